Source: an optimization exercise on an open RTL-to-GDS flow (aim: small area, a short achievable clock period and few clock cycles per item). Production flows keep margins and buffers that such runs may drop.
At most, simulation tests tie the RTL to the original design; equivalence was not proved.
Order is by start time. A run may have started before the one above it ended, and the first run may already hold edits.
The series may have gaps, and a smaller design here may also do less where the tests do not look.
Function not checked in runs 2, 5 and 9: the RTL went through the layout flow alone.
Power and IR drop assume default switching activity.

===== design/flow/constraint.sdc =====
create_clock -name core_clock -period 6.0 [get_ports {clk}]
set_input_delay 1.2000 -clock core_clock [delete_from_list [all_inputs] [get_ports {clk}]]
set_output_delay 1.2000 -clock core_clock [all_outputs]
set_load 0.01 [all_outputs]

===== design/flow/run.sh =====
#!/bin/bash
# synth_recipe.tcl (not shown) runs the flow's synth.tcl, then flattens the netlist and writes it again
# the make line also repeats each setting of config.mk as NAME=value (left out here)
make -C /OpenROAD-flow-scripts/flow DESIGN_CONFIG=/design/flow/config.mk WORK_HOME=/design/flow/orfs CLKGATE_MAP_FILE= SYNTH_SCRIPT=/design/flow/synth_recipe.tcl finish

===== design/flow/design.v =====
module pd_unit (
    input  wire        clk,
    input  wire        rst,           
    input  wire        req_valid,
    output wire        req_ready,
    input  wire        req_op,        
    input  wire [3:0]  req_width,     
    input  wire [63:0] req_value,     
    input  wire [71:0] req_field,     
    output reg         resp_valid,
    output reg  [7:0]  resp_status,
    output reg  [71:0] resp_field,    
    output reg  [63:0] resp_value     
);
    localparam [7:0] ST_OK    = 8'h00;
    localparam [7:0] ST_DIGIT = 8'h04;
    localparam [7:0] ST_RANGE = 8'h05;
    localparam [7:0] ST_WIDTH = 8'h06;
    localparam [1:0] S_IDLE = 2'd0;
    localparam [1:0] S_ENC  = 2'd1;
    localparam [1:0] S_DEC  = 2'd2;
    reg [1:0]  state;
    reg [6:0]  count;
    reg [63:0] bin;       
    reg [71:0] bcd;       
    assign req_ready = (state == S_IDLE);
    wire accept = req_valid && req_ready;
    wire width_bad = (req_width == 4'd0) || (req_width > 4'd9);
    reg [63:0] limit;
    always @(*) begin
        case (req_width)
            4'd1:    limit = 64'd100;
            4'd2:    limit = 64'd10000;
            4'd3:    limit = 64'd1000000;
            4'd4:    limit = 64'd100000000;
            4'd5:    limit = 64'd10000000000;
            4'd6:    limit = 64'd1000000000000;
            4'd7:    limit = 64'd100000000000000;
            4'd8:    limit = 64'd10000000000000000;
            default: limit = 64'd1000000000000000000;
        endcase
    end
    wire range_bad = (req_value >= limit);
    reg [71:0] field_mask;
    integer i;
    always @(*) begin
        for (i = 0; i < 9; i = i + 1)
            field_mask[8*i +: 8] = (i < req_width) ? 8'hFF : 8'h00;
    end
    wire [71:0] field_in = req_field & field_mask;
    reg digit_bad;
    integer j;
    always @(*) begin
        digit_bad = 1'b0;
        for (j = 0; j < 18; j = j + 1)
            if (field_in[4*j +: 4] > 4'd9)
                digit_bad = 1'b1;
    end
    reg [71:0] bcd_adj;
    integer k;
    always @(*) begin
        for (k = 0; k < 18; k = k + 1)
            bcd_adj[4*k +: 4] = (bcd[4*k +: 4] >= 4'd5) ? bcd[4*k +: 4] + 4'd3
                                                        : bcd[4*k +: 4];
    end
    wire [63:0] dec_next = (bin << 3) + (bin << 1) + {60'd0, bcd[71:68]};
    always @(posedge clk) begin
        if (rst) begin
            state      <= S_IDLE;
            resp_valid <= 1'b0;
        end else begin
            resp_valid <= 1'b0;
            case (state)
                S_IDLE: begin
                    if (accept) begin
                        if (width_bad) begin
                            resp_valid  <= 1'b1;
                            resp_status <= ST_WIDTH;
                            resp_field  <= 72'd0;
                            resp_value  <= 64'd0;
                        end else if (req_op == 1'b0) begin
                            if (range_bad) begin
                                resp_valid  <= 1'b1;
                                resp_status <= ST_RANGE;
                                resp_field  <= 72'd0;
                                resp_value  <= 64'd0;
                            end else begin
                                bin   <= req_value;
                                bcd   <= 72'd0;
                                count <= 7'd64;
                                state <= S_ENC;
                            end
                        end else begin
                            if (digit_bad) begin
                                resp_valid  <= 1'b1;
                                resp_status <= ST_DIGIT;
                                resp_field  <= 72'd0;
                                resp_value  <= 64'd0;
                            end else begin
                                bin   <= 64'd0;
                                bcd   <= field_in;
                                count <= 7'd18;
                                state <= S_DEC;
                            end
                        end
                    end
                end
                S_ENC: begin
                    bcd   <= {bcd_adj[70:0], bin[63]};
                    bin   <= {bin[62:0], 1'b0};
                    count <= count - 7'd1;
                    if (count == 7'd1) begin
                        resp_valid  <= 1'b1;
                        resp_status <= ST_OK;
                        resp_field  <= {bcd_adj[70:0], bin[63]};
                        resp_value  <= 64'd0;
                        state       <= S_IDLE;
                    end
                end
                S_DEC: begin
                    bin   <= dec_next;
                    bcd   <= {bcd[67:0], 4'd0};
                    count <= count - 7'd1;
                    if (count == 7'd1) begin
                        resp_valid  <= 1'b1;
                        resp_status <= ST_OK;
                        resp_field  <= 72'd0;
                        resp_value  <= dec_next;
                        state       <= S_IDLE;
                    end
                end
                default: state <= S_IDLE;
            endcase
        end
    end
endmodule

===== design/flow/config.mk =====
export PLATFORM = sky130hd
export DESIGN_NAME = pd_unit
export DESIGN_NICKNAME = pd_unit
export VERILOG_FILES = /design/flow/design.v
export SDC_FILE = /design/flow/constraint.sdc
export NUM_CORES = 4
export LEC_CHECK = 0
export CAP_MARGIN = 20
export CORE_MARGIN = 2
export CORE_UTILIZATION = 40
export SLEW_MARGIN = 20

==> summary.txt, run 1 <==
status=timing/DRC/antenna clean; final setup fails=0; Post-Layout Inst Area=24,100 um^2; final HPWL from detailed placement=47.8 mm; Chip Width=225 um; CP Class=input pin to register; Syn Area/Cell=9.77 um^2; R2R depth=13; dpl cells=2,837; total wire length=63.4 mm; RSZ-0062 raised after global routing=no; Final Critical Period=5.30 ns; worst endpoint required time=6.20 ns; CTS max path bufs=3; # diodes=0; gr usage total=24.6%; fin crit share=88.3%; Max-cap violations=0; fillers=4,424; Peak VDD IR=0.194 mV; largest net degree at the start of global routing=90; share of layout cells above drive strength 1=5.29%; clock root cell=clkbuf_16; die height=225 um; main flop type after synthesis=edfxtp_1; Critical Path AT=5.50 ns; CP delay by family, top=compound AO/OA/AOI/OAI gates; WL/cell=21.8 um; post-synthesis register bit count=285; WL met1=27.1 mm; routed via count=16,900; Critical Path Source Type=input pin; cts hold-fix bufs=0; Yosys cell types=85; Fin Hold WS=0.582 ns; crit end category=register; pins over their slew limit=0; Final Hold Vio Count=0; slowest CP cell=clkdlybuf4s50_1; # resized after CTS=0; Power Density=353 nW/um^2; Core ar.=47,800 um^2; Hold Crit Depth=2; Clock Pin Slew Worst Setup and Hold Paths=0.06 ns; Max FO, Critical Path=67; Starting Density=40.7%; placed cell areas=23,100 um^2; # DRC=0; die area=50,400 um^2; vias in the first global route=16,900; CTS tree=done; dpl ws=0.195 ns; worst reg2reg startpoint=bin[0]; layout net count=2,624; Final WS setup=0.700 ns; Top-Level Pins=290; commonest cells after routing, fill and taps aside=clkdlybuf4s50_1 (284), edfxtp_1 (282), a21oi_1 (228); Antenna Nets Post-Route=0; Overflow after GRT=0; CTS H-tree lvls=2; CTS buffer count=36; 1st-pass router iterations=5; worst path cell trace=clkdlybuf4s50_1 -> clkinvlp_4 -> ha_4 -> buf_4 -> a21oi_4 -> ha_1 -> nand3_1 -> a21oi_1 -> a211o_1 -> a211o_1 -> a21o_1 -> a211oi_2 -> o21a_1 -> o31ai_4 -> and3_4 -> nor4_4 -> buf_4 -> buf_12; relative slew slack=30.1%; Reg-to-Reg End=bin[60]; Hold Crit Class=register to register; top sig layer=met5; Met2 Wirelength=29.4 mm; critical path's largest stage delay=0.62 ns; final std cells w/o fill=2,902; gpl congestion=0.915; worst-margin pin slew=1.05 ns; Post-synth EDFFs=282; 1st-iter DRT viols=1,681; synth warn=1; setup bufs post-CTS=0; Vias per Instance=5.82; TritonCTS Sinks=285; worst skew pair latency=0.56 ns; P_leak=9.34 nW; DR WL met3=4.61 mm; clock skew=0.0197 ns; initial antenna violation count=3; share of synthesized registers carrying an async set or reset=0%; crit path buf inv count=5; Syn-to-layout area delta=23.9%; WHS Endpoint=bin[62]; Netlist Area Pre-Place=19,500 um^2; Hold Crit Start=bin[61]; reg2reg setup slack=1.50 ns; first-pass GRT wire length=95.8 mm; fmax=0.189 GHz; IO Port Bufs=284; post-synthesis sequential area ratio=43.8%; most common cell after layout, fill and taps aside=clkdlybuf4s50_1; std cell rows=80; Total Power=8.51 mW; Syn Inst Count=1,991
-- Yosys cell counts, types with 4 or more instances --
master | number | area share, %
a211o_1 | 6 | 0.27
a211oi_1 | 9 | 0.35
a21boi_0 | 7 | 0.27
a21o_1 | 56 | 2.2
a21oi_1 | 230 | 5.9
a222oi_1 | 7 | 0.36
a22o_1 | 32 | 1.4
a22oi_1 | 20 | 0.77
a31o_2 | 4 | 0.18
a31oi_1 | 14 | 0.45
and2_1 | 20 | 0.64
and3_1 | 7 | 0.23
buf_1 | 4 | 0.077
buf_4 | 5 | 0.19
clkbuf_1 | 62 | 1.2
edfxtp_1 | 282 | 44
ha_1 | 218 | 14
inv_1 | 83 | 1.6
mux2i_1 | 4 | 0.21
nand2_1 | 204 | 3.9
nand2b_1 | 27 | 0.87
nand3_1 | 15 | 0.39
nand4_1 | 26 | 0.84
nand4b_1 | 4 | 0.18
nor2_1 | 181 | 3.5
nor2b_1 | 7 | 0.23
nor3_1 | 41 | 1.1
nor3b_1 | 6 | 0.23
nor4_1 | 5 | 0.16
o2111ai_1 | 6 | 0.27
o211ai_1 | 8 | 0.31
o21a_1 | 9 | 0.35
o21ai_0 | 176 | 4.5
o21bai_1 | 10 | 0.39
o22ai_1 | 21 | 0.68
o31ai_1 | 9 | 0.35
or2_2 | 5 | 0.16
xnor2_1 | 51 | 2.3
xor2_1 | 42 | 1.9
-- state kept, by name, indices dropped and copies added (netlist names) --
name and flops:
bcd 72, bin 64, count 7, resp_field 72
resp_status 3, resp_valid 1, resp_value 64, state 2
-- worst max-delay path by stage --
stage | end | startpoint | slack, ns | cells past startpoint
2_1_floorplan | bcd[0] | req_width[1] | -2.45 | 16
3_3_place_gp | bin[13] | req_width[1] | 0.29 | 19
3_5_place_dp | bin[9] | req_width[1] | 0.19 | 18
4_1_cts | bin[12] | req_width[1] | 0.78 | 18
5_1_grt | bin[12] | req_width[2] | 0.55 | 15
6_report | bcd[24] | req_width[1] | 0.70 | 18
-- cell type report --
| class | count | area (um^2) | area share [%] |
|---|---|---|---|
| Multi-Input combinational cell | 1542 | 10300 | 42.9 |
| Sequential cell | 285 | 8530 | 35.4 |
| Timing Repair Buffer | 308 | 3090 | 12.8 |
| Clock buffer | 41 | 920 | 3.81 |
| Tap cell | 615 | 769 | 3.19 |
| Inverter | 87 | 334 | 1.39 |
| Clock inverter | 24 | 143 | 0.591 |
-- worst register-to-register path: stages (launching register included) --
cell       delay, ns
edfxtp_1        0.46
fa_1            0.60
inv_1           0.07
fa_1            0.45
nand2b_1        0.19
a21oi_1         0.26
o21a_1          0.32
o2111ai_1       0.27
nand4b_1        0.32
and4b_4         0.32
o31ai_4         0.12
o41a_2          0.42
xor2_1          0.31
o21ai_0         0.12
-- power breakdown --
part,internal [mW],switching [mW]
sequential,2.74,0.225
combinational,1.45,2.09
clock,1.11,0.895
total,5.30,3.21
-- cells by family (layout without fill, tap and decap cells) --
kind of cell               Yosys count  after routing  synth area share (%)
AOI/OAI and AO/OA                  653            653                  20.6
xor gates and xnor gates            93             93                  4.19
adders and majority gates          221            221                  14.3
buffers and inverters              168            460                  3.74
DFF                                285            285                  43.8
muxes                                4              4                 0.206
other                                1              5                0.0193
and+or+nand+nor                    566            566                  13.2
-- layer usage --
metal | global-route usage (%) | vias to the layer above
met3 | 5.12 | 117
li1 | - | 7911
met1 | 32.3 | 8192
met5 | 0 | -
met4 | 8.99 | 6
met2 | 40.1 | 652
-- stage by stage --
step | setup TNS [ns] | util (%)
floorplan | -333.57 | -
global placement | 0 | 48.2
detailed placement | 0 | 48.2
CTS | 0 | 50.4
global route | 0 | 50.4
finish | 0 | 50.4
Testbench counts, summed over its fixed seeds: cycles 101,076, items 2,400.
==> run 2: changes to the inputs <==
==> design/flow/design.v (replaced) <==
module pd_unit (
    input  wire        clk,
    input  wire        rst,           
    input  wire        req_valid,
    output wire        req_ready,
    input  wire        req_op,        
    input  wire [3:0]  req_width,     
    input  wire [63:0] req_value,     
    input  wire [71:0] req_field,     
    output reg         resp_valid,
    output wire [7:0]  resp_status,
    output wire [71:0] resp_field,    
    output wire [63:0] resp_value     
);
    wire width_bad = (req_width == 4'd0) || (req_width > 4'd9);
    reg [63:0] limit;
    always @(*) begin
        case (req_width)
            4'd1:    limit = 64'd100;
            4'd2:    limit = 64'd10000;
            4'd3:    limit = 64'd1000000;
            4'd4:    limit = 64'd100000000;
            4'd5:    limit = 64'd10000000000;
            4'd6:    limit = 64'd1000000000000;
            4'd7:    limit = 64'd100000000000000;
            4'd8:    limit = 64'd10000000000000000;
            default: limit = 64'd1000000000000000000;
        endcase
    end
    wire range_bad = (req_value >= limit);
    reg [71:0] field_mask;
    integer i;
    always @(*) begin
        for (i = 0; i < 9; i = i + 1)
            field_mask[8*i +: 8] = (i < req_width) ? 8'hFF : 8'h00;
    end
    wire [71:0] field_in = req_field & field_mask;
    reg digit_bad;
    integer j;
    always @(*) begin
        digit_bad = 1'b0;
        for (j = 0; j < 18; j = j + 1)
            if (field_in[4*j +: 4] > 4'd9)
                digit_bad = 1'b1;
    end
    wire [2:0] st_in = width_bad ? 3'd6
                     : req_op    ? (digit_bad ? 3'd4 : 3'd0)
                     :             (range_bad ? 3'd5 : 3'd0);
    wire [71:0] a_in = req_op ? field_in : {12'd0, req_value[59:0]};
    reg [3:0] top_in;
    reg [7:0] ch_in;
    integer c;
    always @(*) begin
        top_in = 4'd0;
        ch_in  = a_in[7:0];
        for (c = 1; c < 9; c = c + 1)
            if (|a_in[8*c +: 8]) begin
                top_in = c;
                ch_in  = a_in[8*c +: 8];
            end
    end
    reg          busy;      
    reg          first;     
    reg  [3:0]   idx;       
    reg  [7:0]   ch;        
    reg          op_r;
    reg  [2:0]   st_r;
    reg  [71:0]  a;
    reg  [71:0]  b;
    reg          rop;       
    reg  [2:0]   rst_r;     
    wire last = (idx == 4'd0);
    assign req_ready = !busy || last;
    wire accept = req_valid && req_ready;
    wire [3:0] idx_dn = idx - 4'd1;
    wire [7:0] ch_dn  = a[8*idx_dn +: 8];
    function [71:0] dabble;
        input [71:0] x;
        input [7:0]  bits;
        reg   [71:0] e, n;
        reg   [3:0]  dd;
        reg          cc;
        integer l, k;
        begin
            e = x;
            for (l = 7; l >= 0; l = l - 1) begin
                for (k = 0; k < 18; k = k + 1) begin
                    dd = e[4*k +: 4];
                    cc = (k == 0) ? bits[l] : e[4*k-1];
                    n[4*k+3] = dd[2] | (dd[1] & (dd[0] | cc));
                    n[4*k+2] = cc ? dd[2] : (dd[1] & ~dd[0]);
                    n[4*k+1] = dd[0] & (cc ? ~dd[2] : ~dd[1]);
                    n[4*k]   = (cc & ~dd[1]) | ((~cc & dd[1]) | dd[2]);
                end
                e = n;
            end
            dabble = e;
        end
    endfunction
    wire [71:0] enc_next  = dabble(b, ch);
    wire [11:0] enc_first = dabble(72'd0, ch);
    wire [6:0]  cv = {ch[7:4], 3'd0} + {2'd0, ch[7:4], 1'b0} + {3'd0, ch[3:0]};
    wire [59:0] t1 = {b[53:0], 6'd0};
    wire [59:0] t2 = {b[54:0], 5'd0};
    wire [59:0] t3 = {b[57:0], 2'd0};
    wire [59:0] s1 = t1 ^ t2 ^ t3;
    wire [59:0] c1 = {((t1 & t2) | (t1 & t3) | (t2 & t3)), 1'b0};
    wire [59:0] t4 = {53'd0, cv};
    wire [59:0] s2 = s1 ^ c1 ^ t4;
    wire [59:0] c2 = {((s1 & c1) | (s1 & t4) | (c1 & t4)), 1'b0};
    wire [59:0] dec_next = s2 + c2;
    wire [71:0] b_next = first ? (op_r ? {65'd0, cv} : {60'd0, enc_first})
                               : (op_r ? {12'd0, dec_next} : enc_next);
    always @(posedge clk) begin
        b <= b_next;
        if (accept) begin
            a    <= a_in;
            op_r <= req_op;
            st_r <= st_in;
        end
        if (rst) begin
            busy       <= 1'b0;
            resp_valid <= 1'b0;
        end else begin
            resp_valid <= busy && last;
            if (busy && last) begin
                rop   <= op_r;
                rst_r <= st_r;
            end
            if (accept) begin
                busy  <= 1'b1;
                first <= 1'b1;
                idx   <= top_in;
                ch    <= ch_in;
            end else begin
                if (last)
                    busy <= 1'b0;
                first <= 1'b0;
                idx   <= idx_dn;
                ch    <= ch_dn;
            end
        end
    end
    reg [71:0] bcd;
    reg [3:0]  qr;
    integer m;
    always @(*) begin
        for (m = 0; m < 18; m = m + 1) begin
            qr = b[4*m +: 4];
            bcd[4*m+3] = qr[3] & (qr[2] | (qr[1] & qr[0]));
            bcd[4*m+2] = qr[3] ? ~(qr[2] | (qr[1] & qr[0])) : qr[2];
            bcd[4*m+1] = qr[3] ? ((qr[1] ^ qr[0]) & ~qr[2]) : qr[1];
            bcd[4*m]   = qr[3] ? ~(qr[0] ^ qr[2]) : (qr[0] & ~qr[2]);
        end
    end
    wire ok = (rst_r == 3'd0);
    assign resp_status = {5'd0, rst_r};
    assign resp_field  = (ok && !rop) ? bcd : 72'd0;
    assign resp_value  = (ok &&  rop) ? {4'd0, b[59:0]} : 64'd0;
endmodule
--- a/design/flow/config.mk
+++ b/design/flow/config.mk
@@ -6,6 +6,7 @@
 export NUM_CORES = 4
 export LEC_CHECK = 0
+export ABC_AREA = 1
 export CAP_MARGIN = 20
 export CORE_MARGIN = 2
-export CORE_UTILIZATION = 40
+export CORE_UTILIZATION = 55
 export SLEW_MARGIN = 20
==> run 2 against run 1 <==
Setup slack got worse by 0.13 ns. Global-route usage rose by 8.0 points. Cell count increased by 73%. Count of clock-buffer cells in the layout down 24.
==> summary.txt, run 2 <==
multi-input gate area in the final layout=18,400 um^2; Starting Density=55.7%; gr usage total=32.6%; R2R depth=23; area leader, netlist=nand2_1; vias in the first global route=25,000; top cells by area, synth=nand2_1 (16%), ha_1 (12%), edfxtp_1 (11%), nor2_1 (9.1%), inv_1 (8.3%); Max-cap violations=0; most used cell, CP=a21oi_1; Chip Width=218 um; Worst path depth=23; dpl cells=4,997; first-pass GRT wire length=126 mm; share of layout cells above drive strength 1=5.73%; fillers=4,469; layout net count=4,862; Clock Pin Slew Worst Setup and Hold Paths=0.08 ns; Overflow after GRT=0; status=timing/DRC/antenna clean; Critical Path Source Type=register; Syn Inst Count=4,161; CTS max path bufs=2; register area=4270 um^2; synth warn=1; Vias per Instance=5.51; total wire length=79.0 mm; fmax=0.184 GHz; Antenna Nets Post-Route=0; routed via count=27,700; std cell rows=78; gpl congestion=1.04; final std cells w/o fill=5,030; crit end category=register; crit path buf inv count=3; cts hold-fix bufs=0; RSZ-0062 raised after global routing=no; Max FO, Critical Path=7; Hold Crit Depth=0; worst endpoint required time=6.34 ns; Final Hold Vio Count=0; CP delay by family, top=compound AO/OA/AOI/OAI gates; relative slew slack=35.7%; die area=47,600 um^2; final setup fails=0; CTS tree=done; Critical Path AT=5.77 ns; setup TNS=0 ns; top cells by count, synth=nand2_1 (1,055), nor2_1 (608), inv_1 (560); Final Critical Period=5.43 ns; CP Class=register to register; clock skew=0.0139 ns; worst skew pair latency=0.45 ns; final HPWL from detailed placement=65.0 mm; # DRC=0; main flop type after synthesis=edfxtp_1; Post-synth EDFFs=93; most common cell after layout, fill and taps aside=nand2_1; critical path's largest stage delay=0.50 ns; clock root cell=clkbuf_16; Yosys cell types=64; Synth top area share=15.7%; Syn Area/Cell=6.06 um^2; 1st-pass router iterations=12; Netlist Area Pre-Place=25,200 um^2; WL/cell=15.7 um; Top Registers=a: 72 flops, b: 72 flops, ch: 8 flops; Core ar.=45,300 um^2; CTS buffer count=17; setup bufs post-CTS=0; slowest CP cell=fa_1; most common cell in the netlist=nand2_1; post-synthesis sequential area ratio=17.0%; largest net degree at the start of global routing=89; fin crit share=90.5%; worst path cell trace=inv_1 -> fa_1 -> fa_1 -> o21ai_0 -> xor2_1 -> fa_1 -> inv_1 -> ha_1 -> inv_1 -> o21ai_0 -> a21oi_1 -> o21ai_1 -> a21oi_1 -> o21ai_0 -> a21boi_1 -> o21bai_1 -> a21oi_1 -> o21bai_1 -> nand2_1 -> nand2_1 -> nand2_1 -> a21oi_1 -> nor2_1; worst-margin pin slew=0.961 ns; Hold Crit Class=register to register; 1st-iter DRT viols=2,563; commonest cells after routing, fill and taps aside=nand2_1 (1,053), nor2_1 (608), inv_1 (559); Top-Level Pins=290; die height=218 um; initial antenna violation count=0; # resized after CTS=0; post-synthesis register bit count=167; # diodes=0; IO Port Bufs=280; TritonCTS Sinks=167; pins over their slew limit=0; share of synthesized registers carrying an async set or reset=0%; CTS H-tree lvls=4; Syn-to-layout area delta=16.0%
==> run 2: layer usage <==
layer  GRT usage (%)  routed length, um  up-vias
met4            10.6               2690        0
met5               0                  0        -
li1                -                  -    14200
met1            44.8              36300    12400
met2            53.5              35600      952
met3            3.17               4480      171
==> run 2: final timing paths <==
| path | endpoint | slack, ns | start |
|---|---|---|---|
| worst max register to register | b[48] | 0.57 | ch[4] |
| worst min-delay path | rst_r[1] | 0.45 | st_r[1] |
| worst min register to register | rst_r[1] | 0.45 | st_r[1] |
| worst max-delay path | b[48] | 0.57 | ch[4] |
==> run 2: cell type report <==
class | count | share of cell area (%)
well taps | 600 | 2.57
clock inverters | 15 | 0.573
flip-flops and latches | 167 | 14.6
inverters | 614 | 7.88
clock buffers | 17 | 1.45
multi-input cells | 3319 | 62.8
repair buffers | 298 | 10.1
==> run 2: cell families after synthesis <==
| logic type | Yosys count | synth area share (%) |
|---|---|---|
| AND/OR/NAND/NOR | 2150 | 35.9 |
| buffers and inverters | 683 | 10.3 |
| other | 1 | 0.0149 |
| AO/OA/AOI/OAI | 812 | 18.5 |
| multiplexers | 9 | 0.357 |
| XOR/XNOR | 38 | 1.32 |
| adder cells (fa/ha/maj) | 301 | 16.6 |
| flip-flops | 167 | 17.0 |
==> run 2: stage by stage <==
step / utilization (%) / hold WS, ns / worst slack [ns] / instance area (um^2)
2_1_floorplan: - / 0.400 / 1.42 / 25200
3_3_place_gp: 63.2 / 0.402 / 0.803 / 28600
3_5_place_dp: 63.2 / 0.429 / 0.735 / 28600
4_1_cts: 64.5 / 0.452 / 0.682 / 29200
5_1_grt: 64.6 / 0.455 / 0.0814 / 29300
6_report: 64.6 / 0.450 / 0.568 / 29300
==> run 2: worst register-to-register path, delay by kind of cell (launching register included) <==
| family | cells | cell delay (ns) |
|---|---|---|
| DFF | 1 | 0.46 |
| AOI/OAI and AO/OA | 11 | 2.34 |
| and+or+nand+nor | 4 | 0.31 |
| xor gates and xnor gates | 1 | 0.30 |
| buffers and inverters | 3 | 0.34 |
| adders and majority gates | 4 | 1.59 |
Power of run 2 is not shown: default switching activity piles up to over one toggle a cycle in this logic, so the estimate is an artifact.
==> run 3: changes to the inputs <==
==> design/flow/design.v (replaced) <==
module pd_unit (
    input  wire        clk,
    input  wire        rst,           
    input  wire        req_valid,
    output wire        req_ready,
    input  wire        req_op,        
    input  wire [3:0]  req_width,     
    input  wire [63:0] req_value,     
    input  wire [71:0] req_field,     
    output reg         resp_valid,
    output wire [7:0]  resp_status,
    output wire [71:0] resp_field,    
    output wire [63:0] resp_value     
);
    wire width_bad = (req_width == 4'd0) || (req_width > 4'd9);
    wire big = (req_value >= 64'd1000000000000000000);
    reg [9:0] bm;
    integer i;
    always @(*) begin
        for (i = 0; i < 10; i = i + 1)
            bm[i] = (i < req_width);
    end
    reg digit_bad;
    integer j;
    always @(*) begin
        digit_bad = 1'b0;
        for (j = 0; j < 18; j = j + 1)
            if (bm[j/2] && req_field[4*j +: 4] > 4'd9)
                digit_bad = 1'b1;
    end
    wire [2:0] fl_in = {width_bad, req_op ? digit_bad : big, req_op};
    reg  [6:0]  pv [0:8];             
    reg  [8:0]  nzb;                  
    reg  [7:0]  nze;                  
    reg  [63:0] a_in;
    integer c;
    always @(*) begin
        for (c = 0; c < 9; c = c + 1) begin
            pv[c]  = {req_field[8*c+4 +: 4], 3'd0} + {2'd0, req_field[8*c+4 +: 4], 1'b0}
                   + {3'd0, req_field[8*c +: 4]};
            if (!bm[c])
                pv[c] = 7'd0;
            nzb[c] = (|req_field[8*c +: 8]) && bm[c];
        end
        for (c = 0; c < 8; c = c + 1)
            nze[c] = |req_value[8*c +: 8];
        for (c = 0; c < 9; c = c + 1)
            a_in[7*c +: 7] = pv[c];
        a_in[63] = 1'b0;
        if (!req_op)
            a_in = req_value;
    end
    wire [7:0] nz = req_op ? {3'd0, nzb[8], nzb[7] | nzb[6], nzb[5] | nzb[4],
                              nzb[3] | nzb[2], nzb[1] | nzb[0]} : nze;
    reg  [7:0] lo_oh;
    reg        above;
    always @(*) begin
        above = 1'b0;
        for (c = 7; c >= 1; c = c - 1) begin
            lo_oh[c-1] = nz[c] && !above;
            above      = above || nz[c];
        end
        lo_oh[0] = lo_oh[0] || !above;
        lo_oh[7] = 1'b0;
    end
    reg  [63:0]  a;
    reg          a_v;       
    reg          a_first;   
    reg          a_hi;      
    reg  [7:0]   a_sel;     
    reg          a_op;
    reg  [2:0]   a_fl;      
    reg  [3:0]   a_w;       
    reg  [13:0]  ch_lo;     
    reg  [13:0]  ch_hi;     
    reg          ch_v;      
    reg          ch_op;
    reg          ch_first;  
    reg          ch_last;   
    reg  [2:0]   ch_fl;
    reg  [3:0]   ch_w;
    reg  [71:0]  b;
    reg  [2:0]   rfl;       
    reg  [3:0]   rw;        
    assign req_ready = !a_v || a_sel[0];
    wire accept = req_valid && req_ready;
    wire [7:0] hi_sel = a_hi ? {a_sel[6:0], 1'b0} : 8'd0;
    reg  [13:0] lo_c, hi_c;           
    reg  [7:0]  lo_b, hi_b;           
    always @(*) begin
        lo_c = 14'd0; hi_c = 14'd0; lo_b = 8'd0; hi_b = 8'd0;
        for (c = 0; c < 5; c = c + 1) begin
            lo_c = lo_c | ((c < 4 ? a[14*c +: 14] : {7'd0, a[56 +: 7]}) & {14{a_sel[c]}});
            hi_c = hi_c | ((c < 4 ? a[14*c +: 14] : {7'd0, a[56 +: 7]}) & {14{hi_sel[c]}});
        end
        for (c = 0; c < 8; c = c + 1) begin
            lo_b = lo_b | (a[8*c +: 8] & {8{a_sel[c]}});
            hi_b = hi_b | (a[8*c +: 8] & {8{hi_sel[c]}});
        end
    end
    wire [13:0] hi_d = {hi_c[13:7], 6'd0} + {1'b0, hi_c[13:7], 5'd0}
                     + {5'd0, hi_c[13:7], 2'd0} + {7'd0, hi_c[6:0]};
    function [71:0] dabble;
        input [71:0] x;
        input [7:0]  bits;
        reg   [71:0] e, n;
        reg   [3:0]  dd;
        reg          cc;
        integer l, k;
        begin
            e = x;
            for (l = 7; l >= 0; l = l - 1) begin
                for (k = 0; k < 18; k = k + 1) begin
                    dd = e[4*k +: 4];
                    cc = (k == 0) ? bits[l] : e[4*k-1];
                    n[4*k+3] = dd[2] | (dd[1] & (dd[0] | cc));
                    n[4*k+2] = cc ? dd[2] : (dd[1] & ~dd[0]);
                    n[4*k+1] = dd[0] & (cc ? ~dd[2] : ~dd[1]);
                    n[4*k]   = (cc ^ dd[1]) | dd[2];
                end
                e = n;
            end
            dabble = e;
        end
    endfunction
    wire [11:0] hi_e = dabble(72'd0, hi_b);
    wire [71:0] b_in     = ch_first ? {58'd0, ch_hi} : b;
    wire [71:0] enc_next = dabble(b_in, ch_lo[7:0]);
    wire [59:0] bb = b_in[59:0];
    wire [59:0] dec_next = {bb[46:0], 13'd0} + {bb[48:0], 11'd0}
                         - {bb[51:0], 8'd0} + {bb[55:0], 4'd0}
                         + {46'd0, ch_lo[13:7], 6'd0} + {47'd0, ch_lo[13:7], 5'd0}
                         + {51'd0, ch_lo[13:7], 2'd0} + {53'd0, ch_lo[6:0]};
    wire [71:0] b_next = ch_op ? {12'd0, dec_next} : enc_next;
    always @(posedge clk) begin
        b        <= b_next;
        ch_lo    <= a_op ? lo_c : {6'd0, lo_b};
        ch_hi    <= a_op ? hi_d : {2'd0, hi_e};
        ch_op    <= a_op;
        ch_first <= a_first;
        ch_last  <= a_sel[0];
        ch_fl    <= a_fl;
        ch_w     <= a_w;
        rfl      <= ch_fl;
        rw       <= ch_w;
        if (accept) begin
            a     <= a_in;
            a_sel <= lo_oh;
            a_hi  <= above;
            a_op  <= req_op;
            a_fl  <= fl_in;
            a_w   <= req_width;
        end else begin
            a_sel <= {1'b0, a_sel[7:1]};
        end
        if (rst) begin
            a_v        <= 1'b0;
            ch_v       <= 1'b0;
            resp_valid <= 1'b0;
        end else begin
            resp_valid <= ch_v && ch_last;
            ch_v       <= a_v;
            a_first    <= accept;
            if (accept)
                a_v <= 1'b1;
            else if (a_sel[0])
                a_v <= 1'b0;
        end
    end
    reg [71:0] bcd;
    reg [3:0]  qr;
    integer m;
    always @(*) begin
        for (m = 0; m < 18; m = m + 1) begin
            qr = b[4*m +: 4];
            bcd[4*m+3] = qr[3] & (qr[2] | (qr[1] & qr[0]));
            bcd[4*m+2] = qr[3] ? ~(qr[2] | (qr[1] & qr[0])) : qr[2];
            bcd[4*m+1] = qr[3] ? ((qr[1] ^ qr[0]) & ~qr[2]) : qr[1];
            bcd[4*m]   = qr[3] ? ~(qr[0] ^ qr[2]) : (qr[0] & ~qr[2]);
        end
    end
    reg over;
    integer t;
    always @(*) begin
        over = 1'b0;
        for (t = 1; t < 9; t = t + 1)
            if ((|b[8*t +: 8]) && (t >= rw))
                over = 1'b1;
    end
    wire       rop = rfl[0];
    wire [2:0] st  = rfl[2] ? 3'd6
                   : rop    ? (rfl[1] ? 3'd4 : 3'd0)
                   :          ((rfl[1] || over) ? 3'd5 : 3'd0);
    wire ok = (st == 3'd0);
    assign resp_status = {5'd0, st};
    assign resp_field  = (ok && !rop) ? bcd : 72'd0;
    assign resp_value  = (ok &&  rop) ? {4'd0, b[59:0]} : 64'd0;
endmodule
==> run 3 against run 2 <==
Core utilization is 1.2 points lower. Wire length is 13% higher. Global-route usage is 0.61 points higher. First-iteration DRC count is 4.1% higher. Register-to-register slack worse by 0.16 ns. Clock skew is 0.0019 ns lower. Still clean on timing, DRC and antenna. Count of clock-buffer cells in the layout is 2 higher. Sequential share of layout area is 0.10 points lower. Maximum frequency is 2.9% lower. Critical path depth is 1 higher. Area after synthesis is 13% higher.
==> summary.txt, run 3 <==
Netlist Area Pre-Place=28,500 um^2; Post-synth EDFFs=73; gr usage total=33.2%; largest net degree at the start of global routing=64; CTS buffer count=17; layout net count=5,415; Critical Path AT=5.98 ns; IO Port Bufs=280; R2R depth=24; WHS Endpoint=rfl[1]; CTS tree=done; fillers=5,037; Syn-to-layout area delta=14.0%; Top Registers=b: 72 flops, a: 64 flops; pins over their slew limit=0; 1st-iter DRT viols=2,667; top cells by area, synth=nand2_1 (17%), ha_1 (11%), inv_1 (9.8%), fa_1 (9.6%), dfxtp_1 (8.8%); Chip Width=232 um; worst-margin pin slew=0.851 ns; RSZ-0062 raised after global routing=no; worst skew pair latency=0.49 ns; post-synthesis register bit count=199; synth warn=2; Core ar.=51,300 um^2; top cells by count, synth=nand2_1 (1,317), inv_1 (747), nor2_1 (568); Max-cap violations=0; placed cell areas=31,900 um^2; worst path cell trace=inv_4 -> buf_4 -> nand2_1 -> nand2_2 -> ha_1 -> fa_1 -> inv_1 -> fa_1 -> ha_1 -> nand2_1 -> inv_1 -> a21oi_1 -> o21ai_0 -> a21boi_0 -> o21ai_0 -> a21boi_1 -> o21ai_0 -> a21boi_0 -> o21ai_0 -> nand2_1 -> nand3_1 -> xor2_1 -> nand2_1 -> nand2_1; final setup fails=0; CTS H-tree lvls=4; std cell rows=83; worst reg2reg startpoint=ch_first; share of layout cells above drive strength 1=3.05%; clock root cell=clkbuf_16; dpl cells=5,533; crit path buf inv count=4; # diodes=0; share of synthesized registers carrying an async set or reset=0%; CP delay by family, top=compound AO/OA/AOI/OAI gates; total wire length=89.3 mm; setup bufs post-CTS=0; Hold Crit Start=ch_fl[1]; Vias per Instance=5.44; clock skew=0.0121 ns; Critical Path Source Type=register; Syn Area/Cell=6.17 um^2; cts hold-fix bufs=0; CTS max path bufs=2; fmax=0.179 GHz; initial antenna violation count=0; 1st-pass router iterations=6; final std cells w/o fill=5,565; Largest register FFs=72; first-pass GRT wire length=143 mm; final HPWL from detailed placement=75.0 mm; Synth top area share=17.3%; Reg-to-Reg End=b[59]; Yosys cell types=61; most flop-heavy register=b; Max FO, Critical Path=27; main flop type after synthesis=dfxtp_1; CP Class=register to register; Top-Level Pins=290; most used cell, CP=nand2_1; Clock Pin Slew Worst Setup and Hold Paths=0.08 ns; WL/cell=16.0 um; # DRC=0; fin crit share=93.3%; commonest cells after routing, fill and taps aside=nand2_1 (1,317), inv_1 (745), nor2_1 (568); critical path's largest stage delay=0.48 ns; slowest CP cell=fa_1; area leader, netlist=nand2_1; Final Critical Period=5.60 ns; Final Hold Vio Count=0; reg2reg setup slack=0.40 ns; Hold Crit Depth=0; Post-Layout Inst Area=32,500 um^2; Antenna Nets Post-Route=0; worst endpoint required time=6.39 ns; die height=232 um; post-synthesis sequential area ratio=16.5%; most common cell after layout, fill and taps aside=nand2_1; setup TNS=0 ns; TritonCTS Sinks=199; status=timing/DRC/antenna clean; Syn Inst Count=4,625; die area=53,700 um^2; most common cell in the netlist=nand2_1; crit end category=register; # resized after CTS=0; gpl congestion=1.02; Starting Density=55.6%; routed via count=30,200; vias in the first global route=27,700; Overflow after GRT=0; Hold Crit Class=register to register; relative slew slack=43.3%
[run 3: cell count changes after synthesis, sizes merged, moves of 23 or more]
cell / delta
nand2: +240
inv: +157
fa: +80
dfxtp: +52
nor2: -49
nor3: -27
o21ai: -23
[run 3: cells by family (layout without fill, tap and decap cells)]
| group | after synthesis | count (layout) | synth area share, % |
|---|---|---|---|
| AO/OA/AOI/OAI | 781 | 781 | 15.5 |
| XOR/XNOR | 45 | 45 | 1.38 |
| adder cells (fa/ha/maj) | 399 | 399 | 21.1 |
| buffers and inverters | 847 | 1099 | 11.6 |
| flip-flops | 199 | 199 | 16.5 |
| multiplexers | 1 | 1 | 0.0351 |
| other | 1 | 9 | 0.0131 |
| AND/OR/NAND/NOR | 2352 | 2352 | 33.9 |
[run 3: metrics by stage]
step | utilization [%] | setup WS (ns) | hold WS [ns]
after global routing | 63.4 | 0.00545 | 0.335
final | 63.4 | 0.404 | 0.330
after detailed placement | 62.3 | 0.366 | 0.312
after global placement | 62.3 | 0.471 | 0.310
after CTS | 63.4 | 0.334 | 0.329
after floorplan | - | 1.03 | 0.310
[run 3: layer usage]
metal  share of wire, %  up-vias  global-route usage [%]
li1                   -    15400                       -
met1                 45    13700                    44.8
met2                 46     1020                    55.6
met3                6.6      128                    4.38
met4                2.6        0                    9.13
met5                  0        -                       0
[run 3: worst max path at each step]
stage                        start    end  slack, ns  depth (start not counted)
after floorplan           ch_first  b[59]       1.03                         27
final                     ch_first  b[59]       0.40                         24
after CTS                 ch_first  b[59]       0.33                         24
after global placement    ch_first  b[59]       0.47                         24
after detailed placement  ch_first  b[59]       0.37                         24
after global routing      ch_first  b[55]      0.005                         26
[run 3: cell type report]
type	count	area, um^2	area share [%]
multi-input cells	3587	20500	63.2
flip-flops and latches	199	4720	14.5
repair buffers	299	2940	9.04
inverters	768	2890	8.87
well taps	680	851	2.62
clock buffers	19	454	1.40
clock inverters	13	128	0.392
[run 3: worst register-to-register path, stage by stage (launching register included)]
cell,delay (ns)
dfxtp_4,0.39
inv_4,0.08
buf_4,0.36
nand2_1,0.13
nand2_2,0.21
ha_1,0.29
fa_1,0.48
inv_1,0.05
fa_1,0.47
ha_1,0.34
nand2_1,0.07
inv_1,0.04
a21oi_1,0.22
o21ai_0,0.18
a21boi_0,0.34
o21ai_0,0.19
a21boi_1,0.37
o21ai_0,0.21
a21boi_0,0.36
o21ai_0,0.25
nand2_1,0.11
nand3_1,0.08
xor2_1,0.16
nand2_1,0.07
nand2_1,0.06
Testbench counts for the RTL of run 3, summed over its fixed seeds: cycles 3,793, items 2,400.
Power of run 3 is left out for the same reason.
==> run 4: changes to the inputs <==
--- a/design/flow/config.mk
+++ b/design/flow/config.mk
@@ -9,4 +9,4 @@
 export CAP_MARGIN = 20
 export CORE_MARGIN = 2
-export CORE_UTILIZATION = 55
+export CORE_UTILIZATION = 45
 export SLEW_MARGIN = 20
==> run 4 against run 3 <==
Worst hold slack improved by 0.0010 ns. Wire length increased by 4.7%. Register-to-register slack about the same. Sequential share of layout area decreased by 0.11 points. Design area increased by 0.78%. Global-route usage decreased by 4.9 points. Count of clock-buffer cells in the layout decreased by 1. Via count decreased by 1.2%. Synthesized cell count unchanged. Critical path depth increased by 1.
==> summary.txt, run 4 <==
setup TNS=0 ns; Syn Area/Cell=6.17 um^2; worst skew pair latency=0.51 ns; Syn Inst Count=4,625; Max-cap violations=0; Critical Path AT=6.06 ns; # DRC=0; Yosys cell types=61; clock root cell=clkbuf_16; status=timing/DRC/antenna clean; Reg-to-Reg End=b[59]; Final Critical Period=5.60 ns; CP delay by family, top=compound AO/OA/AOI/OAI gates; largest net degree at the start of global routing=64; Antenna Nets Post-Route=0; area leader, netlist=nand2_1; worst-margin pin slew=1.03 ns; R2R depth=25; pins over their slew limit=0; Synth top area share=17.3%; first-pass GRT wire length=148 mm; gpl congestion=0.959; share of synthesized registers carrying an async set or reset=0%; TritonCTS Sinks=199; Post-synth EDFFs=73; 1st-pass router iterations=5; CTS tree=done; crit path buf inv count=5; total wire length=93.5 mm; most common cell after layout, fill and taps aside=nand2_1; Chip Width=256 um; Netlist Area Pre-Place=28,500 um^2; Largest register FFs=72; synth warn=2; layout net count=5,422; commonest cells after routing, fill and taps aside=nand2_1 (1,317), inv_1 (745), nor2_1 (568); Worst path depth=25; worst endpoint required time=6.45 ns; Overflow after GRT=0; most common cell in the netlist=nand2_1; most used cell, CP=nand2_1; # diodes=0; share of layout cells above drive strength 1=3.17%; top cells by count, synth=nand2_1 (1,317), inv_1 (747), nor2_1 (568); slowest CP cell=fa_1; main flop type after synthesis=dfxtp_1; vias in the first global route=28,200; RSZ-0062 raised after global routing=no; final HPWL from detailed placement=78.5 mm; CTS buffer count=17; CTS H-tree lvls=4; reg2reg setup slack=0.40 ns; Starting Density=45.4%; std cell rows=92; Critical Path Source Type=register; gr usage total=28.3%; critical path's largest stage delay=0.55 ns; top cells by area, synth=nand2_1 (17%), ha_1 (11%), inv_1 (9.8%), fa_1 (9.6%), dfxtp_1 (8.8%); post-synthesis sequential area ratio=16.5%; Max FO, Critical Path=11; Core ar.=62,900 um^2; Hold Crit Start=ch_w[0]; initial antenna violation count=2; crit end category=register; Vias per Instance=5.21; setup bufs post-CTS=0; routed via count=29,900; Final Hold Vio Count=0; WL/cell=16.3 um; final setup fails=0; Hold Crit Class=register to register; CTS max path bufs=2; Syn-to-layout area delta=14.9%; fin crit share=93.4%; 1st-iter DRT viols=2,143; most flop-heavy register=b; relative slew slack=30.5%; clock skew=0.0177 ns; Clock Pin Slew Worst Setup and Hold Paths=0.09 ns; CP Class=register to register; die area=65,400 um^2; Top-Level Pins=290; post-synthesis register bit count=199; crit path capture=b[59]; worst reg2reg startpoint=ch_first; Top Registers=b: 72 flops, a: 64 flops; IO Port Bufs=280; CP Launch Point=ch_first; fmax=0.178 GHz; die height=256 um
run 4: logic make-up after synthesis:
kind of cell / after synthesis / share of synthesized area (%)
buffers and inverters: 847 / 11.6
adder cells (fa/ha/maj): 399 / 21.1
AO/OA/AOI/OAI: 781 / 15.5
XOR/XNOR: 45 / 1.38
other: 1 / 0.0131
multiplexers: 1 / 0.0351
flip-flops: 199 / 16.5
AND/OR/NAND/NOR: 2352 / 33.9
run 4: timing repair:
action | 4_1_cts | 5_1_grt
endpoints found under the setup margin | 0 | 5
hold buffers | 0 | 0
resized for setup | 0 | 3
run 4: layout make-up:
class,count,area (um^2)
Fill cell,6670,30100
Multi-Input combinational cell,3587,20600
Sequential cell,199,4720
Timing Repair Buffer,306,2990
Inverter,768,2890
Tap cell,846,1060
Clock buffer,18,429
Clock inverter,14,141
run 4: layer usage:
metal,track usage [%],part of all wire [%],vias to the layer above
met2,46.5,45,786
li1,-,-,15400
met5,0,0,-
met3,3.40,5.5,133
met4,8.97,2.7,0
met1,38.7,46,13500
run 4: worst min path at each step:
stage | end | slack (ns) | cells after the start
finish | rw[0] | 0.33 | 0
detailed placement | rw[0] | 0.31 | 0
global route | rw[0] | 0.34 | 0
floorplan | rfl[1] | 0.31 | 0
CTS | rw[0] | 0.33 | 0
global placement | rw[0] | 0.31 | 0
run 4: per-stage QoR:
step	worst slack, ns	instance area [um^2]	instances	util, %	hold WS (ns)
floorplan	1.03	28600	4633	-	0.310
global placement	0.537	32200	5706	51.2	0.313
detailed placement	0.409	32200	5706	51.2	0.313
CTS	0.395	32800	5738	52.2	0.333
global route	0.0588	32800	5738	52.2	0.335
finish	0.395	32800	5738	52.2	0.331
run 4: worst reg2reg max path: cells and delay by family (launching register included):
| family | cells | cell delay [ns] |
|---|---|---|
| buf+inv | 5 | 0.34 |
| simple gates | 6 | 0.50 |
| compound gates | 9 | 2.33 |
| flops | 1 | 0.39 |
| xor+xnor | 1 | 0.15 |
| fa+ha+maj | 4 | 1.84 |
Power of run 4 is left out for the same reason.
==> run 5: changes to the inputs <==
==> design/flow/design.v (replaced) <==
module pd_unit (
    input  wire        clk,
    input  wire        rst,           
    input  wire        req_valid,
    output wire        req_ready,
    input  wire        req_op,        
    input  wire [3:0]  req_width,     
    input  wire [63:0] req_value,     
    input  wire [71:0] req_field,     
    output reg         resp_valid,
    output wire [7:0]  resp_status,
    output wire [71:0] resp_field,    
    output wire [63:0] resp_value     
);
    localparam integer EB  = 8;                  
    localparam integer NCE = (64 + EB - 1) / EB;   
    localparam integer NCD = 6;                  
    localparam integer NC  = (NCE > NCD) ? NCE : NCD;
    localparam integer HW  = 4 * ((EB * 3 + 9) / 10);   
    wire width_bad = (req_width == 4'd0) || (req_width > 4'd9);
    wire big = (req_value >= 64'd1000000000000000000);
    reg [17:0] dm;
    integer i;
    always @(*) begin
        for (i = 0; i < 18; i = i + 1)
            dm[i] = (i / 2 < req_width);
    end
    reg digit_bad;
    always @(*) begin
        digit_bad = 1'b0;
        for (i = 0; i < 18; i = i + 1)
            if (dm[i] && req_field[4*i +: 4] > 4'd9)
                digit_bad = 1'b1;
    end
    wire [2:0] fl_in = {width_bad, req_op ? digit_bad : big, req_op};
    reg  [71:0]   fm;                 
    reg  [NC-1:0] nz;                 
    reg  [EB*NCE-1:0] vin;
    integer c;
    always @(*) begin
        vin = {{(EB*NCE-64){1'b0}}, req_value};
        for (i = 0; i < 18; i = i + 1)
            fm[4*i +: 4] = req_field[4*i +: 4] & {4{dm[i]}};
        nz = {NC{1'b0}};
        if (req_op) begin
            for (c = 0; c < NCD; c = c + 1)
                nz[c] = |fm[12*c +: 12];
        end else begin
            for (c = 0; c < NCE; c = c + 1)
                nz[c] = |vin[EB*c +: EB];
        end
    end
    wire [71:0] a_in = req_op ? fm : {8'd0, req_value};
    reg  [NC-1:0] lo_oh;
    reg           above;
    always @(*) begin
        above = 1'b0;
        lo_oh = {NC{1'b0}};
        for (c = NC - 1; c >= 1; c = c - 1) begin
            lo_oh[c-1] = nz[c] && !above;
            above      = above || nz[c];
        end
        lo_oh[0] = lo_oh[0] || !above;
    end
    reg  [71:0]   a;
    reg           a_v;       
    reg           a_first;   
    reg           a_hi;      
    reg  [NC-1:0] a_sel;     
    reg           a_op;
    reg  [2:0]    a_fl;      
    reg  [3:0]    a_w;       
    reg  [9:0]    ch_lo;     
    reg  [11:0]   ch_hi;     
    reg           ch_v;      
    reg           ch_op;
    reg           ch_first;  
    reg           ch_last;   
    reg  [2:0]    ch_fl;
    reg  [3:0]    ch_w;
    reg  [71:0]   b;
    reg  [2:0]    rfl;       
    reg  [3:0]    rw;        
    assign req_ready = !a_v || a_sel[0];
    wire accept = req_valid && req_ready;
    wire [NC-1:0] hi_sel = a_hi ? {a_sel[NC-2:0], 1'b0} : {NC{1'b0}};
    reg  [11:0] lo_g, hi_g;           
    reg  [EB-1:0] lo_b, hi_b;         
    reg  [EB*NCE-1:0] av;
    always @(*) begin
        av = {{(EB*NCE-64){1'b0}}, a[63:0]};
        lo_g = 12'd0; hi_g = 12'd0; lo_b = {EB{1'b0}}; hi_b = {EB{1'b0}};
        for (c = 0; c < NCD; c = c + 1) begin
            lo_g = lo_g | (a[12*c +: 12] & {12{a_sel[c]}});
            hi_g = hi_g | (a[12*c +: 12] & {12{hi_sel[c]}});
        end
        for (c = 0; c < NCE; c = c + 1) begin
            lo_b = lo_b | (av[EB*c +: EB] & {EB{a_sel[c]}});
            hi_b = hi_b | (av[EB*c +: EB] & {EB{hi_sel[c]}});
        end
    end
    function [9:0] val3;              
        input [11:0] g;
        begin
            val3 = {g[11:8], 6'd0} + {1'b0, g[11:8], 5'd0} + {4'd0, g[11:8], 2'd0}
                 + {3'd0, g[7:4], 3'd0} + {5'd0, g[7:4], 1'b0} + {6'd0, g[3:0]};
        end
    endfunction
    function [71:0] dabble;
        input [71:0]   x;
        input [EB-1:0] bits;
        reg   [71:0] e, n;
        reg   [3:0]  dd;
        reg          cc;
        integer l, k;
        begin
            e = x;
            for (l = EB - 1; l >= 0; l = l - 1) begin
                for (k = 0; k < 18; k = k + 1) begin
                    dd = e[4*k +: 4];
                    cc = (k == 0) ? bits[l] : e[4*k-1];
                    n[4*k+3] = dd[2] | (dd[1] & (dd[0] | cc));
                    n[4*k+2] = cc ? dd[2] : (dd[1] & ~dd[0]);
                    n[4*k+1] = dd[0] & (cc ? ~dd[2] : ~dd[1]);
                    n[4*k]   = (cc ^ dd[1]) | dd[2];
                end
                e = n;
            end
            dabble = e;
        end
    endfunction
    wire [71:0] hi_full = dabble(72'd0, hi_b);
    wire [11:0] hi_e    = hi_full[11:0];
    wire [71:0] b_in     = ch_first ? {60'd0, ch_hi} : b;
    wire [71:0] enc_next = dabble(b_in, ch_lo[EB-1:0]);
    wire [59:0] bb = b_in[59:0];
    wire [59:0] dec_next = {bb[49:0], 10'd0} - {bb[55:0], 4'd0} - {bb[56:0], 3'd0}
                         + {50'd0, ch_lo};
    wire [71:0] b_next = ch_op ? {12'd0, dec_next} : enc_next;
    always @(posedge clk) begin
        b        <= b_next;
        ch_lo    <= a_op ? val3(lo_g) : {{(10-EB){1'b0}}, lo_b};
        ch_hi    <= a_op ? {2'd0, val3(hi_g)} : hi_e;
        ch_op    <= a_op;
        ch_first <= a_first;
        ch_last  <= a_sel[0];
        ch_fl    <= a_fl;
        ch_w     <= a_w;
        rfl      <= ch_fl;
        rw       <= ch_w;
        if (accept) begin
            a     <= a_in;
            a_sel <= lo_oh;
            a_hi  <= above;
            a_op  <= req_op;
            a_fl  <= fl_in;
            a_w   <= req_width;
        end else begin
            a_sel <= {1'b0, a_sel[NC-1:1]};
        end
        if (rst) begin
            a_v        <= 1'b0;
            ch_v       <= 1'b0;
            resp_valid <= 1'b0;
        end else begin
            resp_valid <= ch_v && ch_last;
            ch_v       <= a_v;
            a_first    <= accept;
            if (accept)
                a_v <= 1'b1;
            else if (a_sel[0])
                a_v <= 1'b0;
        end
    end
    reg [71:0] bcd;
    reg [3:0]  qr;
    integer m;
    always @(*) begin
        for (m = 0; m < 18; m = m + 1) begin
            qr = b[4*m +: 4];
            bcd[4*m+3] = qr[3] & (qr[2] | (qr[1] & qr[0]));
            bcd[4*m+2] = qr[3] ? ~(qr[2] | (qr[1] & qr[0])) : qr[2];
            bcd[4*m+1] = qr[3] ? ((qr[1] ^ qr[0]) & ~qr[2]) : qr[1];
            bcd[4*m]   = qr[3] ? ~(qr[0] ^ qr[2]) : (qr[0] & ~qr[2]);
        end
    end
    reg over;
    integer t;
    always @(*) begin
        over = 1'b0;
        for (t = 1; t < 9; t = t + 1)
            if ((|b[8*t +: 8]) && (t >= rw))
                over = 1'b1;
    end
    wire       rop = rfl[0];
    wire [2:0] st  = rfl[2] ? 3'd6
                   : rop    ? (rfl[1] ? 3'd4 : 3'd0)
                   :          ((rfl[1] || over) ? 3'd5 : 3'd0);
    wire ok = (st == 3'd0);
    assign resp_status = {5'd0, st};
    assign resp_field  = (ok && !rop) ? bcd : 72'd0;
    assign resp_value  = (ok &&  rop) ? {4'd0, b[59:0]} : 64'd0;
endmodule
==> run 5 against run 4 <==
Non-clock buffer count decreased by 9. Die area decreased by 8.0%. Clock skew decreased by 0.0048 ns. Critical path type is now register to primary output. Highest routed layer unchanged.
==> summary.txt, run 5 <==
share of synthesized registers carrying an async set or reset=0%; most common cell after layout, fill and taps aside=nand2_1; cts hold-fix bufs=0; dpl ws=1.00 ns; relative slew slack=42.5%; gr usage total=30.3%; largest family of logic cells by synthesized area=simple AND/OR/NAND/NOR gates; IO Port Bufs=280; Syn Inst Count=4,430; post-synthesis register bit count=199; Final Critical Period=5.18 ns; worst endpoint required time=4.80 ns; Syn-to-layout area delta=15.8%; Critical Path Source Type=register; Syn Area/Cell=5.92 um^2; area leader, netlist=nand2_1; clock root cell=clkbuf_16; fin crit share=86.3%; Synth top area share=18.1%; final HPWL from detailed placement=78.1 mm; Vias per Instance=5.27; CP Class=register to primary output; Max-cap violations=0; top cells by area, synth=nand2_1 (18%), inv_1 (9.6%), edfxtp_1 (9.3%), dfxtp_1 (9.0%), nor2_1 (8.2%); routed via count=28,700; final std cells w/o fill=5,452; setup bufs post-CTS=0; RSZ-0062 raised after global routing=no; synth warn=1; CTS buffer count=17; Post-synth EDFFs=81; fmax=0.193 GHz; total wire length=92.9 mm; die height=245 um; commonest cells after routing, fill and taps aside=nand2_1 (1,263), inv_1 (667), nor2_1 (571); Hold Crit Class=register to register; status=timing/DRC/antenna clean; setup TNS=0 ns; 1st-iter DRT viols=2,428; share of layout cells above drive strength 1=4.95%; Critical Path AT=3.98 ns; Fin Hold WS=0.330 ns; main flop type after synthesis=dfxtp_1; Yosys cell types=66; # DRC=0; initial antenna violation count=1; Core ar.=57,700 um^2; dpl cells=5,419; top cells by count, synth=nand2_1 (1,263), inv_1 (669), nor2_1 (571); std cell rows=88; WL/cell=17.0 um; compound-cell area share of the yosys netlist=16.9%; post-synthesis sequential area ratio=18.3%; Chip Width=245 um; final setup fails=0; xor/xnor cell area share of the yosys netlist=0.969%; die area=60,200 um^2; Clock Pin Slew Worst Setup and Hold Paths=0.09 ns; CTS tree=done; vias in the first global route=26,600; TritonCTS Sinks=199; pins over their slew limit=0; first-pass GRT wire length=144 mm; adder-cell area share of the yosys netlist=13.4%; Overflow after GRT=0; layout net count=5,057; mux cell area share after synthesis=0.0382%; CTS max path bufs=2; largest net degree at the start of global routing=53; Top-Level Pins=290; Max FO, Critical Path=46; simple logic cell fraction of the synthesized area=38.2%; Final Hold Vio Count=0; Final WS setup=0.822 ns; crit end category=primary output; Netlist Area Pre-Place=26,200 um^2; Top Registers=a: 72 flops, b: 72 flops; worst-margin pin slew=0.854 ns; # resized after CTS=0; CTS H-tree lvls=4; Starting Density=45.4%; Antenna Nets Post-Route=0; 1st-pass router iterations=6; clock skew=0.0129 ns; most common cell in the netlist=nand2_1; worst skew pair latency=0.50 ns; gpl congestion=0.975
## run 5: cell count changes after synthesis, sizes merged, moves of 9 or more
cell,previous run,this run
nor2,595,609
o22ai,29,10
nand2,1323,1284
o211ai,15,24
o221ai,1,12
nand3,304,366
inv,767,718
ha,262,171
fa,137,69
xnor2,22,9
## run 5: cells by family after synthesis
| family | Yosys count |
|---|---|
| AND/OR/NAND/NOR | 2379 |
| buffers and inverters | 807 |
| AO/OA/AOI/OAI | 774 |
| adder cells (fa/ha/maj) | 240 |
| flip-flops | 199 |
| XOR/XNOR | 29 |
| other | 1 |
| multiplexers | 1 |
## run 5: path summary, 6_finish.rpt
path	from	endpoint	slack, ns	cells past startpoint
worst max-delay path	b[17]	resp_field[41]	0.82	12
worst min-delay path	ch_fl[1]	rfl[1]	0.33	0
worst max register to register	ch_first	b[42]	0.83	24
worst min register to register	ch_fl[1]	rfl[1]	0.33	0
## run 5: worst max-delay path, stage by stage, from the launching register on
cell and delay (ns):
dfxtp_1 0.35, inv_1 0.18, ha_1 0.19, nand4_1 0.23, nand2_1 0.13, inv_1 0.04, o21ai_0 0.14, nand4_1 0.09
o21ai_0 0.22, o211ai_1 0.15, or2_4 0.48, a211oi_1 0.59, clkdlybuf4s50_1 0.69
## run 5: cell type report
type	count	area, um^2
diodes	1	2.50
clock buffers	17	425
clock inverters	15	228
fillers	6091	27300
inverters	726	2730
multi-input cells	3432	18300
flip-flops and latches	199	4800
well taps	765	957
repair buffers	297	2930
## run 5: per-layer routing
| layer | wire length, um | vias to the layer above | track usage, % |
|---|---|---|---|
| met5 | 0 | - | 0 |
| met1 | 43100 | 13000 | 41.6 |
| met4 | 2550 | 0 | 9.30 |
| met3 | 4910 | 119 | 3.49 |
| met2 | 42400 | 839 | 49.8 |
| li1 | - | 14800 | - |
## run 5: metrics by stage
stage,util [%],area (um^2)
after global placement,51.5,29700
after detailed placement,51.5,29700
after CTS,52.6,30400
final,52.6,30400
after floorplan,-,26200
after global routing,52.6,30400
Power of run 5 is left out for the same reason.
==> run 6: changes to the inputs <==
--- a/design/flow/design.v
+++ b/design/flow/design.v
@@ -19,5 +19,19 @@
     localparam integer HW  = 4 * ((EB * 3 + 9) / 10);   
     wire width_bad = (req_width == 4'd0) || (req_width > 4'd9);
-    wire big = (req_value >= 64'd1000000000000000000);
+    reg [63:0] limit;
+    always @(*) begin
+        case (req_width)
+            4'd1:    limit = 64'd100;
+            4'd2:    limit = 64'd10000;
+            4'd3:    limit = 64'd1000000;
+            4'd4:    limit = 64'd100000000;
+            4'd5:    limit = 64'd10000000000;
+            4'd6:    limit = 64'd1000000000000;
+            4'd7:    limit = 64'd100000000000000;
+            4'd8:    limit = 64'd10000000000000000;
+            default: limit = 64'd1000000000000000000;
+        endcase
+    end
+    wire range_bad = (req_value >= limit);
     reg [17:0] dm;
     integer i;
@@ -33,5 +47,5 @@
                 digit_bad = 1'b1;
     end
-    wire [2:0] fl_in = {width_bad, req_op ? digit_bad : big, req_op};
+    wire [2:0] fl_in = {width_bad, req_op ? digit_bad : range_bad, req_op};
     reg  [71:0]   fm;                 
     reg  [NC-1:0] nz;                 
@@ -70,5 +84,4 @@
     reg           a_op;
     reg  [2:0]    a_fl;      
-    reg  [3:0]    a_w;       
     reg  [9:0]    ch_lo;     
     reg  [11:0]   ch_hi;     
@@ -78,8 +91,6 @@
     reg           ch_last;   
     reg  [2:0]    ch_fl;
-    reg  [3:0]    ch_w;
     reg  [71:0]   b;
     reg  [2:0]    rfl;       
-    reg  [3:0]    rw;        
     assign req_ready = !a_v || a_sel[0];
     wire accept = req_valid && req_ready;
@@ -146,7 +157,5 @@
         ch_last  <= a_sel[0];
         ch_fl    <= a_fl;
-        ch_w     <= a_w;
         rfl      <= ch_fl;
-        rw       <= ch_w;
         if (accept) begin
             a     <= a_in;
@@ -155,5 +164,4 @@
             a_op  <= req_op;
             a_fl  <= fl_in;
-            a_w   <= req_width;
         end else begin
             a_sel <= {1'b0, a_sel[NC-1:1]};
@@ -185,16 +193,8 @@
         end
     end
-    reg over;
-    integer t;
-    always @(*) begin
-        over = 1'b0;
-        for (t = 1; t < 9; t = t + 1)
-            if ((|b[8*t +: 8]) && (t >= rw))
-                over = 1'b1;
-    end
     wire       rop = rfl[0];
     wire [2:0] st  = rfl[2] ? 3'd6
                    : rop    ? (rfl[1] ? 3'd4 : 3'd0)
-                   :          ((rfl[1] || over) ? 3'd5 : 3'd0);
+                   :          (rfl[1] ? 3'd5 : 3'd0);
     wire ok = (st == 3'd0);
     assign resp_status = {5'd0, st};
--- a/design/flow/config.mk
+++ b/design/flow/config.mk
@@ -10,3 +10,4 @@
 export CORE_MARGIN = 2
 export CORE_UTILIZATION = 45
+export SETUP_SLACK_MARGIN = 2.0
 export SLEW_MARGIN = 20
==> run 6 against run 5 <==
Still clean. Flip-flop and latch count fell by 12. Global-route usage fell by 0.41 points. Core utilization rose by 3.0 points. Synthesized cell count rose by 1.8%. First-iteration DRC count fell by 17%. Maximum frequency rose by 34%. Worst hold slack improved by 0.0096 ns. Count of clock-buffer cells in the layout did not move. Cell count rose by 3.3%. Critical endpoint unchanged.
==> summary.txt, run 6 <==
Vias per Instance=5.27; WL/cell=16.8 um; Critical Path AT=2.67 ns; largest net degree at the start of global routing=65; die height=247 um; Reg-to-Reg End=ch_hi[9]; worst endpoint required time=4.80 ns; Synth top area share=17.5%; R2R depth=20; Critical Path Source Type=register; fmax=0.258 GHz; Antenna Nets Post-Route=0; share of layout cells above drive strength 1=12.1%; gpl congestion=0.981; cts hold-fix bufs=0; CP delay by family, top=buffers and inverters; post-synthesis sequential area ratio=17.0%; worst-margin pin slew=1.05 ns; most common cell after layout, fill and taps aside=nand2_1; layout net count=5,266; Top-Level Pins=290; IO Port Bufs=280; TritonCTS Sinks=187; Starting Density=45.3%; top cells by count, synth=nand2_1 (1,238), inv_1 (686), nor2_1 (576); Core ar.=58,800 um^2; crit path buf inv count=3; gr usage total=29.9%; final HPWL from detailed placement=75.6 mm; crit path capture=resp_field[41]; commonest cells after routing, fill and taps aside=nand2_1 (1,185), inv_1 (664), nor2_1 (541); total wire length=94.4 mm; std cell rows=89; Worst path depth=6; initial antenna violation count=0; clock skew=0.0204 ns; worst skew pair latency=0.52 ns; synth warn=1; most common cell in the netlist=nand2_1; Max FO, Critical Path=64; 1st-pass router iterations=5; crit end category=primary output; CTS H-tree lvls=4; Max-cap violations=0; slowest CP cell=clkdlybuf4s50_1; area leader, netlist=nand2_1; main flop type after synthesis=dfxtp_1; Final Critical Period=3.87 ns; status=timing/DRC/antenna clean; reg2reg setup slack=2.14 ns; final setup fails=0; Netlist Area Pre-Place=26,600 um^2; Yosys cell types=63; Chip Width=247 um; Top Registers=a: 72 flops, b: 72 flops; post-synthesis register bit count=187; worst reg2reg startpoint=a_hi; # DRC=0; top cells by area, synth=nand2_1 (17%), ha_1 (9.8%), inv_1 (9.7%), edfxtp_1 (8.7%), dfxtp_1 (8.3%); Fin Hold WS=0.340 ns; Hold Crit Class=register to register; clock root cell=clkbuf_16; CP Launch Point=rfl[2]; CTS max path bufs=2; # diodes=0; 1st-iter DRT viols=2,015; die area=61,100 um^2; CP Class=register to primary output; worst path cell trace=nor2_1 -> inv_1 -> or2_2 -> buf_8 -> a211oi_2 -> clkdlybuf4s50_1; share of synthesized registers carrying an async set or reset=0%; Final Hold Vio Count=0; first-pass GRT wire length=144 mm; Syn-to-layout area delta=22.8%; Finished Core Util=55.6%; vias in the first global route=27,000; Syn Area/Cell=5.90 um^2; Overflow after GRT=0; CTS tree=done; pins over their slew limit=0; fin crit share=64.5%; RSZ-0062 raised after global routing=yes; Clock Pin Slew Worst Setup and Hold Paths=0.09 ns; Post-synth EDFFs=77; Syn Inst Count=4,511; relative slew slack=29.8%; CTS buffer count=17; routed via count=29,600; critical path's largest stage delay=0.60 ns; setup TNS=0 ns
==> run 6: cell count changes after synthesis, sizes merged, moves of 7 or more <==
cell	delta
dfxtp	-8
ha	+37
inv	+38
nand2	-13
nand3	-24
nor2	+20
nor3	+11
o21ai	+22
o21bai	-7
o221ai	-8
==> run 6: how the worst min path moves through the flow <==
stage	from	end	slack, ns	cells after the start
after floorplan	ch_fl[1]	rfl[1]	0.31	0
after global placement	ch_fl[1]	rfl[1]	0.31	0
after detailed placement	ch_fl[1]	rfl[1]	0.32	0
after CTS	ch_fl[1]	rfl[1]	0.34	0
after global routing	ch_fl[2]	rfl[2]	0.34	0
final	ch_fl[1]	rfl[1]	0.34	0
==> run 6: cell type report <==
type                            count  area, um^2
Clock inverter                     15         206
Timing Repair Buffer              384        3690
Tap cell                          773         967
Fill cell                        6127       26100
Sequential cell                   187        4530
Multi-Input combinational cell   3489       19900
Inverter                          761        2910
Timing Repair inverter              5        76.3
Clock buffer                       17         425
==> run 6: timing repair <==
item	CTS	global route
setup buffers	19	70
gates resized for setup	74	262
pin swaps	9	84
setup endpoints to repair	79	87
cloned	2	5
==> run 6: routing by layer <==
metal	track usage (%)	vias up	part of all wire, %
li1	-	15200	-
met1	39.6	13400	46
met2	50.9	796	47
met3	2.97	165	4.3
met4	9.79	0	3.1
met5	0	-	0
==> run 6: logic make-up after synthesis <==
kind of cell	count (synthesis)	synth area share, %
other cells	1	0.0141
simple gates	2377	37.7
flops	187	17.0
mux	1	0.0376
fa+ha+maj	277	15.0
xor+xnor	34	1.12
compound gates	791	16.9
buf+inv	843	12.3
==> run 6: stage by stage <==
stage	cell area [um^2]	setup WS (ns)	cells
after detailed placement	30100	1.08	5503
after floorplan	26600	2.20	4519
after global placement	30100	1.12	5503
after CTS	31200	1.92	5556
after global routing	32700	1.88	5631
final	32700	2.13	5631
==> run 6: worst register-to-register path: stages, from the launching register on <==
cell	delay, ns
edfxtp_1	0.42
buf_6	0.16
nand2_8	0.09
clkinvlp_4	0.16
a32o_2	0.28
a21oi_2	0.12
o211ai_1	0.20
fa_1	0.53
inv_1	0.05
fa_2	0.44
inv_2	0.08
ha_4	0.13
inv_2	0.04
fa_2	0.39
o31ai_2	0.20
nand2_1	0.10
nand2_1	0.07
a21oi_1	0.07
xor2_1	0.15
nand2_1	0.06
nand2_1	0.05
Testbench counts for the RTL of run 6, summed over its fixed seeds: cycles 4,143, items 2,400.
Power of run 6 is left out for the same reason.
==> run 7: changes to the inputs <==
--- a/design/flow/design.v
+++ b/design/flow/design.v
@@ -47,5 +47,7 @@
                 digit_bad = 1'b1;
     end
-    wire [2:0] fl_in = {width_bad, req_op ? digit_bad : range_bad, req_op};
+    wire [2:0] st_in = width_bad ? 3'd6
+                     : req_op    ? (digit_bad ? 3'd4 : 3'd0)
+                     :             (range_bad ? 3'd5 : 3'd0);
     reg  [71:0]   fm;                 
     reg  [NC-1:0] nz;                 
@@ -67,46 +69,57 @@
     wire [71:0] a_in = req_op ? fm : {8'd0, req_value};
     reg  [NC-1:0] lo_oh;
-    reg           above;
-    always @(*) begin
-        above = 1'b0;
+    reg           ab1, ab2;
+    always @(*) begin
+        ab1 = 1'b0;
+        ab2 = 1'b0;
         lo_oh = {NC{1'b0}};
-        for (c = NC - 1; c >= 1; c = c - 1) begin
-            lo_oh[c-1] = nz[c] && !above;
-            above      = above || nz[c];
-        end
-        lo_oh[0] = lo_oh[0] || !above;
+        for (c = NC - 1; c >= 2; c = c - 1) begin
+            lo_oh[c-2] = nz[c] && !ab2;
+            ab2        = ab2 || nz[c];
+        end
+        ab1 = ab2 || nz[1];
+        lo_oh[0] = lo_oh[0] || !ab2;
     end
     reg  [71:0]   a;
     reg           a_v;       
     reg           a_first;   
-    reg           a_hi;      
+    reg           a_h1;      
+    reg           a_h2;      
     reg  [NC-1:0] a_sel;     
     reg           a_op;
-    reg  [2:0]    a_fl;      
-    reg  [9:0]    ch_lo;     
-    reg  [11:0]   ch_hi;     
-    reg           ch_v;      
-    reg           ch_op;
-    reg           ch_first;  
-    reg           ch_last;   
-    reg  [2:0]    ch_fl;
+    reg  [2:0]    a_st;      
+    reg  [9:0]    c2_lo;     
+    reg  [11:0]   c2_h2;     
+    reg  [9:0]    c2_h1;
+    reg           c2_v, c2_op, c2_first, c2_last;
+    reg  [2:0]    c2_st;
+    reg  [9:0]    c3_lo;     
+    reg  [19:0]   c3_hi;     
+    reg           c3_v, c3_op, c3_first, c3_last;
+    reg  [2:0]    c3_st;
     reg  [71:0]   b;
-    reg  [2:0]    rfl;       
+    reg  [2:0]    rst_r;     
+    reg           rfe;       
+    reg           rfv;       
     assign req_ready = !a_v || a_sel[0];
     wire accept = req_valid && req_ready;
-    wire [NC-1:0] hi_sel = a_hi ? {a_sel[NC-2:0], 1'b0} : {NC{1'b0}};
-    reg  [11:0] lo_g, hi_g;           
-    reg  [EB-1:0] lo_b, hi_b;         
+    wire [NC-1:0] h1_sel = a_h1 ? {a_sel[NC-2:0], 1'b0} : {NC{1'b0}};
+    wire [NC-1:0] h2_sel = a_h2 ? {a_sel[NC-3:0], 2'b0} : {NC{1'b0}};
+    reg  [11:0] lo_g, h1_g, h2_g;     
+    reg  [EB-1:0] lo_b, h1_b, h2_b;   
     reg  [EB*NCE-1:0] av;
     always @(*) begin
         av = {{(EB*NCE-64){1'b0}}, a[63:0]};
-        lo_g = 12'd0; hi_g = 12'd0; lo_b = {EB{1'b0}}; hi_b = {EB{1'b0}};
+        lo_g = 12'd0; h1_g = 12'd0; h2_g = 12'd0;
+        lo_b = {EB{1'b0}}; h1_b = {EB{1'b0}}; h2_b = {EB{1'b0}};
         for (c = 0; c < NCD; c = c + 1) begin
             lo_g = lo_g | (a[12*c +: 12] & {12{a_sel[c]}});
-            hi_g = hi_g | (a[12*c +: 12] & {12{hi_sel[c]}});
+            h1_g = h1_g | (a[12*c +: 12] & {12{h1_sel[c]}});
+            h2_g = h2_g | (a[12*c +: 12] & {12{h2_sel[c]}});
         end
         for (c = 0; c < NCE; c = c + 1) begin
             lo_b = lo_b | (av[EB*c +: EB] & {EB{a_sel[c]}});
-            hi_b = hi_b | (av[EB*c +: EB] & {EB{hi_sel[c]}});
+            h1_b = h1_b | (av[EB*c +: EB] & {EB{h1_sel[c]}});
+            h2_b = h2_b | (av[EB*c +: EB] & {EB{h2_sel[c]}});
         end
     end
@@ -141,27 +154,40 @@
         end
     endfunction
-    wire [71:0] hi_full = dabble(72'd0, hi_b);
-    wire [11:0] hi_e    = hi_full[11:0];
-    wire [71:0] b_in     = ch_first ? {60'd0, ch_hi} : b;
-    wire [71:0] enc_next = dabble(b_in, ch_lo[EB-1:0]);
+    wire [71:0] h2_full = dabble(72'd0, h2_b);
+    wire [11:0] h2_e    = h2_full[11:0];
+    wire [71:0] hj_full = dabble({60'd0, c2_h2}, c2_h1[EB-1:0]);
+    wire [19:0] hj_d    = {c2_h2[9:0], 10'd0} - {6'd0, c2_h2[9:0], 4'd0}
+                        - {7'd0, c2_h2[9:0], 3'd0} + {10'd0, c2_h1};
+    wire [71:0] b_in     = c3_first ? {52'd0, c3_hi} : b;
+    wire [71:0] enc_next = dabble(b_in, c3_lo[EB-1:0]);
     wire [59:0] bb = b_in[59:0];
     wire [59:0] dec_next = {bb[49:0], 10'd0} - {bb[55:0], 4'd0} - {bb[56:0], 3'd0}
-                         + {50'd0, ch_lo};
-    wire [71:0] b_next = ch_op ? {12'd0, dec_next} : enc_next;
+                         + {50'd0, c3_lo};
+    wire [71:0] b_next = c3_op ? {12'd0, dec_next} : enc_next;
     always @(posedge clk) begin
         b        <= b_next;
-        ch_lo    <= a_op ? val3(lo_g) : {{(10-EB){1'b0}}, lo_b};
-        ch_hi    <= a_op ? {2'd0, val3(hi_g)} : hi_e;
-        ch_op    <= a_op;
-        ch_first <= a_first;
-        ch_last  <= a_sel[0];
-        ch_fl    <= a_fl;
-        rfl      <= ch_fl;
+        c2_lo    <= a_op ? val3(lo_g) : {{(10-EB){1'b0}}, lo_b};
+        c2_h2    <= a_op ? {2'd0, val3(h2_g)} : h2_e;
+        c2_h1    <= a_op ? val3(h1_g) : {{(10-EB){1'b0}}, h1_b};
+        c2_op    <= a_op;
+        c2_first <= a_first;
+        c2_last  <= a_sel[0];
+        c2_st    <= a_st;
+        c3_lo    <= c2_lo;
+        c3_hi    <= c2_op ? hj_d : hj_full[19:0];
+        c3_op    <= c2_op;
+        c3_first <= c2_first;
+        c3_last  <= c2_last;
+        c3_st    <= c2_st;
+        rst_r    <= c3_st;
+        rfe      <= (c3_st == 3'd0) && !c3_op;
+        rfv      <= (c3_st == 3'd0) && c3_op;
         if (accept) begin
             a     <= a_in;
             a_sel <= lo_oh;
-            a_hi  <= above;
+            a_h1  <= ab1;
+            a_h2  <= ab2;
             a_op  <= req_op;
-            a_fl  <= fl_in;
+            a_st  <= st_in;
         end else begin
             a_sel <= {1'b0, a_sel[NC-1:1]};
@@ -169,9 +195,11 @@
         if (rst) begin
             a_v        <= 1'b0;
-            ch_v       <= 1'b0;
+            c2_v       <= 1'b0;
+            c3_v       <= 1'b0;
             resp_valid <= 1'b0;
         end else begin
-            resp_valid <= ch_v && ch_last;
-            ch_v       <= a_v;
+            resp_valid <= c3_v && c3_last;
+            c3_v       <= c2_v;
+            c2_v       <= a_v;
             a_first    <= accept;
             if (accept)
@@ -193,11 +221,6 @@
         end
     end
-    wire       rop = rfl[0];
-    wire [2:0] st  = rfl[2] ? 3'd6
-                   : rop    ? (rfl[1] ? 3'd4 : 3'd0)
-                   :          (rfl[1] ? 3'd5 : 3'd0);
-    wire ok = (st == 3'd0);
-    assign resp_status = {5'd0, st};
-    assign resp_field  = (ok && !rop) ? bcd : 72'd0;
-    assign resp_value  = (ok &&  rop) ? {4'd0, b[59:0]} : 64'd0;
+    assign resp_status = {5'd0, rst_r};
+    assign resp_field  = rfe ? bcd : 72'd0;
+    assign resp_value  = rfv ? {4'd0, b[59:0]} : 64'd0;
 endmodule
==> run 7 against run 6 <==
Sequential share of layout area is 0.59 points higher. Count of clock-buffer cells in the layout increased by 21. Flip-flop and latch count increased by 51. Highest routed layer is now met5. Still clean. Cell count up 18%. Global-route usage up 1.3 points. Worst hold slack lost 0.013 ns. Setup slack lost 0.091 ns. Critical path type is now register to register. Core utilization down 0.45 points.
==> summary.txt, run 7 <==
Post-synth EDFFs=79; CTS H-tree lvls=1; setup TNS=0 ns; Yosys cell types=69; commonest cells after routing, fill and taps aside=nand2_1 (1,477), inv_1 (860), nor2_1 (523); initial antenna violation count=1; Critical Path Source Type=register; clock skew=0.0134 ns; most used cell, CP=nand2_1; Max FO, Critical Path=8; post-synthesis sequential area ratio=17.4%; fmax=0.252 GHz; register area=5580 um^2; Top Registers=a: 72 flops, b: 72 flops, c3_hi: 20 flops; crit end category=register; CTS buffer count=31; layout net count=6,138; Top-Level Pins=290; status=timing/DRC/antenna clean; pins over their slew limit=0; worst skew pair latency=0.62 ns; Overflow after GRT=0; Antenna Nets Post-Route=0; worst path cell trace=buf_6 -> nand2_1 -> nand2_4 -> fa_1 -> ha_4 -> nand2_1 -> nand3_2 -> a21oi_2 -> o21ai_2 -> nand2_1 -> nand2_2 -> nand3_1 -> nand2_1 -> nand2_1 -> nand2_2 -> nand3_1 -> nand2_2 -> nand3_1 -> o211ai_1 -> nand3_1 -> nand2_1 -> xor2_1 -> nand2_1 -> nand2_1; CTS tree=done; # diodes=0; RSZ-0062 raised after global routing=yes; Chip Width=270 um; gr usage total=31.2%; IO Port Bufs=280; WL/cell=17.9 um; Fin Hold WS=0.327 ns; Netlist Area Pre-Place=31,900 um^2; worst-margin pin slew=0.938 ns; die height=270 um; final HPWL from detailed placement=96.4 mm; Syn Inst Count=5,354; TritonCTS Sinks=238; clock root cell=clkbuf_16; most common cell in the netlist=nand2_1; Syn Area/Cell=5.95 um^2; routed via count=35,300; CP Launch Point=c3_first; share of layout cells above drive strength 1=12.3%; Core ar.=70,000 um^2; top cells by count, synth=nand2_1 (1,548), inv_1 (882), nor2_1 (571); most common cell after layout, fill and taps aside=nand2_1; Final Hold Vio Count=0; fin crit share=66.1%; largest net degree at the start of global routing=72; Hold Crit Start=c2_lo[6]; synth warn=1; post-synthesis register bit count=238; Hold Crit Class=register to register; share of synthesized registers carrying an async set or reset=0%; gpl congestion=1.03; worst reg2reg startpoint=c3_first; Syn-to-layout area delta=21.1%; final setup fails=0; Final Critical Period=3.96 ns; main flop type after synthesis=dfxtp_1; # DRC=0; worst endpoint required time=6.54 ns; die area=73,000 um^2; cts hold-fix bufs=0; CP Class=register to register; fillers=7,316; vias in the first global route=33,500; Synth top area share=18.2%; multi-input gate area in the final layout=23,600 um^2; top cells by area, synth=nand2_1 (18%), inv_1 (10%), dfxtp_1 (10%), ha_1 (9.8%), edfxtp_1 (7.4%); Vias per Instance=5.33; Max-cap violations=0; first-pass GRT wire length=181 mm; CTS max path bufs=3; slowest CP cell=fa_1; area leader, netlist=nand2_1; 1st-iter DRT viols=2,466; 1st-pass router iterations=6; std cell rows=97; total wire length=118 mm; Critical Path AT=4.51 ns; critical path's largest stage delay=0.48 ns; Starting Density=45.5%; reg2reg setup slack=2.04 ns; relative slew slack=36.9%; Clock Pin Slew Worst Setup and Hold Paths=0.06 ns
run 7: cell types whose count changed in the layout (fill, tap and decap cells not counted), sizes merged, moves of 26 or more:
cell / before / now
a21oi: 263 / 347
ha: 208 / 249
nand2: 1271 / 1612
dfxtp: 110 / 159
o22ai: 15 / 48
inv: 763 / 950
o21ai: 357 / 414
buf: 104 / 78
run 7: worst paths after layout:
path / end / depth (start not counted)
min reg2reg: c3_lo[6] / 0
max reg2reg: b[42] / 24
min: c3_lo[6] / 0
max: b[42] / 24
run 7: worst max-delay path, delay by kind of cell, from the launching register on:
kind | cells | cell delay (ns)
adder cells (fa/ha/maj) | 2 | 0.80
buffers and inverters | 1 | 0.18
AND/OR/NAND/NOR | 17 | 1.84
AO/OA/AOI/OAI | 3 | 0.42
XOR/XNOR | 1 | 0.22
flip-flops | 1 | 0.45
run 7: logic make-up after synthesis:
| family | after synthesis | share of synthesized area, % |
|---|---|---|
| simple gates | 2706 | 35.8 |
| fa+ha+maj | 334 | 15.1 |
| flops | 238 | 17.4 |
| other cells | 1 | 0.0118 |
| compound gates | 978 | 17.5 |
| buf+inv | 1047 | 12.8 |
| xor+xnor | 50 | 1.37 |
run 7: repair_timing:
action                                  CTS  global route
cloned                                    3             2
setup buffers                             9            38
gates resized for setup                  90           330
pin swaps                                 7            55
endpoints found under the setup margin   72            96
run 7: cell type report:
class	count	share of cell area [%]
clock buffers	38	2.13
multi-input cells	4077	61.2
flip-flops and latches	238	14.4
repair inverters	1	0.0227
inverters	952	9.31
well taps	940	3.05
clock inverters	20	0.635
repair buffers	359	9.19
run 7: layer usage:
metal	global-route usage, %	vias to the layer above	routed length [um]
li1	-	17800	-
met1	35.7	16100	47000
met2	57.3	1097	58600
met3	2.93	303	5730
met4	16.0	2	7130
met5	0	-	12
run 7: per-stage QoR:
stage | area (um^2) | utilization, % | worst slack (ns) | std cells
6_report | 38600 | 55.1 | 2.04 | 6625
5_1_grt | 38600 | 55.1 | 1.88 | 6625
4_1_cts | 37100 | 53.0 | 1.93 | 6585
3_5_place_dp | 35600 | 50.8 | 0.767 | 6515
3_3_place_gp | 35600 | 50.8 | 0.769 | 6515
2_1_floorplan | 31900 | - | 2.02 | 5362
Testbench counts for the RTL of run 7, summed over its fixed seeds: cycles 3,109, items 2,400.
Power of run 7 is left out for the same reason.
==> run 8: changes to the inputs <==
--- a/design/flow/config.mk
+++ b/design/flow/config.mk
@@ -10,4 +10,4 @@
 export CORE_MARGIN = 2
 export CORE_UTILIZATION = 45
-export SETUP_SLACK_MARGIN = 2.0
+export SETUP_SLACK_MARGIN = 2.2
 export SLEW_MARGIN = 20
==> run 8 against run 7 <==
Register-to-register slack improved by 0.13 ns. First-iteration DRC count decreased by 4.9%. Core utilization increased by 3.6 points. Design area increased by 6.5%. Highest routed layer unchanged. Via count increased by 1.6%. Worst hold slack got worse by 0.00086 ns.
==> summary.txt, run 8 <==
status=timing/DRC/antenna clean; most common cell in the netlist=nand2_1; IO Port Bufs=280; Met2 Wirelength=60.3 mm; Post-Layout Inst Area=41,100 um^2; reg2reg setup slack=2.17 ns; Hold Crit Depth=0; Top Registers=a: 72 flops, b: 72 flops, c3_hi: 20 flops; Hold Crit Class=register to register; CTS max path bufs=3; DR WL met3=5.96 mm; worst endpoint required time=6.53 ns; CTS tree=done; post-synthesis sequential area ratio=17.4%; commonest cells after routing, fill and taps aside=nand2_1 (1,391), inv_1 (841), nor2_1 (473); Reg-to-Reg End=b[41]; CTS buffer count=31; share of synthesized registers carrying an async set or reset=0%; worst-margin pin slew=0.983 ns; share of layout cells above drive strength 1=18.9%; Yosys cell types=69; worst path cell trace=buf_12 -> buf_16 -> buf_12 -> nand2_1 -> nand2_2 -> fa_1 -> ha_1 -> nand2_1 -> nor2_1 -> nor2_1 -> nand2_2 -> a21boi_2 -> inv_2 -> a31oi_4 -> inv_2 -> a21boi_1 -> inv_1 -> a21oi_2 -> xnor2_2 -> nand2_1 -> o21ai_1; CTS H-tree lvls=1; Final Critical Period=3.83 ns; clock root cell=clkbuf_16; main flop type after synthesis=dfxtp_1; most used cell, CP=nand2_1; Syn Inst Count=5,354; setup TNS=0 ns; Post-synth EDFFs=79; Hold Crit Start=c2_lo[3]; initial antenna violation count=1; worst reg2reg startpoint=c3_first; critical path's largest stage delay=0.46 ns; most common cell after layout, fill and taps aside=nand2_1; R2R depth=21; largest net degree at the start of global routing=67; first-pass GRT wire length=181 mm; Netlist Area Pre-Place=31,900 um^2; relative slew slack=33.8%; fin crit share=63.9%; WL/cell=18.1 um; Synth top area share=18.2%; worst skew pair latency=0.64 ns; vias in the first global route=33,600; total wire length=121 mm; Starting Density=45.5%; top cells by count, synth=nand2_1 (1,548), inv_1 (882), nor2_1 (571); Top-Level Pins=290; crit end category=register; fmax=0.261 GHz; Vias per Instance=5.34; gpl congestion=1.01; placed cell areas=35,600 um^2; post-synthesis register bit count=238; TritonCTS Sinks=238; Syn Area/Cell=5.95 um^2; Antenna Nets Post-Route=0; 1st-pass router iterations=7; RSZ-0062 raised after global routing=yes; Critical Path AT=4.36 ns; Core ar.=70,000 um^2; Overflow after GRT=0; WL met1=47.0 mm; top cells by area, synth=nand2_1 (18%), inv_1 (10%), dfxtp_1 (10%), ha_1 (9.8%), edfxtp_1 (7.4%); pins over their slew limit=0; gr usage total=31.1%; final HPWL from detailed placement=95.8 mm; # diodes=0; Final Hold Vio Count=0; Critical Path Source Type=register; # DRC=0; cts hold-fix bufs=0; synth warn=1; slowest CP cell=dfxtp_4; area leader, netlist=nand2_1; Syn-to-layout area delta=29.0%; routed via count=35,900; std cell rows=97; Max FO, Critical Path=8; Clock Pin Slew Worst Setup and Hold Paths=0.06 ns; clock skew=0.0484 ns; Chip Width=270 um; die area=73,000 um^2; 1st-iter DRT viols=2,346; Max-cap violations=0; layout net count=6,222; die height=270 um; fillers=6,956; WHS Endpoint=c3_lo[3]; CP Class=register to register; final setup fails=0; top sig layer=met5
[run 8: per-layer routing]
layer,track usage [%],up-vias
met3,3.08,328
met1,35.1,16400
met2,57.3,1130
li1,-,18000
met4,16.5,2
met5,0,-
[run 8: worst max-delay path: cells and delay by family (launching register included)]
family	cells	cell delay [ns]
AOI/OAI and AO/OA	5	0.84
xor gates and xnor gates	1	0.14
adders and majority gates	2	0.80
buffers and inverters	6	0.74
DFF	1	0.46
and+or+nand+nor	7	0.72
[run 8: area by class of cell]
cell class                 count  area, um^2  area share, %
multi-input combinational   4077       25300           61.4
sequential                   238        5590           13.6
timing repair buffer         443        4340           10.5
inverter                     952        3640           8.85
tap                          940        1180           2.86
clock buffer                  33         783           1.90
clock inverter                25         337          0.818
timing repair inverter         1        6.26         0.0152
[run 8: what timing repair did]
action | 4_1_cts | 5_1_grt
endpoints found under the setup margin | 126 | 108
hold endpoints to repair | 0 | 0
gates resized for setup | 256 | 621
pin swaps | 45 | 173
cloned | 3 | 6
setup buffers | 52 | 82
[run 8: cells by family (layout without fill, tap and decap cells)]
kind of cell / after synthesis / count (layout) / share of synthesized area, %
compound gates: 978 / 978 / 17.5
xor+xnor: 50 / 50 / 1.37
fa+ha+maj: 334 / 334 / 15.1
buf+inv: 1047 / 1454 / 12.8
flops: 238 / 238 / 17.4
other cells: 1 / 9 / 0.0118
simple gates: 2706 / 2706 / 35.8
[run 8: metrics by stage]
step | worst slack, ns | util (%) | instances | hold WS [ns]
final | 2.17 | 58.7 | 6709 | 0.326
after global routing | 1.99 | 58.7 | 6709 | 0.332
after detailed placement | 0.744 | 50.8 | 6508 | 0.312
after CTS | 2.17 | 54.4 | 6621 | 0.327
after global placement | 0.732 | 50.8 | 6508 | 0.311
after floorplan | 2.21 | - | 5362 | 0.310
[run 8: how the worst max path moves through the flow]
stage                      start  endpoint  slack (ns)  cells past startpoint
finish                  c3_first     b[41]        2.17                     21
global route            c3_first     b[41]        1.99                     24
CTS                     c3_first     b[41]        2.17                     24
detailed placement  req_width[0]   a_st[0]        0.74                     20
global placement    req_width[0]   a_st[0]        0.73                     20
floorplan           req_width[2]   a_st[0]        2.21                     19
Power of run 8 is left out for the same reason.
==> run 9: changes to the inputs <==
--- a/design/flow/design.v
+++ b/design/flow/design.v
@@ -154,7 +154,35 @@
         end
     endfunction
-    wire [71:0] h2_full = dabble(72'd0, h2_b);
+    function [71:0] dabble_small;
+        input [71:0]   x;
+        input [EB-1:0] bits;
+        input integer  ib;
+        reg   [71:0] e, n;
+        reg   [3:0]  dd;
+        reg          cc;
+        integer l, k, nd;
+        begin
+            e = x;
+            for (l = EB - 1; l >= 0; l = l - 1) begin
+                nd = ((ib + EB - l) * 30103 + 99999) / 100000;
+                n = 72'd0;
+                for (k = 0; k < 18; k = k + 1) begin
+                    if (k < nd) begin
+                        dd = e[4*k +: 4];
+                        cc = (k == 0) ? bits[l] : e[4*k-1];
+                        n[4*k+3] = dd[2] | (dd[1] & (dd[0] | cc));
+                        n[4*k+2] = cc ? dd[2] : (dd[1] & ~dd[0]);
+                        n[4*k+1] = dd[0] & (cc ? ~dd[2] : ~dd[1]);
+                        n[4*k]   = (cc ^ dd[1]) | dd[2];
+                    end
+                end
+                e = n;
+            end
+            dabble_small = e;
+        end
+    endfunction
+    wire [71:0] h2_full = dabble_small(72'd0, h2_b, 0);
     wire [11:0] h2_e    = h2_full[11:0];
-    wire [71:0] hj_full = dabble({60'd0, c2_h2}, c2_h1[EB-1:0]);
+    wire [71:0] hj_full = dabble_small({60'd0, c2_h2}, c2_h1[EB-1:0], EB);
     wire [19:0] hj_d    = {c2_h2[9:0], 10'd0} - {6'd0, c2_h2[9:0], 4'd0}
                         - {7'd0, c2_h2[9:0], 3'd0} + {10'd0, c2_h1};
==> run 9 against run 8 <==
Still clean on timing, DRC and antenna. Area after synthesis fell by 1.5%. Setup slack lost 0.047 ns. Global-route usage up 1.7 points. Synthesized cell count shrank 0.58%. Critical endpoint is now b[36].
==> summary.txt, run 9 <==
status=timing/DRC/antenna clean; pins over their slew limit=0; setup TNS=0 ns; routed via count=36,200; 1st-iter DRT viols=2,921; vias in the first global route=32,700; commonest cells after routing, fill and taps aside=nand2_1 (1,390), inv_1 (827), nor2_1 (516); cts hold-fix bufs=0; Chip Width=268 um; slowest CP cell=fa_2; gpl congestion=1.10; fin crit share=64.7%; # diodes=0; Final Hold Vio Count=0; crit path buf inv count=5; fillers=6,803; share of layout cells above drive strength 1=17.3%; std cell rows=96; total wire length=125 mm; layout net count=6,192; Max FO, Critical Path=8; largest net degree at the start of global routing=63; IO Port Bufs=280; Max-cap violations=0; Hold Crit Class=register to register; Syn Area/Cell=5.90 um^2; top cells by area, synth=nand2_1 (19%), inv_1 (11%), dfxtp_1 (10%), ha_1 (9.9%), edfxtp_1 (7.6%); Antenna Nets Post-Route=0; Top-Level Pins=290; area leader, netlist=nand2_1; fmax=0.258 GHz; Clock Pin Slew Worst Setup and Hold Paths=0.06 ns; initial antenna violation count=3; clock root cell=clkbuf_16; Syn-to-layout area delta=29.3%; CTS H-tree lvls=1; Top Registers=a: 72 flops, b: 72 flops, c3_hi: 20 flops; multi-input gate area in the final layout=25,000 um^2; worst skew pair latency=0.64 ns; first-pass GRT wire length=183 mm; most common cell in the netlist=nand2_1; Core ar.=68,800 um^2; Yosys cell types=65; gr usage total=32.8%; die area=71,900 um^2; Netlist Area Pre-Place=31,400 um^2; most common cell after layout, fill and taps aside=nand2_1; CP delay by family, top=simple AND/OR/NAND/NOR gates; CTS tree=done; worst endpoint required time=6.50 ns; Post-synth EDFFs=79; relative slew slack=38.4%; post-synthesis register bit count=238; TritonCTS Sinks=238; die height=268 um; final HPWL from detailed placement=98.4 mm; Syn Inst Count=5,323; Overflow after GRT=0; 1st-pass router iterations=8; share of synthesized registers carrying an async set or reset=0%; Starting Density=45.6%; top cells by count, synth=nand2_1 (1,553), inv_1 (879), nor2_1 (630); Vias per Instance=5.43; Critical Path Source Type=register; Critical Path AT=4.38 ns; clock skew=0.0529 ns; final setup fails=0; Final Critical Period=3.88 ns; Synth top area share=18.6%; crit end category=register; RSZ-0062 raised after global routing=yes; CTS buffer count=30; synth warn=1; critical path's largest stage delay=0.57 ns; CTS max path bufs=3; CP Class=register to register; post-synthesis sequential area ratio=17.7%; main flop type after synthesis=dfxtp_1; worst-margin pin slew=0.924 ns; WL/cell=18.8 um; # DRC=0; register area=5580 um^2
[run 9: cell count changes after synthesis, moves of 10 or more]
cell	delta
nor2_1	+59
nand3_1	+56
a21oi_1	-38
nand2_2	-38
inv_2	-35
nand3_2	-20
nor2_2	-15
o21ai_1	+15
o21ai_2	-14
nand4_1	-10
[run 9: routing by layer]
layer	wire (um)	part of all wire [%]	vias up	global-route usage (%)
met5	13	0.010	-	0
met4	6980	5.6	2	15.5
met3	8590	6.9	324	5.10
met2	58600	47	1347	55.9
met1	51000	41	16600	40.4
li1	-	-	18000	-
[run 9: through the flow]
| stage | cells | utilization, % | worst slack (ns) | area, um^2 | hold slack [ns] |
|---|---|---|---|---|---|
| global placement | 6477 | 51.0 | 0.858 | 35100 | 0.311 |
| detailed placement | 6477 | 51.0 | 0.847 | 35100 | 0.312 |
| CTS | 6579 | 54.3 | 2.15 | 37400 | 0.327 |
| finish | 6668 | 59.0 | 2.12 | 40600 | 0.324 |
| floorplan | 5331 | - | 2.20 | 31400 | 0.310 |
| global route | 6668 | 59.0 | 1.92 | 40600 | 0.329 |
[run 9: cell type report]
class                   instances  share of cell area [%]
clock buffers                  39                    2.03
clock inverters                16                   0.549
inverters                     914                    8.59
multi-input cells            4088                    61.6
flip-flops and latches        238                    13.7
well taps                     931                    2.87
repair buffers                440                    10.5
repair inverters                2                  0.0894
[run 9: worst reg2reg max path: cells and delay by family, from the launching register on]
family	cells	cell delay [ns]
AOI/OAI and AO/OA	6	0.90
and+or+nand+nor	12	1.07
buffers and inverters	5	0.50
adders and majority gates	2	0.79
DFF	1	0.51
[run 9: timing repair]
item                                    4_1_cts  5_1_grt
gates resized for setup                     208      705
gates cloned                                  4        3
endpoints found under the setup margin       90      107
pin swaps                                    39      177
setup buffers                                43       86
[run 9: path summary, 6_finish.rpt]
| check | from | to | slack (ns) | depth (start not counted) |
|---|---|---|---|---|
| max | c3_first | b[36] | 2.12 | 25 |
| min | c2_last | c3_last | 0.32 | 0 |
| min reg2reg | c2_last | c3_last | 0.32 | 0 |
| max reg2reg | c3_first | b[36] | 2.12 | 25 |
[run 9: cell families (layout without fill, tap and decap cells)]
kind of cell	after synthesis	in the layout	share of synthesized area, %
compound gates	963	963	17.4
xor+xnor	47	47	1.31
fa+ha+maj	334	334	15.3
buf+inv	1005	1411	12.4
flops	238	238	17.7
mux	1	1	0.0319
other cells	1	9	0.0119
simple gates	2734	2734	35.7
Power of run 9 is left out for the same reason.
==> run 10: changes to the inputs <==
--- a/design/flow/design.v
+++ b/design/flow/design.v
@@ -19,19 +19,27 @@
     localparam integer HW  = 4 * ((EB * 3 + 9) / 10);   
     wire width_bad = (req_width == 4'd0) || (req_width > 4'd9);
-    reg [63:0] limit;
+    wire [8:0] ge = {req_value >= 64'd1000000000000000000,
+                     req_value >= 64'd10000000000000000,
+                     req_value >= 64'd100000000000000,
+                     req_value >= 64'd1000000000000,
+                     req_value >= 64'd10000000000,
+                     req_value >= 64'd100000000,
+                     req_value >= 64'd1000000,
+                     req_value >= 64'd10000,
+                     req_value >= 64'd100};
+    reg range_bad;
     always @(*) begin
         case (req_width)
-            4'd1:    limit = 64'd100;
-            4'd2:    limit = 64'd10000;
-            4'd3:    limit = 64'd1000000;
-            4'd4:    limit = 64'd100000000;
-            4'd5:    limit = 64'd10000000000;
-            4'd6:    limit = 64'd1000000000000;
-            4'd7:    limit = 64'd100000000000000;
-            4'd8:    limit = 64'd10000000000000000;
-            default: limit = 64'd1000000000000000000;
+            4'd1:    range_bad = ge[0];
+            4'd2:    range_bad = ge[1];
+            4'd3:    range_bad = ge[2];
+            4'd4:    range_bad = ge[3];
+            4'd5:    range_bad = ge[4];
+            4'd6:    range_bad = ge[5];
+            4'd7:    range_bad = ge[6];
+            4'd8:    range_bad = ge[7];
+            default: range_bad = ge[8];
         endcase
     end
-    wire range_bad = (req_value >= limit);
     reg [17:0] dm;
     integer i;
--- a/design/flow/config.mk
+++ b/design/flow/config.mk
@@ -10,4 +10,4 @@
 export CORE_MARGIN = 2
 export CORE_UTILIZATION = 45
-export SETUP_SLACK_MARGIN = 2.2
+export SETUP_SLACK_MARGIN = 1.7
 export SLEW_MARGIN = 20
==> run 10 against run 9 <==
Die area is 1.3% lower. Cell count is 2.4% lower. Sequential share of layout area is 1.6 points higher. Flip-flop and latch count stayed put. Non-clock buffer count is 119 lower. First-iteration DRC count hardly changed. Register-to-register slack worse by 0.20 ns. Count of clock-buffer cells in the layout is 6 lower. Global-route usage is 2.2 points lower. Critical path type is now register to primary output. Largest cell class unchanged.
==> summary.txt, run 10 <==
layout net count=6,029; CTS buffer count=29; Hold Crit Class=register to register; most common cell after layout, fill and taps aside=nand2_1; # DRC=0; most common cell in the netlist=nand2_1; Post-synth EDFFs=79; routed via count=34,800; commonest cells after routing, fill and taps aside=nand2_1 (1,541), inv_1 (897), nor2_1 (609); clock skew=0.0175 ns; worst path cell trace=inv_2 -> buf_4 -> a211oi_1 -> clkdlybuf4s50_1; Final Hold Vio Count=0; final HPWL from detailed placement=92.7 mm; die area=71,000 um^2; final std cells w/o fill=6,509; crit end category=primary output; pins over their slew limit=0; Final Critical Period=4.19 ns; CP delay by family, top=flip-flops; Netlist Area Pre-Place=31,000 um^2; clock root cell=clkbuf_16; setup TNS=0 ns; Worst path depth=4; Chip Width=266 um; fmax=0.239 GHz; Top-Level Pins=290; Synth top area share=18.9%; # diodes=0; largest net degree at the start of global routing=71; die height=266 um; Starting Density=45.3%; total wire length=113 mm; top cells by count, synth=nand2_1 (1,559), inv_1 (905), nor2_1 (619); Yosys cell types=62; first-pass GRT wire length=173 mm; Syn Area/Cell=5.81 um^2; register area=5570 um^2; 1st-iter DRT viols=2,922; post-synthesis register bit count=238; multi-input gate area in the final layout=21,800 um^2; Max-cap violations=0; Critical Path AT=2.99 ns; CTS max path bufs=3; area leader, netlist=nand2_1; cts hold-fix bufs=0; vias in the first global route=32,000; main flop type after synthesis=dfxtp_1; Syn-to-layout area delta=17.3%; R2R depth=28; post-synthesis sequential area ratio=17.9%; gr usage total=30.6%; worst endpoint required time=4.80 ns; gpl congestion=1.02; share of synthesized registers carrying an async set or reset=0%; top cells by area, synth=nand2_1 (19%), inv_1 (11%), dfxtp_1 (10%), ha_1 (7.9%), edfxtp_1 (7.7%); Syn Inst Count=5,335; share of layout cells above drive strength 1=6.04%; relative slew slack=27.1%; CTS H-tree lvls=1; Max FO, Critical Path=45; final setup fails=0; Top Registers=a: 72 flops, b: 72 flops, c3_hi: 20 flops; crit path buf inv count=3; Clock Pin Slew Worst Setup and Hold Paths=0.06 ns; initial antenna violation count=0; CP Class=register to primary output; RSZ-0062 raised after global routing=yes; Critical Path Source Type=register; fillers=7,190; Overflow after GRT=0; Vias per Instance=5.35; critical path's largest stage delay=1.05 ns; CTS tree=done; worst skew pair latency=0.60 ns; slowest CP cell=dfxtp_2; status=timing/DRC/antenna clean; synth warn=1; Core ar.=68,300 um^2; worst-margin pin slew=1.09 ns; IO Port Bufs=280; TritonCTS Sinks=238; std cell rows=96; fin crit share=69.8%; Hold Crit Depth=0; 1st-pass router iterations=6; Antenna Nets Post-Route=0; WL/cell=17.3 um; dpl cells=6,431
## run 10: worst paths after layout
check             startpoint              to  slack (ns)
setup / recovery         rfe  resp_field[25]        1.81
hold / removal       c2_last         c3_last        0.33
setup reg to reg    c3_first           b[44]        1.92
hold reg to reg      c2_last         c3_last        0.33
## run 10: cell families (layout without fill, tap and decap cells)
group | count (synthesis) | count (layout) | synth area share (%)
simple gates | 2748 | 2748 | 36.5
mux | 1 | 1 | 0.0323
flops | 238 | 238 | 17.9
xor+xnor | 48 | 48 | 1.36
fa+ha+maj | 281 | 281 | 13.4
buf+inv | 1057 | 1341 | 13.2
compound gates | 961 | 961 | 17.7
other cells | 1 | 9 | 0.0121
## run 10: worst reg2reg max path: cells and delay by family (launching register included)
kind	cells	cell delay, ns
compound gates	3	0.51
simple gates	20	1.89
fa+ha+maj	2	0.80
buf+inv	3	0.30
flops	1	0.47
## run 10: layout make-up
cell class	instances	area share (%)
clock buffers	33	2.09
clock inverters	21	0.826
inverters	965	10.0
multi-input cells	4048	59.9
flip-flops and latches	238	15.3
well taps	882	3.04
repair buffers	321	8.79
repair inverters	1	0.0241
## run 10: stage by stage
stage | setup slack [ns] | hold WS [ns] | instance area (um^2) | util, %
final | 1.81 | 0.326 | 36400 | 53.2
after global routing | 1.63 | 0.330 | 36400 | 53.2
after CTS | 1.70 | 0.326 | 35800 | 52.3
after detailed placement | 1.19 | 0.312 | 34600 | 50.6
after global placement | 1.24 | 0.310 | 34600 | 50.6
after floorplan | 2.14 | 0.310 | 31000 | -
## run 10: timing repair
item | CTS | global route
endpoints found under the setup margin | 47 | 71
pin swaps | 0 | 16
cloned | 1 | 2
gates resized for setup | 15 | 102
setup buffers | 2 | 18
## run 10: per-layer routing
| metal | routed length (um) | global-route usage, % | up-vias |
|---|---|---|---|
| li1 | - | - | 17700 |
| met1 | 49000 | 40.1 | 15800 |
| met2 | 53200 | 53.6 | 1080 |
| met3 | 6430 | 2.74 | 215 |
| met4 | 3930 | 8.53 | 0 |
| met5 | 0 | 0 | - |
Testbench counts for the RTL of run 10, summed over its fixed seeds: cycles 3,109, items 2,400.
Power of run 10 is left out for the same reason.
==> run 11: changes to the inputs <==
--- a/design/flow/config.mk
+++ b/design/flow/config.mk
@@ -10,4 +10,4 @@
 export CORE_MARGIN = 2
 export CORE_UTILIZATION = 45
-export SETUP_SLACK_MARGIN = 1.7
+export SETUP_SLACK_MARGIN = 2.0
 export SLEW_MARGIN = 20
==> run 11 against run 10 <==
Design area increased by 3.8%. Register-to-register slack improved by 0.14 ns. Area after synthesis did not move. Core utilization rose by 2.0 points. Count of clock-buffer cells in the layout unchanged. Die area unchanged. Critical endpoint is now b[53]. Non-clock buffer count up 54. Flip-flop and latch count is the same. Via count grew 1.3%. Worst hold slack hardly changed. Still clean. Highest routed layer unchanged. Cell count up 0.83%.
==> summary.txt, run 11 <==
post-synthesis sequential area ratio=17.9%; share of layout cells above drive strength 1=10.6%; Antenna Nets Post-Route=0; CTS buffer count=29; Starting Density=45.3%; Max FO, Critical Path=22; multi-input gate area in the final layout=22,700 um^2; top cells by count, synth=nand2_1 (1,559), inv_1 (905), nor2_1 (619); Post-synth EDFFs=79; Vias per Instance=5.37; post-synthesis register bit count=238; most common cell after layout, fill and taps aside=nand2_1; main flop type after synthesis=dfxtp_1; Top Registers=a: 72 flops, b: 72 flops, c3_hi: 20 flops; CTS H-tree lvls=1; fin crit share=65.6%; Syn Area/Cell=5.81 um^2; Max-cap violations=0; first-pass GRT wire length=174 mm; gpl congestion=1.02; worst skew pair latency=0.60 ns; setup TNS=0 ns; register area=5580 um^2; Yosys cell types=62; top cells by area, synth=nand2_1 (19%), inv_1 (11%), dfxtp_1 (10%), ha_1 (7.9%), edfxtp_1 (7.7%); Syn Inst Count=5,335; CTS tree=done; fmax=0.254 GHz; crit end category=register; 1st-iter DRT viols=2,793; Core ar.=68,300 um^2; Top-Level Pins=290; Final Hold Vio Count=0; Hold Crit Class=register to register; Final Critical Period=3.94 ns; # DRC=0; Synth top area share=18.9%; initial antenna violation count=0; WL/cell=17.4 um; fillers=7,110; TritonCTS Sinks=238; clock skew=0.0174 ns; pins over their slew limit=0; gr usage total=30.8%; layout net count=6,083; commonest cells after routing, fill and taps aside=nand2_1 (1,490), inv_1 (885), nor2_1 (572); Critical Path Source Type=register; largest net degree at the start of global routing=71; die area=71,000 um^2; Clock Pin Slew Worst Setup and Hold Paths=0.06 ns; final setup fails=0; CTS max path bufs=3; Syn-to-layout area delta=21.8%; synth warn=1; CP Class=register to register; # diodes=0; routed via count=35,300; die height=266 um; RSZ-0062 raised after global routing=yes; vias in the first global route=32,200; most common cell in the netlist=nand2_1; relative slew slack=40.3%; IO Port Bufs=280; Chip Width=266 um; clock root cell=clkbuf_16; 1st-pass router iterations=7; std cell rows=96; worst endpoint required time=6.46 ns; Critical Path AT=4.39 ns; final HPWL from detailed placement=92.7 mm; worst-margin pin slew=0.884 ns; Overflow after GRT=0; share of synthesized registers carrying an async set or reset=0%; area leader, netlist=nand2_1; total wire length=114 mm; status=timing/DRC/antenna clean; Netlist Area Pre-Place=31,000 um^2
==> run 11: cell types whose count changed in the layout (fill, tap and decap cells not counted), moves of 12 or more <==
cell and delta:
nand2_1 -51, buf_4 +47, nand2_2 +43, nor2_1 -37, nor2_2 +26, a21oi_1 -24
a21oi_2 +22, nand3_1 -21, nand3_2 +20, o21ai_0 -15, o21ai_2 +15, inv_1 -12
==> run 11: timing repair <==
item | CTS | global route
gates resized for setup | 75 | 316
gates cloned | 3 | 0
setup buffers | 17 | 57
hold endpoints to repair | 0 | 0
pin swaps | 6 | 63
endpoints found under the setup margin | 92 | 86
hold buffers | 0 | 0
==> run 11: area by class of cell <==
type,instances,area share [%]
Sequential cell,238,14.8
Tap cell,882,2.92
Multi-Input combinational cell,4048,60.2
Clock buffer,33,2.02
Clock inverter,21,0.795
Timing Repair inverter,1,0.0232
Inverter,965,9.68
Timing Repair Buffer,375,9.62
==> run 11: worst paths after layout <==
kind / startpoint / end / slack (ns) / cells past startpoint
max: c3_first / b[53] / 2.06 / 16
min: c2_lo[7] / c3_lo[7] / 0.33 / 0
max reg2reg: c3_first / b[53] / 2.06 / 16
min reg2reg: c2_lo[7] / c3_lo[7] / 0.33 / 0
==> run 11: per-layer routing <==
metal / share of wire, % / global-route usage [%]
met3: 5.5 / 2.73
met2: 48 / 53.8
met5: 0 / 0
met4: 3.4 / 9.25
met1: 43 / 40.2
==> run 11: cell families after synthesis <==
| logic type | synth area share, % |
|---|---|
| xor gates and xnor gates | 1.36 |
| other | 0.0121 |
| AOI/OAI and AO/OA | 17.7 |
| adders and majority gates | 13.4 |
| muxes | 0.0323 |
| DFF | 17.9 |
| buffers and inverters | 13.2 |
| and+or+nand+nor | 36.5 |
==> run 11: through the flow <==
| stage | instance area (um^2) | hold slack [ns] | worst slack [ns] | utilization, % | std cells |
|---|---|---|---|---|---|
| 3_5_place_dp | 34600 | 0.312 | 1.19 | 50.6 | 6431 |
| 5_1_grt | 37800 | 0.330 | 1.86 | 55.2 | 6563 |
| 4_1_cts | 36100 | 0.326 | 1.91 | 52.9 | 6505 |
| 6_report | 37800 | 0.326 | 2.06 | 55.2 | 6563 |
| 2_1_floorplan | 31000 | 0.310 | 2.14 | - | 5343 |
| 3_3_place_gp | 34600 | 0.310 | 1.24 | 50.6 | 6431 |
==> run 11: worst max-delay path, cell delays in order, from the launching register on <==
cell and delay [ns]:
dfxtp_4 0.49, buf_12 0.15, buf_16 0.24, nor2_4 0.07
buf_4 0.15, fa_1 0.54, inv_1 0.05, ha_2 0.37
nand2_1 0.16, nor2_2 0.20, inv_1 0.11, o221ai_4 0.22
a31oi_1 0.14, o211ai_1 0.45, a21oi_1 0.11, o21ai_1 0.20
o21ai_1 0.14
Power of run 11 is left out for the same reason.
==> run 12: changes to the inputs <==
--- a/design/flow/config.mk
+++ b/design/flow/config.mk
@@ -9,5 +9,5 @@
 export CAP_MARGIN = 20
 export CORE_MARGIN = 2
-export CORE_UTILIZATION = 45
+export CORE_UTILIZATION = 55
 export SETUP_SLACK_MARGIN = 2.0
 export SLEW_MARGIN = 20
==> run 12 against run 11 <==
Maximum frequency grew 0.33%. Count of clock-buffer cells in the layout is the same. Die area shrank 18%. First-iteration DRC count grew 17%. Wire length shrank 4.3%. Synthesized cell count is the same. Worst hold slack lost 0.0016 ns. Clock skew grew 0.014 ns. Critical path depth grew 5. Area after synthesis is the same. Global-route usage grew 4.7 points. Critical endpoint is now b[51].
==> summary.txt, run 12 <==
status=timing/DRC/antenna clean; slowest CP cell=fa_1; cts hold-fix bufs=0; most common cell after layout, fill and taps aside=nand2_1; worst endpoint required time=6.54 ns; std cell rows=87; synth warn=1; Max-cap violations=0; TritonCTS Sinks=238; Top-Level Pins=290; critical path's largest stage delay=0.43 ns; Final Critical Period=3.92 ns; WL/cell=17.0 um; CP Class=register to register; Antenna Nets Post-Route=0; clock skew=0.0314 ns; relative slew slack=28.5%; Final Hold Vio Count=0; post-synthesis sequential area ratio=17.9%; Vias per Instance=5.59; initial antenna violation count=0; CTS tree=done; Critical Path AT=4.46 ns; top cells by count, synth=nand2_1 (1,559), inv_1 (905), nor2_1 (619); fin crit share=65.4%; Netlist Area Pre-Place=31,000 um^2; post-synthesis register bit count=238; dpl ws=1.41 ns; Syn-to-layout area delta=19.5%; # DRC=0; Post-synth EDFFs=79; share of layout cells above drive strength 1=9.06%; setup TNS=0 ns; commonest cells after routing, fill and taps aside=nand2_1 (1,495), inv_1 (889), nor2_1 (587); final std cells w/o fill=6,418; gpl congestion=1.03; die height=241 um; Syn Inst Count=5,335; clock root cell=clkbuf_16; worst path cell trace=buf_8 -> buf_16 -> nand2_1 -> nand2_4 -> clkinvlp_4 -> fa_1 -> ha_1 -> a21oi_1 -> inv_1 -> a31oi_1 -> nand2_2 -> nand2_2 -> nand2_4 -> nand2_2 -> nand2_4 -> a31oi_1 -> o21bai_2 -> a21oi_1 -> xnor2_1 -> nand2_1 -> nand2_1; Overflow after GRT=0; CTS H-tree lvls=1; worst-margin pin slew=1.07 ns; most common cell in the netlist=nand2_1; CTS buffer count=28; routed via count=35,900; layout net count=6,065; pins over their slew limit=0; 1st-iter DRT viols=3,261; Chip Width=241 um; total wire length=109 mm; main flop type after synthesis=dfxtp_1; CTS max path bufs=3; 1st-pass router iterations=8; IO Port Bufs=280; Synth top area share=18.9%; vias in the first global route=31,600; Top Registers=a: 72 flops, b: 72 flops, c3_hi: 20 flops; area leader, netlist=nand2_1; share of synthesized registers carrying an async set or reset=0%; RSZ-0062 raised after global routing=yes; final setup fails=0; Clock Pin Slew Worst Setup and Hold Paths=0.07 ns; crit path buf inv count=4; first-pass GRT wire length=165 mm; fmax=0.255 GHz; Hold Crit Class=register to register; final HPWL from detailed placement=87.6 mm; Syn Area/Cell=5.81 um^2; Critical Path Source Type=register; crit end category=register; worst skew pair latency=0.59 ns; dpl cells=6,306; Starting Density=55.3%; Final WS setup=2.08 ns; Max FO, Critical Path=10; die area=58,300 um^2; CP delay by family, top=compound AO/OA/AOI/OAI gates; Yosys cell types=62; # diodes=0; Core ar.=56,100 um^2; gr usage total=35.5%; top cells by area, synth=nand2_1 (19%), inv_1 (11%), dfxtp_1 (10%), ha_1 (7.9%), edfxtp_1 (7.7%); largest net degree at the start of global routing=57
run 12: cell counts after synthesis:
Identical to the previous run, type by type.
run 12: worst paths after layout:
check                                 to  cells after the start  slack [ns]  startpoint
worst max register to register     b[51]                     21        2.08    c3_first
worst min-delay path            c3_lo[9]                      0        0.32    c2_lo[9]
worst min register to register  c3_lo[9]                      0        0.32    c2_lo[9]
worst max-delay path               b[51]                     21        2.08    c3_first
run 12: cell type report:
class                   instances  area, um^2
clock inverters                19         168
well taps                     756         946
clock buffers                  33         761
multi-input cells            4048       22400
repair inverters                1        6.26
flip-flops and latches        238        5580
fillers                      5346       19000
repair buffers                358        3540
inverters                     965        3650
run 12: cells by family after synthesis:
kind of cell	share of synthesized area, %
compound gates	17.7
xor+xnor	1.36
fa+ha+maj	13.4
buf+inv	13.2
flops	17.9
mux	0.0323
other cells	0.0121
simple gates	36.5
run 12: repair_timing:
item / in CTS / in global routing
gates cloned: 1 / 4
gates resized for setup: 67 / 235
pin swaps: 5 / 36
endpoints found under the hold margin: 0 / 0
endpoints found under the setup margin: 93 / 83
setup buffers: 15 / 40
run 12: metrics by stage:
step | hold slack (ns) | utilization, % | cell area (um^2)
CTS | 0.323 | 63.7 | 35700
finish | 0.325 | 66.0 | 37000
global route | 0.326 | 66.0 | 37000
floorplan | 0.310 | - | 31000
global placement | 0.310 | 61.5 | 34500
detailed placement | 0.312 | 61.5 | 34500
run 12: per-layer routing:
layer | track usage (%) | vias to the layer above | share of wire [%]
met1 | 47.2 | 16200 | 42
met2 | 58.1 | 1567 | 45
met5 | 0 | - | 0
met3 | 5.17 | 350 | 8.1
li1 | - | 17800 | -
met4 | 13.7 | 0 | 5.0
Power of run 12 is left out for the same reason.
==> run 13: changes to the inputs <==
--- a/design/flow/config.mk
+++ b/design/flow/config.mk
@@ -9,5 +9,6 @@
 export CAP_MARGIN = 20
 export CORE_MARGIN = 2
-export CORE_UTILIZATION = 55
+export CORE_UTILIZATION = 45
 export SETUP_SLACK_MARGIN = 2.0
 export SLEW_MARGIN = 20
+export TNS_END_PERCENT = 20
==> run 13 against run 12 <==
Still clean on timing, DRC and antenna. Synthesized cell count unchanged. Area after synthesis is the same. Worst hold slack better by 0.0016 ns. Design area increased by 0.48%. First-iteration DRC count down 8.5%. Critical path type is now register to primary output. Sequential share of layout area down 0.089 points.
==> summary.txt, run 13 <==
routed via count=35,000; most common cell in the netlist=nand2_1; top cells by count, synth=nand2_1 (1,559), inv_1 (905), nor2_1 (619); Netlist Area Pre-Place=31,000 um^2; Post-synth EDFFs=79; Final Hold Vio Count=0; WL/cell=17.3 um; initial antenna violation count=0; 1st-pass router iterations=6; pins over their slew limit=0; final HPWL from detailed placement=92.7 mm; setup TNS=0 ns; Antenna Nets Post-Route=0; Vias per Instance=5.36; fin crit share=65.8%; IO Port Bufs=280; Top-Level Pins=290; Syn Inst Count=5,335; gr usage total=30.8%; share of layout cells above drive strength 1=8.74%; total wire length=113 mm; fillers=7,141; Starting Density=45.3%; Finished Core Util=54.4%; most common cell after layout, fill and taps aside=nand2_1; commonest cells after routing, fill and taps aside=nand2_1 (1,509), inv_1 (892), nor2_1 (581); Max FO, Critical Path=4; worst-margin pin slew=0.931 ns; Max-cap violations=0; 1st-iter DRT viols=2,983; Clock Pin Slew Worst Setup and Hold Paths=0.06 ns; std cell rows=96; relative slew slack=37.1%; CTS max path bufs=3; Overflow after GRT=0; CP Class=register to primary output; top cells by area, synth=nand2_1 (19%), inv_1 (11%), dfxtp_1 (10%), ha_1 (7.9%), edfxtp_1 (7.7%); gpl congestion=1.02; Hold Crit Class=register to register; Syn Area/Cell=5.81 um^2; Top Registers=a: 72 flops, b: 72 flops, c3_hi: 20 flops; Yosys cell types=62; share of synthesized registers carrying an async set or reset=0%; TritonCTS Sinks=238; Critical Path Source Type=register; cts hold-fix bufs=0; largest net degree at the start of global routing=71; clock skew=0.0208 ns; vias in the first global route=32,100; CTS buffer count=29; die area=71,000 um^2; Chip Width=266 um; final setup fails=0; synth warn=1; Fin Hold WS=0.326 ns; main flop type after synthesis=dfxtp_1; crit end category=primary output; Final Critical Period=3.95 ns; Core ar.=68,300 um^2; worst endpoint required time=4.80 ns; CTS tree=done; post-synthesis sequential area ratio=17.9%; Critical Path AT=2.75 ns; # diodes=0; post-synthesis register bit count=238; Synth top area share=18.9%; worst skew pair latency=0.60 ns; fmax=0.253 GHz; first-pass GRT wire length=174 mm; area leader, netlist=nand2_1; clock root cell=clkbuf_16; Syn-to-layout area delta=20.1%; # DRC=0; status=timing/DRC/antenna clean; CTS H-tree lvls=1; RSZ-0062 raised after global routing=yes; layout net count=6,056; die height=266 um
## run 13: cell count changes in the layout (fill, tap and decap cells not counted), moves of 5 or more
cell / delta
nand3_2: -7
nor2_1: -6
nand2_4: -8
o21ai_1: -7
nand3_1: +6
nand2_1: +14
buf_4: -7
nand2_2: -8
bufinv_16: +5
o21ai_2: +7
## run 13: logic make-up after synthesis
logic type | synth area share [%]
simple gates | 36.5
buf+inv | 13.2
compound gates | 17.7
fa+ha+maj | 13.4
flops | 17.9
xor+xnor | 1.36
other cells | 0.0121
mux | 0.0323
## run 13: area by class of cell
cell class              instances  area, um^2  share of cell area [%]
well taps                     882        1100                    2.97
clock inverters                21         300                   0.807
clock buffers                  33         761                    2.04
repair inverters                1        8.76                  0.0235
flip-flops and latches        238        5580                    15.0
inverters                     965        3650                    9.82
repair buffers                348        3430                    9.21
multi-input cells            4048       22400                    60.1
## run 13: repair_timing
action / 4_1_cts / 5_1_grt
setup buffers: 14 / 33
gates resized for setup: 53 / 235
pin swaps: 5 / 43
setup endpoints to repair: 92 / 90
endpoints found under the hold margin: 0 / 0
gates cloned: 3 / 0
## run 13: worst paths after layout
| check | endpoint | startpoint | cells after the start | slack (ns) |
|---|---|---|---|---|
| max reg2reg | b[53] | c3_first | 17 | 2.06 |
| max | resp_field[2] | b[0] | 5 | 2.05 |
| min reg2reg | c3_lo[7] | c2_lo[7] | 0 | 0.33 |
| min | c3_lo[7] | c2_lo[7] | 0 | 0.33 |
## run 13: metrics by stage
| stage | std cells | area (um^2) | setup slack [ns] |
|---|---|---|---|
| finish | 6536 | 37200 | 2.05 |
| global route | 6536 | 37200 | 1.83 |
| CTS | 6502 | 36000 | 1.82 |
| detailed placement | 6431 | 34600 | 1.19 |
| global placement | 6431 | 34600 | 1.24 |
| floorplan | 5343 | 31000 | 2.14 |
## run 13: per-layer routing
metal  wire length [um]  track usage, %
met5                  0               0
met2              54100            53.8
met4               3700            9.22
met1              49400            40.2
met3               6020            2.78
## run 13: worst max-delay path: stages, from the launching register on
cell	delay [ns]
dfxtp_1	0.35
ha_1	0.20
o21ai_0	0.48
nand2_1	0.10
a21oi_1	0.40
clkdlybuf4s50_1	0.63
Power of run 13 is left out for the same reason.

## what the ideal ports hide
How much do the figures lean on ideal ports? The routed layouts below were timed once more, with nothing changed but the port constraints.
Step 1, drivers: a clkbuf_16 drives clk and a buf_2 each remaining input, both assumed.
Step 2 adds t to the input delays and takes it off the output delays; t is the mean of the earliest and latest rising clock arrival at the registers after step 1. Input paths then give back, and output paths get back, about the clock's delay inside the block.
a / b / c = no drivers / after step 1 / after step 2; a / b = the first two.
run | t (ns) | slack for setup (ns) | worst hold slack (ns) | worst setup path at the end
run 1 | 0.602 | 0.700 / 0.653 / 0.051 | 0.582 / 0.582 / 0.582 | input to register
run 2 | 0.502 | 0.568 / 0.568 / 0.568 | 0.450 / 0.450 / 0.450 | register to register
run 3 | 0.544 | 0.404 / 0.404 / 0.404 | 0.330 / 0.330 / 0.330 | register to register
run 4 | 0.564 | 0.395 / 0.395 / 0.395 | 0.331 / 0.331 / 0.331 | register to register
run 5 | 0.558 | 0.822 / 0.762 / 0.835 | 0.330 / 0.330 / 0.330 | register to register
run 6 | 0.571 | 2.128 / 2.070 / 1.726 | 0.340 / 0.340 / 0.340 | input to register
run 7 | 0.671 | 2.037 / 2.032 / 1.513 | 0.327 / 0.327 / 0.327 | input to register
run 8 | 0.673 | 2.166 / 2.166 / 1.774 | 0.326 / 0.326 / 0.326 | input to register
run 9 | 0.677 | 2.119 / 2.119 / 1.709 | 0.324 / 0.324 / 0.324 | input to register
run 10 | 0.657 | 1.811 / 1.745 / 1.533 | 0.326 / 0.326 / 0.326 | input to register
run 11 | 0.654 | 2.063 / 2.055 / 1.675 | 0.326 / 0.326 / 0.326 | input to register
run 12 | 0.633 | 2.076 / 2.076 / 1.725 | 0.325 / 0.325 / 0.325 | input to register
run 13 | 0.656 | 2.052 / 1.987 / 1.676 | 0.326 / 0.326 / 0.326 | input to register
After both steps setup and hold are still met in every run listed. For run 1, which loses most, drivers alone change the setup slack by -0.047 ns; drivers and shift together by -0.649 ns.
